This is an optimization exercise on Yosys and OpenROAD, whose aim is small area, a short achievable clock period and few clock cycles, not a production implementation.
At most, simulation tests tie the RTL to the original design; equivalence was not proved.
The runs stand in the order in which they began. Some may have run side by side, so a run need not build on the results above it, and the first need not be the original design.
Not every run is shown, and edits may drop behaviour that the tests do not exercise.
Function not checked in runs 1 and 3: the RTL went through the layout flow alone.

### design/flow/design.v
module frame_block (
    input  wire        clk,
    input  wire        rst,
    input  wire        in_valid,
    input  wire [7:0]  in_data,
    output wire        in_ready,
    output wire        ovf,
    output wire        res_valid,
    input  wire        res_ack,
    output wire [3:0]  res_err,
    output wire [7:0]  res_dlen,
    output wire [31:0] res_msg_id,
    output wire [7:0]  res_ch_off,
    output wire [7:0]  res_ch_len,
    output wire [7:0]  res_ct_off,
    output wire [7:0]  res_ct_len,
    output wire [7:0]  res_pl_off,
    output wire [15:0] res_pl_len,
    output wire [31:0] res_crc_expected,
    output wire [31:0] res_crc_actual,
    input  wire [6:0]  rd_addr,
    output wire [7:0]  rd_data
);
    localparam CAP         = 128;
    localparam MAX_PAYLOAD = 100;
    localparam E_NONE      = 4'd0;
    localparam E_COBS_ZERO = 4'd1;
    localparam E_COBS_EOF  = 4'd2;
    localparam E_VERSION   = 4'd3;
    localparam E_LENGTH    = 4'd4;
    localparam E_CH_LONG   = 4'd5;
    localparam E_CT_LONG   = 4'd6;
    localparam E_CH_UTF8   = 4'd7;
    localparam E_CT_UTF8   = 4'd8;
    localparam E_PL_LEN    = 4'd9;
    localparam E_PL_LARGE  = 4'd10;
    localparam E_CRC       = 4'd11;
    localparam S_COL   = 3'd0;
    localparam S_UCODE = 3'd1;
    localparam S_UCOPY = 3'd2;
    localparam S_PARSE = 3'd3;
    localparam S_DONE  = 3'd4;
    localparam P_VER  = 4'd0;
    localparam P_DL0  = 4'd1;
    localparam P_DL1  = 4'd2;
    localparam P_MID  = 4'd3;
    localparam P_CLEN = 4'd4;
    localparam P_CSTR = 4'd5;
    localparam P_TLEN = 4'd6;
    localparam P_TSTR = 4'd7;
    localparam P_PL0  = 4'd8;
    localparam P_PL1  = 4'd9;
    localparam P_PAY  = 4'd10;
    localparam P_CRC  = 4'd11;
    reg [7:0]  buffer [0:CAP-1];
    reg [2:0]  state;
    reg        collecting;
    reg [7:0]  len;           
    reg        ovf_r;
    reg [7:0]  rdp;           
    reg [7:0]  wrp;           
    reg [7:0]  code;
    reg [7:0]  cnt;
    reg [3:0]  pstep;
    reg [7:0]  pos;
    reg [7:0]  dlen;
    reg [7:0]  rem;           
    reg [15:0] rem16;
    reg [7:0]  lo_byte;
    reg [31:0] crc;
    reg [1:0]  u_need;        
    reg [7:0]  u_lo, u_hi;    
    reg [3:0]  err;
    reg [31:0] msg_id;
    reg [7:0]  ch_len, ct_off, ct_len, pl_off;
    reg [15:0] pl_len;
    reg [31:0] crc_exp;
    reg [31:0] crc_act;
    function [31:0] crc_byte(input [31:0] c, input [7:0] b);
        integer i;
        reg [31:0] r;
        begin
            r = c ^ {b, 24'h0};
            for (i = 0; i < 8; i = i + 1)
                r = r[31] ? ((r << 1) ^ 32'h04C11DB7) : (r << 1);
            crc_byte = r;
        end
    endfunction
    wire        take   = in_valid && in_ready;
    wire [7:0]  cur    = buffer[pos[6:0]];      
    wire [7:0]  ubyte  = buffer[rdp[6:0]];      
    wire [31:0] crc_nx = crc_byte(crc, cur);
    reg        u_bad;
    reg [1:0]  u_need_nx;
    reg [7:0]  u_lo_nx, u_hi_nx;
    always @(*) begin
        u_bad     = 1'b0;
        u_need_nx = 2'd0;
        u_lo_nx   = 8'h80;
        u_hi_nx   = 8'hBF;
        if (u_need != 2'd0) begin
            if (cur < u_lo || cur > u_hi) u_bad = 1'b1;
            u_need_nx = u_need - 2'd1;
        end else if (cur <= 8'h7F) begin
            u_need_nx = 2'd0;
        end else if (cur >= 8'hC2 && cur <= 8'hDF) begin
            u_need_nx = 2'd1;
        end else if (cur == 8'hE0) begin
            u_need_nx = 2'd2; u_lo_nx = 8'hA0;
        end else if (cur == 8'hED) begin
            u_need_nx = 2'd2; u_hi_nx = 8'h9F;
        end else if (cur >= 8'hE1 && cur <= 8'hEF) begin
            u_need_nx = 2'd2;
        end else if (cur == 8'hF0) begin
            u_need_nx = 2'd3; u_lo_nx = 8'h90;
        end else if (cur >= 8'hF1 && cur <= 8'hF3) begin
            u_need_nx = 2'd3;
        end else if (cur == 8'hF4) begin
            u_need_nx = 2'd3; u_hi_nx = 8'h8F;
        end else begin
            u_bad = 1'b1;
        end
    end
    wire [16:0] pl_end = {9'd0, pos} + 17'd1 + {1'b0, cur, lo_byte} + 17'd4;
    always @(posedge clk) begin
        ovf_r <= 1'b0;
        if (rst) begin
            state      <= S_COL;
            collecting <= 1'b0;
            len        <= 8'd0;
        end else begin
            case (state)
            S_COL: if (take) begin
                if (!collecting) begin
                    if (in_data == 8'h00) begin
                        collecting <= 1'b1;
                        len        <= 8'd0;
                    end
                end else if (in_data == 8'h00) begin
                    if (len != 8'd0) begin
                        state <= S_UCODE;
                        rdp   <= 8'd0;
                        wrp   <= 8'd0;
                    end
                end else if (len >= CAP) begin
                    ovf_r      <= 1'b1;
                    collecting <= 1'b0;
                    len        <= 8'd0;
                end else begin
                    buffer[len[6:0]] <= in_data;
                    len              <= len + 8'd1;
                end
            end
            S_UCODE: begin
                if (rdp >= len) begin
                    dlen  <= wrp;
                    state <= S_PARSE;
                    pstep <= P_VER;
                    pos   <= 8'd0;
                    crc   <= 32'hFFFFFFFF;
                end else if (ubyte == 8'h00) begin
                    err   <= E_COBS_ZERO;
                    state <= S_DONE;
                end else begin
                    code  <= ubyte;
                    cnt   <= ubyte - 8'd1;
                    rdp   <= rdp + 8'd1;
                    state <= S_UCOPY;
                end
            end
            S_UCOPY: begin
                if (cnt == 8'd0) begin
                    if (code != 8'hFF && rdp < len) begin
                        buffer[wrp[6:0]] <= 8'h00;
                        wrp              <= wrp + 8'd1;
                    end
                    state <= S_UCODE;
                end else if (rdp >= len) begin
                    err   <= E_COBS_EOF;
                    state <= S_DONE;
                end else begin
                    buffer[wrp[6:0]] <= ubyte;
                    wrp              <= wrp + 8'd1;
                    rdp              <= rdp + 8'd1;
                    cnt              <= cnt - 8'd1;
                end
            end
            S_PARSE: begin
                case (pstep)
                P_VER: begin
                    if (dlen < 8'd1) begin
                        err <= E_LENGTH; state <= S_DONE;
                    end else if (cur != 8'h01) begin
                        err <= E_VERSION; state <= S_DONE;
                    end else begin
                        crc <= crc_nx; pos <= pos + 8'd1; pstep <= P_DL0;
                    end
                end
                P_DL0: begin
                    if (dlen < 8'd3) begin
                        err <= E_LENGTH; state <= S_DONE;
                    end else begin
                        lo_byte <= cur;
                        crc <= crc_nx; pos <= pos + 8'd1; pstep <= P_DL1;
                    end
                end
                P_DL1: begin
                    if ({cur, lo_byte} != {8'd0, dlen} - 16'd1) begin
                        err <= E_LENGTH; state <= S_DONE;
                    end else begin
                        crc <= crc_nx; pos <= pos + 8'd1; pstep <= P_MID;
                    end
                end
                P_MID: begin
                    if (dlen < 8'd7) begin
                        err <= E_LENGTH; state <= S_DONE;
                    end else begin
                        case (pos[1:0])
                        2'd3: msg_id[7:0]   <= cur;
                        2'd0: msg_id[15:8]  <= cur;
                        2'd1: msg_id[23:16] <= cur;
                        2'd2: msg_id[31:24] <= cur;
                        endcase
                        crc <= crc_nx; pos <= pos + 8'd1;
                        if (pos == 8'd6) pstep <= P_CLEN;
                    end
                end
                P_CLEN: begin
                    if (dlen < 8'd8 || {1'b0, pos} + 9'd1 + {1'b0, cur} > {1'b0, dlen}) begin
                        err <= E_CH_LONG; state <= S_DONE;
                    end else begin
                        ch_len <= cur; rem <= cur;
                        u_need <= 2'd0;
                        crc <= crc_nx; pos <= pos + 8'd1; pstep <= P_CSTR;
                    end
                end
                P_CSTR: begin
                    if (rem == 8'd0) begin
                        if (u_need != 2'd0) begin
                            err <= E_CH_UTF8; state <= S_DONE;
                        end else begin
                            pstep <= P_TLEN;
                        end
                    end else if (u_bad) begin
                        err <= E_CH_UTF8; state <= S_DONE;
                    end else begin
                        u_need <= u_need_nx; u_lo <= u_lo_nx; u_hi <= u_hi_nx;
                        rem <= rem - 8'd1;
                        crc <= crc_nx; pos <= pos + 8'd1;
                    end
                end
                P_TLEN: begin
                    if (pos >= dlen || {1'b0, pos} + 9'd1 + {1'b0, cur} > {1'b0, dlen}) begin
                        err <= E_CT_LONG; state <= S_DONE;
                    end else begin
                        ct_off <= pos + 8'd1; ct_len <= cur; rem <= cur;
                        u_need <= 2'd0;
                        crc <= crc_nx; pos <= pos + 8'd1; pstep <= P_TSTR;
                    end
                end
                P_TSTR: begin
                    if (rem == 8'd0) begin
                        if (u_need != 2'd0) begin
                            err <= E_CT_UTF8; state <= S_DONE;
                        end else begin
                            pstep <= P_PL0;
                        end
                    end else if (u_bad) begin
                        err <= E_CT_UTF8; state <= S_DONE;
                    end else begin
                        u_need <= u_need_nx; u_lo <= u_lo_nx; u_hi <= u_hi_nx;
                        rem <= rem - 8'd1;
                        crc <= crc_nx; pos <= pos + 8'd1;
                    end
                end
                P_PL0: begin
                    if ({1'b0, pos} + 9'd2 > {1'b0, dlen}) begin
                        err <= E_PL_LEN; state <= S_DONE;
                    end else begin
                        lo_byte <= cur;
                        crc <= crc_nx; pos <= pos + 8'd1; pstep <= P_PL1;
                    end
                end
                P_PL1: begin
                    if (pl_end > {9'd0, dlen}) begin
                        err <= E_PL_LEN; state <= S_DONE;
                    end else if ({cur, lo_byte} > MAX_PAYLOAD) begin
                        err <= E_PL_LARGE; state <= S_DONE;
                    end else if (pl_end != {9'd0, dlen}) begin
                        err <= E_LENGTH; state <= S_DONE;
                    end else begin
                        pl_off <= pos + 8'd1; pl_len <= {cur, lo_byte};
                        rem16 <= {cur, lo_byte};
                        crc <= crc_nx; pos <= pos + 8'd1; pstep <= P_PAY;
                    end
                end
                P_PAY: begin
                    if (rem16 == 16'd0) begin
                        rem   <= 8'd0;
                        pstep <= P_CRC;
                    end else begin
                        rem16 <= rem16 - 16'd1;
                        crc <= crc_nx; pos <= pos + 8'd1;
                    end
                end
                P_CRC: begin
                    case (rem[1:0])
                    2'd0: crc_exp[7:0]   <= cur;
                    2'd1: crc_exp[15:8]  <= cur;
                    2'd2: crc_exp[23:16] <= cur;
                    2'd3: crc_exp[31:24] <= cur;
                    endcase
                    pos <= pos + 8'd1;
                    rem <= rem + 8'd1;
                    if (rem[1:0] == 2'd3) begin
                        crc_act <= crc;
                        err     <= ({cur, crc_exp[23:0]} == crc) ? E_NONE : E_CRC;
                        state   <= S_DONE;
                    end
                end
                default: begin
                    err <= E_LENGTH; state <= S_DONE;
                end
                endcase
            end
            S_DONE: if (res_ack) begin
                state      <= S_COL;
                collecting <= 1'b0;
                len        <= 8'd0;
            end
            default: state <= S_COL;
            endcase
        end
    end
    assign in_ready         = (state == S_COL);
    assign ovf              = ovf_r;
    assign res_valid        = (state == S_DONE);
    assign res_err          = err;
    assign res_dlen         = dlen;
    assign res_msg_id       = msg_id;
    assign res_ch_off       = 8'd8;
    assign res_ch_len       = ch_len;
    assign res_ct_off       = ct_off;
    assign res_ct_len       = ct_len;
    assign res_pl_off       = pl_off;
    assign res_pl_len       = pl_len;
    assign res_crc_expected = crc_exp;
    assign res_crc_actual   = crc_act;
    assign rd_data          = buffer[rd_addr];
endmodule
### design/flow/run.sh
#!/bin/bash
# synth_recipe.tcl (not shown) runs the flow's synth.tcl, then flattens the netlist and writes it again
# the make line also repeats each setting of config.mk as NAME=value (left out here)
make -C /OpenROAD-flow-scripts/flow DESIGN_CONFIG=/design/flow/config.mk WORK_HOME=/design/flow/orfs CLKGATE_MAP_FILE= SYNTH_SCRIPT=/design/flow/synth_recipe.tcl finish
### design/flow/config.mk
export PLATFORM = sky130hd
export DESIGN_NAME = frame_block
export DESIGN_NICKNAME = frame_block
export VERILOG_FILES = /design/flow/design.v
export SDC_FILE = /design/flow/constraint.sdc
export NUM_CORES = 4
export LEC_CHECK = 0
export CAP_MARGIN = 30
export CORE_MARGIN = 2
export CORE_UTILIZATION = 40
export PLACE_DENSITY = 0.6
export SLEW_MARGIN = 30
### design/flow/constraint.sdc
create_clock -name core_clock -period 9.0 [get_ports {clk}]
set_input_delay 1.8000 -clock core_clock [delete_from_list [all_inputs] [get_ports {clk}]]
set_output_delay 1.8000 -clock core_clock [all_outputs]
set_load 0.01 [all_outputs]
==> flow_metrics.py, run 1 <==
metrics = {
    "run_status": {
        "status": "complete, no violations",
    },
    "setup_path": {
        "endpoint_kind": "register",
        "rr_endpoint": "crc[21]",
        "cp_slowest_cell": "dfxtp_2",
        "worstSetupPathType": "reg -> reg",
        "cp.arrival_ns": 8.10,
        "cp_data_required_time_ns": 9.43,
        "cp_top_family": "simple AND/OR/NAND/NOR gates",
        "crit_top_cell": "nand2_1",
        "crit_buf_inv": 3,
        "reg2regPathDepth": 29,
        "path_max_fanout": 36,
        "ff2ff_setup_slack_ns": 1.33,
        "startpoint_type": "register",
        "max_stage_delay_ns": 0.91,
    },
    "timing": {
        "setup_viol": 0,
        "max_freq_mhz": 130,
        "fin_crit_ns": 7.67,
        "maxSlewHeadroom": 0.227,
        "finalHoldViolCount": 0,
        "finalCritPeriodShare": 0.853,
        "worst_slew_pin_slew_ns": 1.13,
        "grt_setup_unrepaired": "no",
        "final_max_slew_viol_count": 0,
        "fin_skew_ns": 0.0379,
        "setup_tns_ns": 0,
    },
    "routing": {
        "dr.pass1.iters": 9,
        "routed-wl-met3_mm": 24.2,
        "met1_length_mm": 90.9,
        "drc": 0,
        "wl_per_cell_um": 35.2,
        "antenna_left": 0,
        "route.met2.wl_mm": 114,
        "drt-total-wl_mm": 245,
        "highest_layer": "met5",
        "num_vias": 45760,
        "viasPerCell": 6.56,
        "drtIter0Drc": 6439,
    },
    "layout": {
        "syn_to_final_growth_pct": 14.1,
        "layout.nets": 4597,
        "drive_gt1_frac": 0.323,
        "mostFrequentLayoutCells": "edfxtp_1, mux4_2, nor2_1",
        "final_common_cell": "edfxtp_1",
    },
    "grt": {
        "grt_pass1_vias": 45540,
        "gr-usage-all-layers": 0.264,
        "grt_max_degree": 93,
        "grt-ovfl-total": 0,
        "antenna_found_initial": 9,
        "grt_first_pass_wirelength_mm": 346,
    },
    "yosys": {
        "ys.warnings.count": 1,
        "synth_edf_count": 1294,
        "ys.flop_type": "edfxtp_1",
        "syn_inst": 4292,
        "yosysTopAreaCell": "edfxtp_1",
        "avgSynthCellArea_um2": 16.8,
        "synthArstFlopShare": 0,
        "synth_seq_cells": 1321,
        "syn_area_um2": 72000,
        "netlist.area_leader.share": 0.540,
        "seq_area_frac_synth": 0.547,
        "synth.area.top_cells": "edfxtp_1, mux4_2, mux2i_1",
        "yosysUniqueCellTypes": 97,
    },
    "floorplan": {
        "initial_core_util": 0.403,
        "die_area_um2": 183000,
        "core_area_um2": 179000,
        "die_y_um": 428,
        "io_pins": 194,
        "rows": 155,
        "die_w_um": 428,
    },
    "min_path": {
        "hp-class": "reg -> reg",
        "whs_path_depth": 0,
        "hold-path-endpoint": "crc_act[26]",
        "worst_hold_startpoint": "crc[26]",
    },
    "clock_network": {
        "postCtsSetupBuffers": 0,
        "cts_max_level": 4,
        "cts-resized-gates": 0,
        "clkSlewWorstSetupHoldPaths_ns": 0.07,
        "numCtsBuffers": 144,
        "cts_tree": "done",
        "cts.path.max_buffers": 3,
        "cts_hold_buf": 0,
        "cts-root-buf": "clkbuf_16",
        "clk_latency_ns": 0.81,
        "cts_sinks": 1321,
    },
    "placement": {
        "place.gp.congestion": 0.938,
        "io_buffers": 185,
        "hpwlAfterDp_mm": 167,
    },
    "flow_run": {
        "maxCapViolCount": 0,
    },
}
cell families after synthesis:
group	after synthesis	synth area share
fa+ha+maj	91	0.0161
simple gates	859	0.0595
mux	1047	0.290
buf+inv	403	0.0266
compound gates	397	0.0386
other cells	2	0.000104
xor+xnor	172	0.0213
flops	1321	0.547
metal layers:
metal	track usage	vias up
met5	0	-
li1	-	18309
met2	0.411	2878
met4	0.156	4
met3	0.0598	608
met1	0.341	23961
worst max-delay path by stage:
| stage | to | startpoint | slack, ns | cells past startpoint |
|---|---|---|---|---|
| floorplan | crc[0] | register | 1.26 | 31 |
| finish | crc[21] | register | 1.33 | 29 |
| CTS | crc[27] | register | 1.51 | 29 |
| global placement | crc[27] | register | 1.61 | 29 |
| detailed placement | crc[1] | register | 1.57 | 29 |
| global route | crc[19] | register | 0.86 | 29 |
registers in the layout, summed over array words and instances, names as in the netlist, 8 cells and up, named ones only:
signal and flops:
ct_len 8, ch_len 8, lo_byte 8, pl_len 16
crc_act 32, crc 32, rdp 8, dlen 8
pos 8, code 8, buffer 1024, pl_off 8
wrp 8, cnt 8, rem16 16, msg_id 32
rem 8, ct_off 8, len 8, crc_exp 32
Yosys cell counts, types with 28 or more instances:
cell / number
nor4_1: 42
a211oi_1: 49
mux2i_1: 130
mux4_2: 821
ha_1: 88
nor2b_1: 69
nand2_1: 180
xnor2_1: 119
nand4_1: 33
mux2_2: 94
nor2_1: 267
inv_1: 58
nor3_1: 55
a21oi_1: 72
nand3_1: 62
a31oi_1: 28
o21ai_0: 47
buf_1: 64
xor2_1: 50
o22ai_1: 44
buf_2: 56
edfxtp_1: 1294
clkbuf_1: 171
per-stage QoR:
step | hold WS [ns] | setup WS (ns) | instances | cell area, um^2 | util
finish | 0.456 | 1.33 | 6971 | 82100 | 0.460
global route | 0.472 | 0.863 | 6964 | 82100 | 0.460
CTS | 0.454 | 1.51 | 6962 | 82000 | 0.459
detailed placement | 0.459 | 1.57 | 6694 | 77200 | 0.432
global placement | 0.455 | 1.61 | 6693 | 77000 | 0.431
floorplan | 0.436 | 1.26 | 4298 | 72000 | -
cell type report:
cell class	count	area, um^2
fillers	15257	96500
flip-flops and latches	1321	39400
multi-input cells	2574	31000
clock buffers	176	3860
repair buffers	385	3660
well taps	2355	2950
clock inverters	92	923
inverters	61	229
diodes	7	17.5
worst register-to-register path, delay by kind of cell, from the launching register on:
| family | cells | cell delay, ns |
|---|---|---|
| compound gates | 10 | 2.07 |
| xor+xnor | 1 | 0.10 |
| fa+ha+maj | 3 | 0.92 |
| buf+inv | 3 | 0.66 |
| flops | 1 | 0.91 |
| simple gates | 12 | 2.59 |
Power of run 1 is not shown: the default activity estimate is doubtful for this run.
==> run 2: changes to the inputs <==
==> design/flow/design.v (replaced) <==
module frame_block (
    input  wire        clk,
    input  wire        rst,
    input  wire        in_valid,
    input  wire [7:0]  in_data,
    output wire        in_ready,
    output wire        ovf,
    output wire        res_valid,
    input  wire        res_ack,
    output wire [3:0]  res_err,
    output wire [7:0]  res_dlen,
    output wire [31:0] res_msg_id,
    output wire [7:0]  res_ch_off,
    output wire [7:0]  res_ch_len,
    output wire [7:0]  res_ct_off,
    output wire [7:0]  res_ct_len,
    output wire [7:0]  res_pl_off,
    output wire [15:0] res_pl_len,
    output wire [31:0] res_crc_expected,
    output wire [31:0] res_crc_actual,
    input  wire [6:0]  rd_addr,
    output wire [7:0]  rd_data
);
    localparam CAP         = 128;
    localparam MAX_PAYLOAD = 100;
    localparam E_NONE      = 4'd0;
    localparam E_COBS_EOF  = 4'd2;
    localparam E_VERSION   = 4'd3;
    localparam E_LENGTH    = 4'd4;
    localparam E_CH_LONG   = 4'd5;
    localparam E_CT_LONG   = 4'd6;
    localparam E_CH_UTF8   = 4'd7;
    localparam E_CT_UTF8   = 4'd8;
    localparam E_PL_LEN    = 4'd9;
    localparam E_PL_LARGE  = 4'd10;
    localparam E_CRC       = 4'd11;
    localparam P_CSTR  = 4'd0;
    localparam P_TLEN  = 4'd1;
    localparam P_TSTR  = 4'd2;
    localparam P_PL0   = 4'd3;
    localparam P_PL1   = 4'd4;
    localparam P_PAY   = 4'd5;
    localparam P_CRC   = 4'd6;
    localparam P_END   = 4'd7;
    localparam P_TRAIL = 4'd8;
    reg        collecting;
    reg        pending;       
    reg        ovf_r;
    reg [7:0]  len;           
    reg [7:0]  cnt;           
    reg        zpend;         
    reg [6:0]  wr;            
    reg        ver_ok;
    reg [7:0]  decl_lo;
    reg        decl_hi_nz;
    reg [31:0] msg_id;
    reg [7:0]  ch_len;
    reg [3:0]  phase;
    reg [7:0]  rem;
    reg [1:0]  u_need;
    reg [3:0]  u_rk;          
    reg        ch_bad, ct_bad;
    reg        p_big;
    reg [7:0]  pl_lo;
    reg [31:0] crc;
    reg [3:0]  err;
    reg [7:0]  ct_off, ct_len, pl_off;
    reg [6:0]  pl_len;
    reg [31:0] crc_exp;
    reg [7:0]  buffer [8:CAP-2];
    function [31:0] crc_byte(input [31:0] c, input [7:0] b);
        integer i;
        reg [31:0] r;
        begin
            r = c ^ {b, 24'h0};
            for (i = 0; i < 8; i = i + 1)
                r = r[31] ? ((r << 1) ^ 32'h04C11DB7) : (r << 1);
            crc_byte = r;
        end
    endfunction
    wire        take    = in_valid && in_ready;
    wire        is_code = (len == 8'd0) || (cnt == 8'd0);
    wire        b_zero  = (in_data == 8'h00);
    wire        full    = len[7];
    wire        store   = take && collecting && !b_zero && !full;
    wire [7:0]  d       = is_code ? 8'h00 : in_data;      
    wire        emit    = store && (!is_code || (zpend && len != 8'd0));
    wire        early   = (wr[6:3] == 4'd0);              
    reg        u_bad;
    reg [1:0]  u_need_nx;
    reg [3:0]  u_rk_nx;
    always @(*) begin
        u_bad     = 1'b0;
        u_need_nx = 2'd0;
        u_rk_nx   = 4'd0;
        if (u_need != 2'd0) begin
            if (d[7:6] != 2'b10) u_bad = 1'b1;
            if (u_rk[0] && !d[5]) u_bad = 1'b1;
            if (u_rk[1] &&  d[5]) u_bad = 1'b1;
            if (u_rk[2] && d[5:4] == 2'b00) u_bad = 1'b1;
            if (u_rk[3] && d[5:4] != 2'b00) u_bad = 1'b1;
            u_need_nx = u_need - 2'd1;
        end else if (d <= 8'h7F) begin
            u_need_nx = 2'd0;
        end else if (d >= 8'hC2 && d <= 8'hDF) begin
            u_need_nx = 2'd1;
        end else if (d == 8'hE0) begin
            u_need_nx = 2'd2; u_rk_nx = 4'b0001;
        end else if (d == 8'hED) begin
            u_need_nx = 2'd2; u_rk_nx = 4'b0010;
        end else if (d >= 8'hE1 && d <= 8'hEF) begin
            u_need_nx = 2'd2;
        end else if (d == 8'hF0) begin
            u_need_nx = 2'd3; u_rk_nx = 4'b0100;
        end else if (d >= 8'hF1 && d <= 8'hF3) begin
            u_need_nx = 2'd3;
        end else if (d == 8'hF4) begin
            u_need_nx = 2'd3; u_rk_nx = 4'b1000;
        end else begin
            u_bad = 1'b1;
        end
    end
    wire        s_last  = (rem == 8'd1);
    wire        s_bad   = u_bad || (s_last && u_need_nx != 2'd0);
    reg [3:0]  err_nx;
    always @(*) begin
        if (cnt != 8'd0)                                        err_nx = E_COBS_EOF;
        else if (wr == 7'd0)                                    err_nx = E_LENGTH;
        else if (!ver_ok)                                       err_nx = E_VERSION;
        else if (wr < 7'd3 || decl_hi_nz ||
                 decl_lo != {1'b0, wr} - 8'd1)                  err_nx = E_LENGTH;
        else if (wr < 7'd7)                                     err_nx = E_LENGTH;
        else if (wr == 7'd7 || phase == P_CSTR)                 err_nx = E_CH_LONG;
        else if (ch_bad)                                        err_nx = E_CH_UTF8;
        else if (phase == P_TLEN || phase == P_TSTR)            err_nx = E_CT_LONG;
        else if (ct_bad)                                        err_nx = E_CT_UTF8;
        else if (phase != P_END && phase != P_TRAIL)            err_nx = E_PL_LEN;
        else if (pl_len > MAX_PAYLOAD)                          err_nx = E_PL_LARGE;
        else if (phase == P_TRAIL)                              err_nx = E_LENGTH;
        else if (crc != crc_exp)                                err_nx = E_CRC;
        else                                                    err_nx = E_NONE;
    end
    always @(posedge clk) begin
        ovf_r <= 1'b0;
        if (rst) begin
            collecting <= 1'b0;
            pending    <= 1'b0;
            len        <= 8'd0;
        end else begin
            if (pending && res_ack)
                pending <= 1'b0;
            if (take) begin
                if (!collecting) begin
                    if (b_zero) begin
                        collecting <= 1'b1;
                        len        <= 8'd0;
                    end
                end else if (b_zero) begin
                    if (len != 8'd0) begin
                        err        <= err_nx;
                        pending    <= 1'b1;
                        collecting <= 1'b0;
                        len        <= 8'd0;
                    end
                end else if (full) begin
                    ovf_r      <= 1'b1;
                    collecting <= 1'b0;
                    len        <= 8'd0;
                end else begin
                    len <= len + 8'd1;
                end
            end
        end
    end
    always @(posedge clk) begin
        if (store) begin
            if (is_code) begin
                cnt   <= in_data - 8'd1;
                zpend <= (in_data != 8'hFF);
            end else begin
                cnt   <= cnt - 8'd1;
            end
            if (len == 8'd0)
                wr <= 7'd0;
            else if (emit)
                wr <= wr + 7'd1;
        end
    end
    always @(posedge clk) begin
        if (wr == 7'd0) ver_ok          <= (d == 8'h01);
        if (wr == 7'd1) decl_lo         <= d;
        if (wr == 7'd2) decl_hi_nz      <= (d != 8'h00);
        if (wr == 7'd3) msg_id[7:0]     <= d;
        if (wr == 7'd4) msg_id[15:8]    <= d;
        if (wr == 7'd5) msg_id[23:16]   <= d;
        if (wr == 7'd6) msg_id[31:24]   <= d;
        if (wr == 7'd7) ch_len          <= d;
    end
    genvar gi;
    generate
        for (gi = 8; gi < CAP - 1; gi = gi + 1) begin : g_buf
            always @(posedge clk)
                if (wr == gi) buffer[gi] <= d;
        end
    endgenerate
    always @(posedge clk) begin
        if (store && len == 8'd0)
            crc <= 32'hFFFFFFFF;
        else if (emit) begin
            if (early || phase <= P_PAY)
                crc <= crc_byte(crc, d);
            if (early) begin
                if (wr == 7'd7) begin
                    rem    <= d;
                    phase  <= (d == 8'd0) ? P_TLEN : P_CSTR;
                    u_need <= 2'd0;
                    ch_bad <= 1'b0;
                end
            end else begin
                case (phase)
                P_CSTR: begin
                    u_need <= u_need_nx; u_rk <= u_rk_nx;
                    rem    <= rem - 8'd1;
                    if (s_bad) ch_bad <= 1'b1;
                    if (s_last) phase <= P_TLEN;
                end
                P_TLEN: begin
                    ct_len <= d;
                    ct_off <= {1'b0, wr} + 8'd1;
                    rem    <= d;
                    phase  <= (d == 8'd0) ? P_PL0 : P_TSTR;
                    u_need <= 2'd0;
                    ct_bad <= 1'b0;
                end
                P_TSTR: begin
                    u_need <= u_need_nx; u_rk <= u_rk_nx;
                    rem    <= rem - 8'd1;
                    if (s_bad) ct_bad <= 1'b1;
                    if (s_last) phase <= P_PL0;
                end
                P_PL0: begin
                    pl_lo <= d;
                    phase <= P_PL1;
                end
                P_PL1: begin
                    pl_off <= {1'b0, wr} + 8'd1;
                    pl_len <= pl_lo[6:0];
                    p_big  <= (d != 8'd0) || pl_lo[7];
                    rem    <= pl_lo;
                    phase  <= (d == 8'd0 && pl_lo == 8'd0) ? P_CRC : P_PAY;
                end
                P_PAY: begin
                    rem <= rem - 8'd1;
                    if (s_last && !p_big) phase <= P_CRC;
                end
                P_CRC: begin
                    crc_exp <= {d, crc_exp[31:8]};
                    rem     <= rem + 8'd1;
                    if (rem[1:0] == 2'd3) phase <= P_END;
                end
                default: phase <= P_TRAIL;
                endcase
            end
        end
    end
    reg [7:0] rd_mux;
    always @(*) begin
        case (rd_addr)
        7'd0: rd_mux = 8'h01;
        7'd1: rd_mux = decl_lo;
        7'd2: rd_mux = 8'h00;
        7'd3: rd_mux = msg_id[7:0];
        7'd4: rd_mux = msg_id[15:8];
        7'd5: rd_mux = msg_id[23:16];
        7'd6: rd_mux = msg_id[31:24];
        7'd7: rd_mux = ch_len;
        7'd127: rd_mux = 8'h00;
        default: rd_mux = buffer[rd_addr];
        endcase
    end
    assign in_ready         = !(pending && collecting);
    assign ovf              = ovf_r;
    assign res_valid        = pending;
    assign res_err          = err;
    assign res_dlen         = {1'b0, wr};
    assign res_msg_id       = msg_id;
    assign res_ch_off       = 8'd8;
    assign res_ch_len       = ch_len;
    assign res_ct_off       = ct_off;
    assign res_ct_len       = ct_len;
    assign res_pl_off       = pl_off;
    assign res_pl_len       = {9'd0, pl_len};
    assign res_crc_expected = crc_exp;
    assign res_crc_actual   = crc;
    assign rd_data          = rd_mux;
endmodule
==> flow_metrics.py, run 2 <==
metrics = {
    "flow_run": {
        "maxCapViolCount": 0,
    },
    "clock_network": {
        "cts_max_level": 3,
        "cts_tree": "done",
        "clkSlewWorstSetupHoldPaths_ns": 0.06,
        "postCtsSetupBuffers": 0,
        "cts-root-buf": "clkbuf_16",
        "numCtsBuffers": 118,
        "cts.path.max_buffers": 3,
        "cts-resized-gates": 0,
        "clk_latency_ns": 0.77,
        "cts_hold_buf": 0,
        "cts_sinks": 1157,
    },
    "yosys": {
        "synth_seq_cells": 1157,
        "yosysUniqueCellTypes": 87,
        "ys.flop_type": "edfxtp_1",
        "ys.warnings.count": 66,
        "avgSynthCellArea_um2": 15.1,
        "yosys-top-cells-count": "edfxtp_1, nor2_1, a22oi_1, clkbuf_1, nand2_1",
        "netlist.area_leader.share": 0.717,
        "yosysMostFrequentCell": "edfxtp_1",
        "synth.area.top_cells": "edfxtp_1, a22oi_1, nor2_1",
        "syn_inst": 3092,
        "synthArstFlopShare": 0,
        "synth_edf_count": 1114,
        "seq_area_frac_synth": 0.735,
        "syn_area_um2": 46700,
        "yosysTopAreaCell": "edfxtp_1",
    },
    "min_path": {
        "worst_hold_startpoint": "pl_lo[2]",
        "hold-path-endpoint": "pl_len[2]",
        "whs_path_depth": 0,
        "hp-class": "reg -> reg",
    },
    "routing": {
        "viasPerCell": 6.78,
        "num_vias": 33955,
        "antenna_left": 0,
        "wl_per_cell_um": 43.2,
        "dr.pass1.iters": 9,
        "drtIter0Drc": 6471,
        "drt-total-wl_mm": 217,
        "drc": 0,
    },
    "grt": {
        "grt_pass1_vias": 31510,
        "grt_first_pass_wirelength_mm": 286,
        "grt_max_degree": 81,
        "grt-ovfl-total": 0,
        "gr-usage-all-layers": 0.353,
        "antenna_found_initial": 11,
    },
    "layout": {
        "layout.nets": 3411,
        "drive_gt1_frac": 0.146,
        "syn_to_final_growth_pct": 18.3,
        "nFillCells": 10074,
        "ff_latch_area_um2": 34300,
        "largest_register_ffs": 952,
        "mostFrequentLayoutCells": "edfxtp_1, a22oi_1, nor2_1",
        "multi_input_area_um2": 11900,
        "final_common_cell": "edfxtp_1",
    },
    "timing": {
        "setup_slack_ns": 0.170,
        "max_freq_mhz": 113,
        "setup_viol": 0,
        "finalCritPeriodShare": 0.981,
        "worst_slew_pin_slew_ns": 1.13,
        "finalHoldViolCount": 0,
        "final_max_slew_viol_count": 0,
        "grt_setup_unrepaired": "no",
        "worst_hold_slack_ns": 0.491,
        "maxSlewHeadroom": 0.248,
        "setup_tns_ns": 0,
        "fin_crit_ns": 8.83,
        "fin_skew_ns": 0.0636,
    },
    "placement": {
        "io_buffers": 175,
        "hpwlAfterDp_mm": 148,
        "place.gp.congestion": 1.12,
        "post-place-ws_ns": 0.634,
    },
    "floorplan": {
        "io_pins": 194,
        "die_w_um": 346,
        "core_area_um2": 116000,
        "die_area_um2": 119000,
        "initial_core_util": 0.403,
        "rows": 125,
        "die_y_um": 346,
    },
    "setup_path": {
        "cp_data_required_time_ns": 7.20,
        "path_cells": "clkdlybuf4s50_1, buf_4, nand3b_1, buf_4, nor2_1, a222oi_1, buf_4, nand3_1, nor4_1, buf_4, nand4_1, nor4_1, buf_4, o21ai_1, clkdlybuf4s50_1",
        "max_stage_delay_ns": 0.77,
        "reg2regPathDepth": 8,
        "cp.arrival_ns": 7.03,
        "crit_top_cell": "buf_4",
        "ff2ff_setup_slack_ns": 4.96,
        "path_max_fanout": 18,
        "startpoint_type": "input port",
        "worstSetupPathType": "in -> out",
        "cp_top_family": "buffers and inverters",
        "endpoint_kind": "output pin",
        "regToRegStartpoint": "len[0]",
        "crit_buf_inv": 7,
        "rr_endpoint": "buffer[30][3]",
        "cp_slowest_cell": "clkdlybuf4s50_1",
    },
    "run_status": {
        "status": "complete, no violations",
    },
}
## run 2: cell types whose count changed in the layout (fill, tap and decap cells not counted), moves of 70 or more
cell | before | now
mux4_2 | 821 | 0
mux2_2 | 94 | 3
ha_1 | 88 | 11
a22oi_1 | 22 | 270
edfxtp_1 | 1294 | 1114
mux2i_1 | 127 | 8
a32oi_1 | 2 | 72
## run 2: cells by family (layout without fill, tap and decap cells)
| family | Yosys count | in the layout | share of synthesized area |
|---|---|---|---|
| compound gates | 774 | 774 | 0.126 |
| xor+xnor | 139 | 139 | 0.0283 |
| fa+ha+maj | 11 | 11 | 0.00295 |
| buf+inv | 238 | 612 | 0.0228 |
| flops | 1157 | 1157 | 0.735 |
| mux | 11 | 11 | 0.00244 |
| other cells | 2 | 21 | 0.000161 |
| simple gates | 760 | 760 | 0.0819 |
## run 2: area by class of cell
class,instances,area share
multi-input cells,1713,0.216
well taps,1524,0.0345
repair buffers,366,0.0603
diodes,3,0.000136
inverters,25,0.00179
clock buffers,158,0.0575
clock inverters,63,0.00890
flip-flops and latches,1157,0.621
## run 2: how the worst max path moves through the flow
stage	startpoint	to	slack [ns]	depth (start not counted)
2_1_floorplan	in_data[0]	crc_exp[0]	3.03	7
3_3_place_gp	rd_addr[6]	rd_data[7]	0.64	10
3_5_place_dp	rd_addr[6]	rd_data[1]	0.63	15
4_1_cts	rd_addr[6]	rd_data[1]	0.61	15
5_1_grt	rd_addr[6]	rd_data[1]	0.36	15
6_report	rd_addr[6]	rd_data[1]	0.17	15
## run 2: layer usage
layer  GRT usage  wire, um
met5           0        60
met4       0.230     17800
met3       0.132     32500
met2       0.508     90700
met1       0.447     75700
## run 2: worst register-to-register path: cells and delay by family (launching register included)
family / cells / cell delay (ns)
simple gates: 4 / 1.58
flops: 1 / 0.39
fa+ha+maj: 1 / 0.20
buf+inv: 3 / 1.46
## run 2: stage by stage
| step | utilization | instance area, um^2 | instances |
|---|---|---|---|
| floorplan | - | 46700 | 3108 |
| global placement | 0.442 | 51200 | 4777 |
| detailed placement | 0.444 | 51500 | 4782 |
| CTS | 0.476 | 55100 | 5003 |
| global route | 0.476 | 55200 | 5006 |
| finish | 0.477 | 55200 | 5009 |
Testbench counts for the RTL of run 2, summed over its fixed seeds: cycles 12,749.
Power of run 2 is not shown: the default activity estimate is doubtful for this run.
==> run 3: changes to the inputs <==
--- a/design/flow/design.v
+++ b/design/flow/design.v
@@ -63,6 +63,5 @@
     reg        p_big;
-    reg [7:0]  pl_lo;
     reg [31:0] crc;
     reg [3:0]  err;
-    reg [7:0]  ct_off, ct_len, pl_off;
+    reg [7:0]  ct_len, pl_off;
     reg [6:0]  pl_len;
@@ -228,3 +227,2 @@
                     ct_len <= d;
-                    ct_off <= {1'b0, wr} + 8'd1;
                     rem    <= d;
@@ -241,3 +239,3 @@
                 P_PL0: begin
-                    pl_lo <= d;
+                    rem   <= d;                  
                     phase <= P_PL1;
@@ -246,6 +244,5 @@
                     pl_off <= {1'b0, wr} + 8'd1;
-                    pl_len <= pl_lo[6:0];
-                    p_big  <= (d != 8'd0) || pl_lo[7];
-                    rem    <= pl_lo;
-                    phase  <= (d == 8'd0 && pl_lo == 8'd0) ? P_CRC : P_PAY;
+                    pl_len <= rem[6:0];
+                    p_big  <= (d != 8'd0) || rem[7];
+                    phase  <= (d == 8'd0 && rem == 8'd0) ? P_CRC : P_PAY;
                 end
@@ -265,16 +262,15 @@
     end
-    reg [7:0] rd_mux;
+    wire [127:0] rsel = 128'd1 << rd_addr;
+    reg  [7:0]   rd_mux;
+    integer      ri;
     always @(*) begin
-        case (rd_addr)
-        7'd0: rd_mux = 8'h01;
-        7'd1: rd_mux = decl_lo;
-        7'd2: rd_mux = 8'h00;
-        7'd3: rd_mux = msg_id[7:0];
-        7'd4: rd_mux = msg_id[15:8];
-        7'd5: rd_mux = msg_id[23:16];
-        7'd6: rd_mux = msg_id[31:24];
-        7'd7: rd_mux = ch_len;
-        7'd127: rd_mux = 8'h00;
-        default: rd_mux = buffer[rd_addr];
-        endcase
+        rd_mux = ({8{rsel[0]}} & 8'h01)
+               | ({8{rsel[1]}} & decl_lo)
+               | ({8{rsel[3]}} & msg_id[7:0])
+               | ({8{rsel[4]}} & msg_id[15:8])
+               | ({8{rsel[5]}} & msg_id[23:16])
+               | ({8{rsel[6]}} & msg_id[31:24])
+               | ({8{rsel[7]}} & ch_len);
+        for (ri = 8; ri < CAP - 1; ri = ri + 1)
+            rd_mux = rd_mux | ({8{rsel[ri]}} & buffer[ri]);
     end
@@ -288,3 +284,3 @@
     assign res_ch_len       = ch_len;
-    assign res_ct_off       = ct_off;
+    assign res_ct_off       = ch_len + 8'd9;
     assign res_ct_len       = ct_len;
--- a/design/flow/config.mk
+++ b/design/flow/config.mk
@@ -10,3 +10,5 @@
 export CORE_UTILIZATION = 40
+export CTS_BUF_LIST = sky130_fd_sc_hd__clkbuf_4 sky130_fd_sc_hd__clkbuf_8
 export PLACE_DENSITY = 0.6
+export SETUP_SLACK_MARGIN = 3
 export SLEW_MARGIN = 30
==> flow_metrics.py, run 3 <==
metrics = {
    "run_status": {
        "status": "complete, no violations",
    },
    "grt": {
        "grt_first_pass_wirelength_mm": 270,
        "grt_pass1_vias": 32498,
        "gr-usage-all-layers": 0.333,
        "grt_max_degree": 98,
        "antenna_found_initial": 10,
        "grt-ovfl-total": 0,
    },
    "layout": {
        "final_common_cell": "edfxtp_1",
        "nFillCells": 9637,
        "mostFrequentLayoutCells": "edfxtp_1, buf_4, a22oi_1",
        "syn_to_final_growth_pct": 24.2,
        "layout.nets": 3573,
        "final_cells": 5201,
        "largest_register_ffs": 952,
        "drive_gt1_frac": 0.257,
    },
    "routing": {
        "drc": 0,
        "dr.pass1.iters": 11,
        "drt-total-wl_mm": 202,
        "wl_per_cell_um": 38.8,
        "antenna_left": 0,
        "num_vias": 35156,
        "drtIter0Drc": 7623,
        "viasPerCell": 6.76,
    },
    "yosys": {
        "seq_area_frac_synth": 0.731,
        "syn_area_um2": 46300,
        "syn_inst": 3057,
        "synth_edf_count": 1098,
        "yosysMostFrequentCell": "edfxtp_1",
        "synth.area.top_cells": "edfxtp_1, a22oi_1, dfxtp_1",
        "ys.flop_type": "edfxtp_1",
        "netlist.area_leader.share": 0.713,
        "synthArstFlopShare": 0,
        "yosysTopAreaCell": "edfxtp_1",
        "yosys-top-cells-count": "edfxtp_1, a22oi_1, nor2_1, nand2_1, nand3_1",
        "avgSynthCellArea_um2": 15.1,
        "synth_seq_cells": 1141,
        "yosysUniqueCellTypes": 100,
        "ys.warnings.count": 2,
    },
    "placement": {
        "place_inst": 4720,
        "io_buffers": 175,
        "hpwlAfterDp_mm": 126,
        "place.gp.congestion": 1.08,
    },
    "setup_path": {
        "worstSetupPathType": "in -> out",
        "startpoint_type": "input port",
        "regToRegStartpoint": "len[0]",
        "path_max_fanout": 6,
        "crit_start": "rd_addr[4]",
        "cp_data_required_time_ns": 7.20,
        "endpoint_kind": "output pin",
        "cp.arrival_ns": 4.68,
    },
    "floorplan": {
        "die_w_um": 344,
        "initial_core_util": 0.404,
        "rows": 124,
        "die_area_um2": 118000,
        "io_pins": 194,
        "core_area_um2": 115000,
        "die_y_um": 344,
    },
    "clock_network": {
        "clkSlewWorstSetupHoldPaths_ns": 0.05,
        "cts_max_level": 4,
        "cts_tree": "done",
        "numCtsBuffers": 184,
        "clk_latency_ns": 0.90,
        "cts-root-buf": "clkbuf_8",
        "cts_sinks": 1141,
        "cts.path.max_buffers": 3,
    },
    "flow_run": {
        "maxCapViolCount": 0,
    },
    "timing": {
        "worst_slew_pin_slew_ns": 1.16,
        "fin_crit_ns": 6.48,
        "setup_tns_ns": 0,
        "max_freq_mhz": 154,
        "finalHoldViolCount": 0,
        "maxSlewHeadroom": 0.226,
        "setup_viol": 0,
        "fin_skew_ns": 0.0695,
        "final_max_slew_viol_count": 0,
        "grt_setup_unrepaired": "yes",
        "finalCritPeriodShare": 0.720,
    },
    "min_path": {
        "hp-class": "reg -> reg",
        "worst_hold_startpoint": "len[0]",
    },
}
==> run 3: changes by cell type in the layout (fill, tap and decap cells not counted), sizes merged, moves of 30 or more <==
cell    delta
buf      +123
clkbuf    +94
nand3     +77
nor2      -66
a32oi     -64
o22ai     -62
a22oi     -33
a31oi     +30
==> run 3: cell families after synthesis <==
family / share of synthesized area
simple gates: 0.0814
other cells: 0.000162
flops: 0.731
compound gates: 0.118
fa+ha+maj: 0.00325
mux: 0.00784
buf+inv: 0.0262
xor+xnor: 0.0315
==> run 3: routing by layer <==
metal	part of all wire	vias to the layer above	GRT usage	wire length, um
li1	-	13212	-	-
met1	0.35	17286	0.424	69700
met2	0.40	3735	0.456	80500
met3	0.18	909	0.171	36500
met4	0.074	14	0.186	14800
met5	0.0014	-	0.00721	282
==> run 3: timing repair <==
action / in CTS / in global routing
pin swaps: 93 / 57
hold buffers: 0 / 0
gates cloned: 14 / 4
gates resized for setup: 318 / 44
endpoints found under the setup margin: 8 / 8
setup buffers: 101 / 28
==> run 3: worst paths after layout <==
path	to	slack, ns	depth (start not counted)
worst min-delay path	len[0]	0.49	2
worst min register to register	len[0]	0.49	2
worst max-delay path	rd_data[7]	2.52	11
worst max register to register	buffer[93][4]	4.79	7
==> run 3: layout make-up <==
class / instances / area (um^2) / share of cell area
tap: 1512 / 1890 / 0.0329
timing repair buffer: 493 / 5220 / 0.0908
multi-input combinational: 1688 / 12700 / 0.221
antenna: 9 / 22.5 / 0.000392
clock buffer: 246 / 3020 / 0.0526
clock inverter: 78 / 574 / 0.0100
sequential: 1141 / 33800 / 0.589
inverter: 34 / 158 / 0.00274
==> run 3: per-stage QoR <==
step | hold slack (ns) | utilization | instance area [um^2] | setup WS, ns
3_5_place_dp | 0.492 | 0.443 | 50800 | 0.577
5_1_grt | 0.515 | 0.502 | 57400 | 2.66
3_3_place_gp | 0.478 | 0.441 | 50500 | 0.507
4_1_cts | 0.499 | 0.495 | 56700 | 2.85
2_1_floorplan | 0.424 | - | 46300 | 3.56
6_report | 0.488 | 0.502 | 57400 | 2.52
==> run 3: critical path, stage by stage <==
cell	delay [ns]
buf_12	0.12
buf_8	0.13
nor3b_2	0.43
buf_4	0.29
a31oi_1	0.13
nor4b_2	0.83
a21oi_1	0.19
nand4_1	0.19
a2111oi_4	0.06
nand4_1	0.29
buf_2	0.20
Power of run 3 is not shown: the default activity estimate is doubtful for this run.
==> run 4: changes to the inputs <==
--- a/design/flow/design.v
+++ b/design/flow/design.v
@@ -262,15 +262,32 @@
     end
-    wire [127:0] rsel = 128'd1 << rd_addr;
-    reg  [7:0]   rd_mux;
-    integer      ri;
+    wire [7:0] row [0:127];
+    assign row[0] = 8'h01;
+    assign row[1] = decl_lo;
+    assign row[2] = 8'h00;
+    assign row[3] = msg_id[7:0];
+    assign row[4] = msg_id[15:8];
+    assign row[5] = msg_id[23:16];
+    assign row[6] = msg_id[31:24];
+    assign row[7] = ch_len;
+    assign row[127] = 8'h00;
+    genvar gr;
+    generate
+        for (gr = 8; gr < CAP - 1; gr = gr + 1) begin : g_row
+            assign row[gr] = buffer[gr];
+        end
+    endgenerate
+    wire [15:0]  lo_hot = 16'd1 << rd_addr[3:0];
+    wire [7:0] hi_hot = 8'd1 << rd_addr[6:4];
+    reg  [7:0]  grp [0:7];
+    reg  [7:0]  rd_mux;
+    integer     gi2, gj2;
     always @(*) begin
-        rd_mux = ({8{rsel[0]}} & 8'h01)
-               | ({8{rsel[1]}} & decl_lo)
-               | ({8{rsel[3]}} & msg_id[7:0])
-               | ({8{rsel[4]}} & msg_id[15:8])
-               | ({8{rsel[5]}} & msg_id[23:16])
-               | ({8{rsel[6]}} & msg_id[31:24])
-               | ({8{rsel[7]}} & ch_len);
-        for (ri = 8; ri < CAP - 1; ri = ri + 1)
-            rd_mux = rd_mux | ({8{rsel[ri]}} & buffer[ri]);
+        for (gi2 = 0; gi2 < 8; gi2 = gi2 + 1) begin
+            grp[gi2] = 8'h00;
+            for (gj2 = 0; gj2 < 16; gj2 = gj2 + 1)
+                grp[gi2] = grp[gi2] | ({8{lo_hot[gj2]}} & row[gi2 * 16 + gj2]);
+        end
+        rd_mux = 8'h00;
+        for (gi2 = 0; gi2 < 8; gi2 = gi2 + 1)
+            rd_mux = rd_mux | ({8{hi_hot[gi2]}} & grp[gi2]);
     end
==> design/flow/flow/run.sh (new file) <==
#!/bin/bash
# The standard layout (standard.sh: standard synthesis, floorplan, place,
# CTS, route), with one change: buffer_ports makes the port buffers from the
# smallest buffer cell instead of the cell it picks by itself. Repair still
# resizes the buffers on critical ports. The full make output goes to
# standard_flow.log; ORFS's per-step logs stay under orfs/logs/.
set -euo pipefail
export BUFFER_PORTS_ARGS="-buffer_cell sky130_fd_sc_hd__buf_1"
bash standard.sh finish > standard_flow.log 2>&1
==> design/flow/standard.sh (new file) <==
#!/bin/bash
# synth_recipe.tcl (not shown) runs the flow's synth.tcl, then flattens the netlist and writes it again
# the make line also repeats each setting of config.mk as NAME=value (left out here)
make -C /OpenROAD-flow-scripts/flow DESIGN_CONFIG=/design/flow/config.mk WORK_HOME=/design/flow/orfs CLKGATE_MAP_FILE= SYNTH_SCRIPT=/design/flow/synth_recipe.tcl "${@:-finish}"
--- a/design/flow/config.mk
+++ b/design/flow/config.mk
@@ -10,5 +10,7 @@
 export CORE_UTILIZATION = 40
-export CTS_BUF_LIST = sky130_fd_sc_hd__clkbuf_4 sky130_fd_sc_hd__clkbuf_8
-export PLACE_DENSITY = 0.6
-export SETUP_SLACK_MARGIN = 3
+export CTS_BUF_LIST = sky130_fd_sc_hd__clkbuf_8 sky130_fd_sc_hd__clkbuf_16
+export CTS_CLUSTER_DIAMETER = 80
+export CTS_CLUSTER_SIZE = 20
+export PLACE_DENSITY = 0.75
+export SETUP_SLACK_MARGIN = 4
 export SLEW_MARGIN = 30
removed: design/flow/run.sh
==> flow_metrics.py, run 4 <==
metrics = {
    "layout": {
        "multi_input_area_um2": 10900,
        "ff_latch_area_um2": 33800,
        "layout.nets": 2985,
        "syn_to_final_growth_pct": 15.5,
        "drive_gt1_frac": 0.143,
        "final_common_cell": "edfxtp_1",
        "mostFrequentLayoutCells": "edfxtp_1, a22oi_1, nor2_1",
        "nFillCells": 9177,
        "largest_register_ffs": 952,
    },
    "setup_path": {
        "cp_top_family": "compound AO/OA/AOI/OAI gates",
        "crit_start": "rd_addr[3]",
        "regToRegStartpoint": "len[0]",
        "crit_top_cell": "buf_12",
        "ff2ff_setup_slack_ns": 5.12,
        "rr_endpoint": "cnt[7]",
        "cp.arrival_ns": 4.35,
        "path_max_fanout": 6,
        "startpoint_type": "input port",
        "crit_buf_inv": 5,
        "path_cells": "buf_12, nand2b_4, buf_12, nor3_4, buf_12, buf_16, a222oi_1, a31oi_4, nor4_4, nand4_1, buf_2",
        "path_depth": 11,
        "reg2regPathDepth": 10,
        "max_stage_delay_ns": 0.69,
        "worstSetupPathType": "in -> out",
        "cp_slowest_cell": "a222oi_1",
        "cp_data_required_time_ns": 7.20,
        "endpoint_kind": "output pin",
    },
    "routing": {
        "wl_per_cell_um": 31.2,
        "num_vias": 28551,
        "viasPerCell": 6.39,
        "antenna_left": 0,
        "drt-total-wl_mm": 139,
        "drtIter0Drc": 4811,
        "drc": 0,
        "dr.pass1.iters": 9,
    },
    "yosys": {
        "ys.warnings.count": 3,
        "yosysUniqueCellTypes": 69,
        "synth_edf_count": 1098,
        "seq_area_frac_synth": 0.764,
        "yosys-top-cells-count": "edfxtp_1, nor2_1, a22oi_1, a221oi_1, a22o_1",
        "ys.flop_type": "edfxtp_1",
        "avgSynthCellArea_um2": 16.2,
        "synth_seq_cells": 1141,
        "netlist.area_leader.share": 0.745,
        "synth.area.top_cells": "edfxtp_1, a22oi_1, a221oi_1",
        "syn_inst": 2732,
        "syn_area_um2": 44300,
        "synthArstFlopShare": 0,
        "yosysTopAreaCell": "edfxtp_1",
        "yosysMostFrequentCell": "edfxtp_1",
    },
    "placement": {
        "hpwlAfterDp_mm": 80.9,
        "io_buffers": 175,
        "place.gp.congestion": 0.918,
    },
    "timing": {
        "maxSlewHeadroom": 0.250,
        "setup_viol": 0,
        "fin_skew_ns": 0.0385,
        "worst_slew_pin_slew_ns": 1.12,
        "finalHoldViolCount": 0,
        "max_freq_mhz": 163,
        "finalCritPeriodShare": 0.683,
        "final_max_slew_viol_count": 0,
        "fin_crit_ns": 6.15,
        "setup_tns_ns": 0,
        "grt_setup_unrepaired": "yes",
    },
    "floorplan": {
        "die_y_um": 337,
        "die_w_um": 337,
        "die_area_um2": 113000,
        "io_pins": 194,
        "initial_core_util": 0.402,
        "core_area_um2": 110000,
        "rows": 122,
    },
    "grt": {
        "gr-usage-all-layers": 0.237,
        "grt-ovfl-total": 0,
        "antenna_found_initial": 7,
        "grt_pass1_vias": 26692,
        "grt_max_degree": 104,
        "grt_first_pass_wirelength_mm": 194,
    },
    "clock_network": {
        "clk_latency_ns": 0.68,
        "numCtsBuffers": 69,
        "clkSlewWorstSetupHoldPaths_ns": 0.08,
        "cts_sinks": 1141,
        "cts_max_level": 3,
        "cts_tree": "done",
        "cts-root-buf": "clkbuf_16",
        "cts.path.max_buffers": 3,
    },
    "run_status": {
        "status": "complete, no violations",
    },
    "min_path": {
        "whs_path_depth": 0,
        "worst_hold_startpoint": "crc_exp[8]",
        "hp-class": "reg -> reg",
        "hold-path-endpoint": "crc_exp[0]",
    },
    "flow_run": {
        "maxCapViolCount": 0,
    },
}
## run 4: changes by cell type after synthesis, sizes merged, moves of 31 or more
cell / previous run / this run
buf: 119 / 28
clkbuf: 95 / 142
a21oi: 101 / 47
a22o: 36 / 146
nand3: 135 / 47
a22oi: 237 / 195
nand2: 149 / 87
a221oi: 52 / 147
a222oi: 40 / 9
## run 4: final cells by class
| class | instances | area share |
|---|---|---|
| clock buffer | 72 | 0.0350 |
| sequential | 1141 | 0.662 |
| tap | 1488 | 0.0364 |
| multi-input combinational | 1411 | 0.214 |
| antenna | 7 | 0.000343 |
| clock inverter | 16 | 0.00357 |
| timing repair buffer | 303 | 0.0464 |
| inverter | 28 | 0.00245 |
## run 4: how the worst max path moves through the flow
stage	slack (ns)	endpoint
after CTS	3.06	rd_data[4]
after global routing	2.85	rd_data[4]
after global placement	1.75	rd_data[5]
final	2.85	rd_data[3]
after detailed placement	1.72	rd_data[0]
after floorplan	3.73	rd_data[7]
## run 4: what timing repair did
item / in CTS / in global routing
hold endpoints to repair: 0 / 0
pin swaps: 51 / 48
setup buffers: 32 / 27
hold buffers: 0 / 0
gates cloned: 10 / 2
resized for setup: 193 / 69
endpoints found under the setup margin: 8 / 8
## run 4: logic make-up after synthesis
logic type	after synthesis	share of synthesized area
DFF	1141	0.764
AOI/OAI and AO/OA	695	0.121
and+or+nand+nor	535	0.0586
adders and majority gates	12	0.00339
muxes	10	0.00226
buffers and inverters	198	0.0184
xor gates and xnor gates	139	0.0315
other	2	0.000170
## run 4: metal layers
metal / global-route usage / up-vias / routed length (um)
met5: 0.00383 / - / 47
met4: 0.108 / 6 / 7820
met3: 0.0813 / 480 / 21300
met2: 0.361 / 2546 / 62600
met1: 0.305 / 14100 / 47600
li1: - / 11419 / -
## run 4: worst reg2reg max path, stage by stage (launching register included)
cell      delay (ns)
dfxtp_1         0.35
inv_1           0.07
ha_1            0.14
or4b_4          0.48
or4_1           0.78
nand2_1         0.65
mux2i_1         0.36
nand3_1         0.17
a21oi_1         0.24
a21boi_0        0.28
xnor2_1         0.11
## run 4: through the flow
stage	setup slack [ns]	cell area [um^2]	hold slack, ns	utilization	instances
floorplan	3.73	44700	0.424	-	2748
global placement	1.75	46800	0.504	0.425	4293
detailed placement	1.72	46900	0.512	0.426	4297
CTS	3.06	50300	0.532	0.457	4427
global route	2.85	51100	0.555	0.464	4462
finish	2.85	51100	0.524	0.464	4466
Testbench counts for the RTL of run 4, summed over its fixed seeds: cycles 12,749.
Power of run 4 is not shown: the default activity estimate is doubtful for this run.
==> run 5: changes to the inputs <==
==> design/flow/run.sh (new file) <==
#!/bin/bash
# synth_recipe.tcl (not shown) runs the flow's synth.tcl, then flattens the netlist and writes it again
# the make line also repeats each setting of config.mk as NAME=value (left out here)
make -C /OpenROAD-flow-scripts/flow DESIGN_CONFIG=/design/flow/config.mk WORK_HOME=/design/flow/orfs CLKGATE_MAP_FILE= SYNTH_SCRIPT=/design/flow/synth_recipe.tcl finish
removed: design/flow/flow/run.sh
removed: design/flow/standard.sh
==> flow_metrics.py, run 5 <==
metrics = {
    "yosys": {
        "synth_edf_count": 1098,
        "synthMuxAreaShare": 0.00226,
        "synth_seq_cells": 1141,
        "synthAdderAreaFrac": 0.00339,
        "yosys-top-cells-count": "edfxtp_1, nor2_1, a22oi_1, a221oi_1, a22o_1",
        "syn_inst": 2732,
        "seq_area_frac_synth": 0.764,
        "synth-simple-area-share": 0.0586,
        "yosysMostFrequentCell": "edfxtp_1",
        "syn_area_um2": 44300,
        "synthArstFlopShare": 0,
        "synth_xor_area_frac": 0.0315,
        "yosysUniqueCellTypes": 69,
        "synth_compound_area_frac": 0.121,
        "avgSynthCellArea_um2": 16.2,
        "netlist.area_leader.share": 0.745,
        "yosysTopAreaCell": "edfxtp_1",
        "synth_comb_area_leader": "compound AO/OA/AOI/OAI gates",
        "synth.area.top_cells": "edfxtp_1, a22oi_1, a221oi_1",
        "ys.flop_type": "edfxtp_1",
        "ys.warnings.count": 3,
    },
    "layout": {
        "ff_latch_area_um2": 33800,
        "final_cells": 4455,
        "mostFrequentLayoutCells": "edfxtp_1, a22oi_1, nor2_1",
        "final_common_cell": "edfxtp_1",
        "design_area_um2": 52200,
        "syn_to_final_growth_pct": 17.9,
        "multi_input_area_um2": 11100,
        "largest_register_ffs": 952,
        "drive_gt1_frac": 0.147,
        "nFillCells": 9044,
        "layout.nets": 2979,
    },
    "floorplan": {
        "initial_core_util": 0.402,
        "core_area_um2": 110000,
        "rows": 122,
        "die_area_um2": 113000,
        "die_w_um": 337,
        "die_y_um": 337,
        "io_pins": 194,
    },
    "clock_network": {
        "cts_sinks": 1141,
        "numCtsBuffers": 68,
        "cts-root-buf": "clkbuf_16",
        "cts_hold_buf": 0,
        "cts_max_level": 3,
        "clk_latency_ns": 0.67,
        "cts.path.max_buffers": 3,
        "cts_tree": "done",
        "clkSlewWorstSetupHoldPaths_ns": 0.08,
    },
    "grt": {
        "gr-usage-all-layers": 0.243,
        "grt_pass1_vias": 27258,
        "grt_max_degree": 110,
        "grt-ovfl-total": 0,
        "grt_first_pass_wirelength_mm": 199,
        "antenna_found_initial": 3,
    },
    "setup_path": {
        "path_max_fanout": 9,
        "cp_slowest_cell": "clkdlybuf4s50_1",
        "worstSetupPathType": "in -> out",
        "cp.arrival_ns": 4.28,
        "cp_data_required_time_ns": 7.20,
        "max_stage_delay_ns": 0.78,
        "endpoint_kind": "output pin",
        "path_cells": "clkdlybuf4s50_1, nand3_2, a31oi_1, nor4_1, nand4_1, buf_2",
        "startpoint_type": "input port",
    },
    "timing": {
        "finalCritPeriodShare": 0.676,
        "maxSlewHeadroom": 0.286,
        "grt_setup_unrepaired": "yes",
        "worst_slew_pin_slew_ns": 1.07,
        "final_max_slew_viol_count": 0,
        "fin_skew_ns": 0.0486,
        "setup_tns_ns": 0,
        "finalHoldViolCount": 0,
        "max_freq_mhz": 164,
        "setup_viol": 0,
        "fin_crit_ns": 6.08,
    },
    "min_path": {
        "hp-class": "reg -> reg",
    },
    "placement": {
        "place.gp.congestion": 0.898,
        "place_area_um2": 48100,
        "hpwlAfterDp_mm": 81.7,
        "place_inst": 4295,
        "io_buffers": 175,
    },
    "run_status": {
        "status": "complete, no violations",
    },
    "flow_run": {
        "maxCapViolCount": 0,
    },
    "routing": {
        "num_vias": 28591,
        "drtIter0Drc": 5145,
        "drt-total-wl_mm": 142,
        "drc": 0,
        "viasPerCell": 6.42,
        "antenna_left": 0,
        "wl_per_cell_um": 32.0,
        "dr.pass1.iters": 6,
    },
}
run 5: changes by cell type in the layout (fill, tap and decap cells not counted), moves of 4 or more:
cell / change
and3_1: +5
diode_2: -5
clkdlybuf4s50_1: +162
buf_8: -4
a221oi_2: +5
a221oi_1: -7
buf_6: -5
o21ai_1: -4
and3_4: -6
buf_1: -164
run 5: worst max-delay path, delay by kind of cell:
family / cells / cell delay [ns]
AND/OR/NAND/NOR: 3 / 0.90
buffers and inverters: 2 / 0.97
AO/OA/AOI/OAI: 1 / 0.58
run 5: what timing repair did:
action | CTS | global route
gates cloned | 12 | 4
setup buffers | 49 | 3
resized for setup | 233 | 65
pin swaps | 56 | 45
endpoints found under the setup margin | 8 | 8
run 5: layout make-up:
cell class / count / area share
sequential: 1141 / 0.648
multi-input combinational: 1412 / 0.213
timing repair buffer: 297 / 0.0643
tap: 1488 / 0.0357
clock buffer: 71 / 0.0340
clock inverter: 16 / 0.00242
inverter: 28 / 0.00240
antenna: 2 / 0.0000959
run 5: routing by layer:
| layer | track usage | share of wire |
|---|---|---|
| met2 | 0.373 | 0.45 |
| met1 | 0.312 | 0.34 |
| met4 | 0.117 | 0.057 |
| met3 | 0.0782 | 0.15 |
| met5 | 0 | 0.00017 |
run 5: cells by family after synthesis:
group	count (synthesis)
flops	1141
compound gates	695
simple gates	535
buf+inv	198
xor+xnor	139
fa+ha+maj	12
mux	10
other cells	2
run 5: worst paths after layout:
path	startpoint	end	slack, ns	cells after the start
hold / removal	crc_exp[9]	crc_exp[1]	0.50	0
setup reg to reg	len[0]	crc[10]	5.15	12
hold reg to reg	crc_exp[9]	crc_exp[1]	0.50	0
setup / recovery	rd_addr[5]	rd_data[3]	2.92	6
run 5: stage by stage:
step | util | worst slack (ns) | hold slack (ns)
6_report | 0.474 | 2.92 | 0.499
5_1_grt | 0.474 | 2.93 | 0.502
4_1_cts | 0.468 | 3.06 | 0.501
3_5_place_dp | 0.436 | 0.974 | 0.493
3_3_place_gp | 0.435 | 0.996 | 0.489
2_1_floorplan | - | 3.73 | 0.424
Power of run 5 is not shown: the default activity estimate is doubtful for this run.
==> run 6: changes to the inputs <==
--- a/design/flow/design.v
+++ b/design/flow/design.v
@@ -52,2 +52,4 @@
     reg [6:0]  wr;            
+    reg [6:0]  kturn;         
+    reg [6:0]  slip;          
     reg        ver_ok;
@@ -68,3 +70,3 @@
     reg [31:0] crc_exp;
-    reg [7:0]  buffer [8:CAP-2];
+    reg [7:0]  ring [0:CAP-1];
     function [31:0] crc_byte(input [31:0] c, input [7:0] b);
@@ -87,2 +89,3 @@
     wire        early   = (wr[6:3] == 4'd0);              
+    wire        inline  = (slip == 7'd0);
     reg        u_bad;
@@ -174,2 +177,12 @@
     always @(posedge clk) begin
+        if (store && len == 8'd0) begin
+            kturn <= 7'd127;
+            slip  <= 7'd0;
+        end else begin
+            kturn <= kturn + 7'd1;
+            if (!emit)
+                slip <= slip + 7'd1;
+        end
+    end
+    always @(posedge clk) begin
         if (store) begin
@@ -197,9 +210,8 @@
     end
-    genvar gi;
-    generate
-        for (gi = 8; gi < CAP - 1; gi = gi + 1) begin : g_buf
-            always @(posedge clk)
-                if (wr == gi) buffer[gi] <= d;
-        end
-    endgenerate
+    integer ri;
+    always @(posedge clk) begin
+        ring[0] <= inline ? d : ring[CAP-1];
+        for (ri = 1; ri < CAP; ri = ri + 1)
+            ring[ri] <= ring[ri-1];
+    end
     always @(posedge clk) begin
@@ -262,34 +274,44 @@
     end
-    wire [7:0] row [0:127];
-    assign row[0] = 8'h01;
-    assign row[1] = decl_lo;
-    assign row[2] = 8'h00;
-    assign row[3] = msg_id[7:0];
-    assign row[4] = msg_id[15:8];
-    assign row[5] = msg_id[23:16];
-    assign row[6] = msg_id[31:24];
-    assign row[7] = ch_len;
-    assign row[127] = 8'h00;
-    genvar gr;
+    wire [2:0]  al  = rd_addr[2:0];
+    wire [3:0]  ah  = rd_addr[6:3];
+    wire [2:0]  kl  = kturn[2:0];
+    wire [3:0]  kh  = kturn[6:3];
+    wire        bor = (al > kl);
+    reg  [7:0]  lo_hot;
+    reg  [15:0] e_hi, hi_hot;
+    reg  [7:0]  rd_mux;
+    wire [7:0]  ring_rd;
+    wire [CAP*8-1:0] ring_flat;
+    genvar      gf;
     generate
-        for (gr = 8; gr < CAP - 1; gr = gr + 1) begin : g_row
-            assign row[gr] = buffer[gr];
+        for (gf = 0; gf < CAP; gf = gf + 1) begin : g_flat
+            assign ring_flat[gf*8 +: 8] = ring[gf];
         end
     endgenerate
-    wire [15:0]  lo_hot = 16'd1 << rd_addr[3:0];
-    wire [7:0] hi_hot = 8'd1 << rd_addr[6:4];
-    reg  [7:0]  grp [0:7];
-    reg  [7:0]  rd_mux;
+    frame_block_rdsel u_rdsel (
+        .lo_hot(lo_hot), .hi_hot(hi_hot), .slots(ring_flat), .q(ring_rd)
+    );
     integer     gi2, gj2;
     always @(*) begin
-        for (gi2 = 0; gi2 < 8; gi2 = gi2 + 1) begin
-            grp[gi2] = 8'h00;
-            for (gj2 = 0; gj2 < 16; gj2 = gj2 + 1)
-                grp[gi2] = grp[gi2] | ({8{lo_hot[gj2]}} & row[gi2 * 16 + gj2]);
-        end
-        rd_mux = 8'h00;
-        for (gi2 = 0; gi2 < 8; gi2 = gi2 + 1)
-            rd_mux = rd_mux | ({8{hi_hot[gi2]}} & grp[gi2]);
+        for (gj2 = 0; gj2 < 8; gj2 = gj2 + 1)
+            lo_hot[gj2] = (al == kl - gj2[2:0]);
+        for (gi2 = 0; gi2 < 16; gi2 = gi2 + 1)
+            e_hi[gi2] = (ah == kh - gi2[3:0]);
+        for (gi2 = 0; gi2 < 16; gi2 = gi2 + 1)
+            hi_hot[gi2] = bor ? e_hi[(gi2 + 1) % 16] : e_hi[gi2];
+        case (al)
+        3'd0: rd_mux = 8'h01;
+        3'd1: rd_mux = decl_lo;
+        3'd2: rd_mux = 8'h00;
+        3'd3: rd_mux = msg_id[7:0];
+        3'd4: rd_mux = msg_id[15:8];
+        3'd5: rd_mux = msg_id[23:16];
+        3'd6: rd_mux = msg_id[31:24];
+        default: rd_mux = ch_len;
+        endcase
+        if (ah != 4'd0)
+            rd_mux = ring_rd;
     end
-    assign in_ready         = !(pending && collecting);
+    assign in_ready         = !(pending && collecting) &&
+                              !(collecting && len != 8'd0 && !inline);
     assign ovf              = ovf_r;
@@ -309 +331,19 @@
 endmodule
+module frame_block_rdsel (
+    input  wire [7:0]    lo_hot,
+    input  wire [15:0]   hi_hot,
+    input  wire [1023:0] slots,
+    output reg  [7:0]    q
+);
+    reg [7:0] grp;
+    integer   h, i;
+    always @(*) begin
+        q = 8'h00;
+        for (h = 0; h < 16; h = h + 1) begin
+            grp = 8'h00;
+            for (i = 0; i < 8; i = i + 1)
+                grp = grp | ({8{lo_hot[i]}} & slots[(h * 8 + i) * 8 +: 8]);
+            q = q | ({8{hi_hot[h]}} & grp);
+        end
+    end
+endmodule
==> design/flow/flow/run.sh (new file) <==
#!/bin/bash
# The standard layout (standard.sh: standard synthesis, floorplan, place,
# CTS, route), with one change: buffer_ports makes the port buffers from the
# smallest buffer cell instead of the cell it picks by itself. Repair still
# resizes the buffers on critical ports. The full make output goes to
# standard_flow.log; ORFS's per-step logs stay under orfs/logs/.
set -euo pipefail
export BUFFER_PORTS_ARGS="-buffer_cell sky130_fd_sc_hd__buf_1"
bash standard.sh finish > standard_flow.log 2>&1
==> design/flow/standard.sh (new file) <==
#!/bin/bash
# synth_recipe.tcl (not shown) runs the flow's synth.tcl, then flattens the netlist and writes it again
# the make line also repeats each setting of config.mk as NAME=value (left out here)
make -C /OpenROAD-flow-scripts/flow DESIGN_CONFIG=/design/flow/config.mk WORK_HOME=/design/flow/orfs CLKGATE_MAP_FILE= SYNTH_SCRIPT=/design/flow/synth_recipe.tcl "${@:-finish}"
--- a/design/flow/config.mk
+++ b/design/flow/config.mk
@@ -16 +16,3 @@
 export SLEW_MARGIN = 30
+export SYNTH_HIERARCHICAL = 1
+export SYNTH_MINIMUM_KEEP_SIZE = 0
removed: design/flow/run.sh
==> flow_metrics.py, run 6 <==
metrics = {
    "clock_network": {
        "cts.path.max_buffers": 3,
        "cts_hold_buf": 0,
        "cts_max_level": 3,
        "clk_latency_ns": 0.64,
        "cts_tree": "done",
        "cts-root-buf": "clkbuf_16",
        "numCtsBuffers": 72,
        "cts_sinks": 1227,
        "clkSlewWorstSetupHoldPaths_ns": 0.08,
    },
    "layout": {
        "multi_input_area_um2": 12200,
        "layout.nets": 3184,
        "drive_gt1_frac": 0.127,
        "syn_to_final_growth_pct": 16.4,
        "largest_register_ffs": 1024,
        "design_area_um2": 44300,
        "final_common_cell": "dfxtp_1",
        "mostFrequentLayoutCells": "dfxtp_1, a22oi_1, buf_1",
        "ff_latch_area_um2": 26000,
        "nFillCells": 7893,
        "finish.utilization": 0.468,
    },
    "grt": {
        "antenna_found_initial": 4,
        "grt-ovfl-total": 0,
        "grt_first_pass_wirelength_mm": 161,
        "gr-usage-all-layers": 0.213,
        "grt_max_degree": 96,
        "grt_pass1_vias": 25744,
    },
    "timing": {
        "max_freq_mhz": 153,
        "maxSlewHeadroom": 0.415,
        "fin_skew_ns": 0.0280,
        "grt_setup_unrepaired": "yes",
        "finalCritPeriodShare": 0.727,
        "worst_slew_pin_slew_ns": 0.876,
        "worst_hold_slack_ns": 0.342,
        "setup_viol": 0,
        "final_max_slew_viol_count": 0,
        "fin_crit_ns": 6.54,
        "finalHoldViolCount": 0,
        "setup_tns_ns": 0,
    },
    "placement": {
        "place.gp.congestion": 0.919,
        "place_area_um2": 39800,
        "io_buffers": 175,
        "hpwlAfterDp_mm": 60.4,
    },
    "floorplan": {
        "initial_core_util": 0.402,
        "die_y_um": 312,
        "die_area_um2": 97600,
        "rows": 113,
        "die_w_um": 312,
        "core_area_um2": 94600,
        "io_pins": 194,
    },
    "flow_run": {
        "maxCapViolCount": 0,
    },
    "setup_path": {
        "max_stage_delay_ns": 0.36,
        "path_cells": "buf_6, buf_12, xnor2_4, buf_12, xor2_4, nor3b_4, buf_6, buf_16, a22oi_1, a41oi_1, a2111oi_4, nand4_1, nor2_2, a21oi_2, buf_2",
        "cp_data_required_time_ns": 7.20,
        "startpoint_type": "input port",
        "path_max_fanout": 24,
        "endpoint_kind": "output pin",
        "cp_slowest_cell": "a41oi_1",
        "cp.arrival_ns": 4.74,
        "worstSetupPathType": "in -> out",
    },
    "yosys": {
        "synth_seq_cells": 1227,
        "avgSynthCellArea_um2": 12.9,
        "synth_edf_count": 146,
        "seq_area_frac_synth": 0.684,
        "netlist.area_leader.share": 0.569,
        "syn_inst": 2952,
        "yosysUniqueCellTypes": 80,
        "syn_area_um2": 38000,
        "yosysTopAreaCell": "dfxtp_1",
        "ys.warnings.count": 9,
        "synthArstFlopShare": 0,
        "yosys-top-cells-count": "dfxtp_1, a22oi_1, edfxtp_1, a41oi_1, nand2_1",
        "yosysMostFrequentCell": "dfxtp_1",
        "ys.flop_type": "dfxtp_1",
        "synth.area.top_cells": "dfxtp_1, edfxtp_1, a22oi_1",
    },
    "run_status": {
        "status": "complete, no violations",
    },
    "routing": {
        "viasPerCell": 5.92,
        "drt-total-wl_mm": 110,
        "drc": 0,
        "drtIter0Drc": 3322,
        "wl_per_cell_um": 24.9,
        "num_vias": 26215,
        "dr.pass1.iters": 7,
        "antenna_left": 0,
    },
    "min_path": {
        "hp-class": "reg -> reg",
    },
}
run 6: stage by stage:
step	instances	worst slack, ns
6_report	4425	2.46
5_1_grt	4425	2.45
4_1_cts	4412	2.59
3_5_place_dp	4251	1.57
3_3_place_gp	4250	1.45
2_1_floorplan	2968	3.43
run 6: metal layers:
layer | routed length, um | part of all wire | track usage | up-vias
met2 | 51400 | 0.47 | 0.343 | 1450
li1 | - | - | - | 11319
met1 | 43700 | 0.40 | 0.273 | 13107
met5 | 36 | 0.00033 | 0 | -
met3 | 8810 | 0.080 | 0.0384 | 333
met4 | 6260 | 0.057 | 0.117 | 6
run 6: final timing paths:
| kind | startpoint | end | slack (ns) | cells past startpoint |
|---|---|---|---|---|
| setup / recovery | rd_addr[2] | rd_data[1] | 2.46 | 15 |
| hold / removal | ring[51][1] | ring[52][1] | 0.34 | 0 |
| setup reg to reg | cnt[5] | crc[12] | 5.05 | 10 |
| hold reg to reg | ring[51][1] | ring[52][1] | 0.34 | 0 |
run 6: kinds of logic after synthesis:
kind of cell	count (synthesis)	synth area share
compound gates	847	0.166
xor+xnor	177	0.0459
fa+ha+maj	26	0.00855
buf+inv	245	0.0334
flops	1227	0.684
mux	26	0.00796
other cells	2	0.000197
simple gates	402	0.0540
run 6: cell type report:
type | instances | area share
Clock buffer | 74 | 0.0416
Timing Repair Buffer | 282 | 0.0516
Clock inverter | 20 | 0.00356
Tap cell | 1265 | 0.0357
Antenna cell | 1 | 0.0000565
Inverter | 56 | 0.00534
Multi-Input combinational cell | 1500 | 0.274
Sequential cell | 1227 | 0.588
run 6: timing repair:
| item | in CTS | in global routing |
|---|---|---|
| gates cloned | 21 | 1 |
| gates resized for setup | 233 | 53 |
| pin swaps | 61 | 29 |
| setup buffers | 46 | 10 |
| endpoints found under the setup margin | 8 | 8 |
run 6: worst max-delay path: cells and delay by family:
family | cells | cell delay [ns]
AND/OR/NAND/NOR | 3 | 0.70
XOR/XNOR | 2 | 0.43
AO/OA/AOI/OAI | 4 | 0.78
buffers and inverters | 6 | 0.99
run 6: modules after synthesis, one instance, submodules excluded:
module | cells | cell area [um^2] | flip-flops and latches | copies in the design
frame_block | 2148 | 32100 | 1227 | 1
frame_block_rdsel | 804 | 5940 | 0 | 1
Testbench counts for the RTL of run 6, summed over its fixed seeds: cycles 12,749.
Power of run 6 is not shown: the default activity estimate is doubtful for this run.
==> run 7: changes to the inputs <==
--- a/design/flow/design.v
+++ b/design/flow/design.v
@@ -278,7 +278,17 @@
     wire [3:0]  kh  = kturn[6:3];
-    wire        bor = (al > kl);
-    reg  [7:0]  lo_hot;
-    reg  [15:0] e_hi, hi_hot;
-    reg  [7:0]  rd_mux;
-    wire [7:0]  ring_rd;
+    reg  [23:0] lo_tgt;
+    reg  [63:0] hi_tgt;
+    integer     ti;
+    always @(*) begin
+        for (ti = 0; ti < 8; ti = ti + 1)
+            lo_tgt[ti*3 +: 3] = kl - ti[2:0];
+        for (ti = 0; ti < 16; ti = ti + 1)
+            hi_tgt[ti*4 +: 4] = kh - ti[3:0];
+    end
+    wire [7:0]  lo_hot, sp_hot;
+    wire [15:0] hi_hot;
+    frame_block_hot u_hot (
+        .al(al), .ah(ah), .kl(kl), .lo_tgt(lo_tgt), .hi_tgt(hi_tgt),
+        .lo_hot(lo_hot), .hi_hot(hi_hot), .sp_hot(sp_hot)
+    );
     wire [CAP*8-1:0] ring_flat;
@@ -290,26 +300,8 @@
     endgenerate
+    wire [63:0] sp_flat = {ch_len, msg_id, 8'h00, decl_lo, 8'h01};
+    wire [7:0]  rd_mux;
     frame_block_rdsel u_rdsel (
-        .lo_hot(lo_hot), .hi_hot(hi_hot), .slots(ring_flat), .q(ring_rd)
+        .lo_hot(lo_hot), .hi_hot(hi_hot), .slots(ring_flat),
+        .sp_hot(sp_hot), .sp(sp_flat), .q(rd_mux)
     );
-    integer     gi2, gj2;
-    always @(*) begin
-        for (gj2 = 0; gj2 < 8; gj2 = gj2 + 1)
-            lo_hot[gj2] = (al == kl - gj2[2:0]);
-        for (gi2 = 0; gi2 < 16; gi2 = gi2 + 1)
-            e_hi[gi2] = (ah == kh - gi2[3:0]);
-        for (gi2 = 0; gi2 < 16; gi2 = gi2 + 1)
-            hi_hot[gi2] = bor ? e_hi[(gi2 + 1) % 16] : e_hi[gi2];
-        case (al)
-        3'd0: rd_mux = 8'h01;
-        3'd1: rd_mux = decl_lo;
-        3'd2: rd_mux = 8'h00;
-        3'd3: rd_mux = msg_id[7:0];
-        3'd4: rd_mux = msg_id[15:8];
-        3'd5: rd_mux = msg_id[23:16];
-        3'd6: rd_mux = msg_id[31:24];
-        default: rd_mux = ch_len;
-        endcase
-        if (ah != 4'd0)
-            rd_mux = ring_rd;
-    end
     assign in_ready         = !(pending && collecting) &&
@@ -331,2 +323,27 @@
 endmodule
+module frame_block_hot (
+    input  wire [2:0]  al,
+    input  wire [3:0]  ah,
+    input  wire [2:0]  kl,
+    input  wire [23:0] lo_tgt,
+    input  wire [63:0] hi_tgt,
+    output reg  [7:0]  lo_hot,
+    output reg  [15:0] hi_hot,
+    output reg  [7:0]  sp_hot
+);
+    wire       bor = (al > kl);
+    wire       nz  = (ah != 4'd0);
+    reg [15:0] e;
+    integer    i;
+    always @(*) begin
+        for (i = 0; i < 8; i = i + 1) begin
+            lo_hot[i] = (al == lo_tgt[i*3 +: 3]);
+            sp_hot[i] = !nz && (al == i[2:0]);
+        end
+        for (i = 0; i < 16; i = i + 1)
+            e[i] = (ah == hi_tgt[i*4 +: 4]);
+        for (i = 0; i < 16; i = i + 1)
+            hi_hot[i] = nz && (bor ? e[(i + 1) % 16] : e[i]);
+    end
+endmodule
 module frame_block_rdsel (
@@ -335,2 +352,4 @@
     input  wire [1023:0] slots,
+    input  wire [7:0]    sp_hot,
+    input  wire [63:0]   sp,
     output reg  [7:0]    q
@@ -341,2 +360,4 @@
         q = 8'h00;
+        for (i = 0; i < 8; i = i + 1)
+            q = q | ({8{sp_hot[i]}} & sp[i * 8 +: 8]);
         for (h = 0; h < 16; h = h + 1) begin
==> flow_metrics.py, run 7 <==
metrics = {
    "yosys": {
        "synth-simple-area-share": 0.0727,
        "synthAdderAreaFrac": 0.00843,
        "yosysMostFrequentCell": "dfxtp_1",
        "synthArstFlopShare": 0,
        "ys.flop_type": "dfxtp_1",
        "synth_seq_cells": 1227,
        "yosysTopAreaCell": "dfxtp_1",
        "synth_edf_count": 146,
        "synth_comb_area_leader": "compound AO/OA/AOI/OAI gates",
        "ys.warnings.count": 10,
        "netlist.area_leader.share": 0.561,
        "synthMuxAreaShare": 0.00233,
        "syn_inst": 3082,
        "yosysUniqueCellTypes": 78,
        "syn_area_um2": 38600,
        "synth.area.top_cells": "dfxtp_1, edfxtp_1, a22oi_1",
        "synth_compound_area_frac": 0.147,
        "seq_area_frac_synth": 0.674,
        "synth_xor_area_frac": 0.0603,
        "avgSynthCellArea_um2": 12.5,
        "yosys-top-cells-count": "dfxtp_1, a22oi_1, nand4_1, edfxtp_1, xor2_1",
    },
    "floorplan": {
        "rows": 113,
        "die_y_um": 315,
        "core_area_um2": 95300,
        "initial_core_util": 0.405,
        "die_w_um": 315,
        "io_pins": 194,
        "die_area_um2": 99000,
    },
    "setup_path": {
        "crit_buf_inv": 2,
        "max_stage_delay_ns": 0.56,
        "regToRegStartpoint": "len[0]",
        "cp_data_required_time_ns": 7.20,
        "reg2regPathDepth": 11,
        "worstSetupPathType": "in -> out",
        "endpoint_kind": "output pin",
        "rr_endpoint": "ct_len[3]",
        "cp.arrival_ns": 4.31,
        "crit_start": "rd_addr[1]",
        "path_depth": 10,
        "path_max_fanout": 8,
        "cp_slowest_cell": "a222oi_1",
        "path_cells": "buf_16, ha_4, nor2b_4, o21a_4, o211ai_1, a21oi_4, a222oi_1, nand3_1, or3_4, buf_6",
        "critPathCapture": "rd_data[0]",
        "cp_top_family": "compound AO/OA/AOI/OAI gates",
        "startpoint_type": "input port",
        "ff2ff_setup_slack_ns": 4.62,
    },
    "clock_network": {
        "cts_sinks": 1227,
        "clk_latency_ns": 0.66,
        "cts_tree": "done",
        "numCtsBuffers": 72,
        "cts.path.max_buffers": 3,
        "cts_max_level": 3,
        "clkSlewWorstSetupHoldPaths_ns": 0.09,
        "cts-root-buf": "clkbuf_16",
    },
    "routing": {
        "dr.pass1.iters": 7,
        "num_vias": 26497,
        "viasPerCell": 5.86,
        "drtIter0Drc": 3124,
        "drt-total-wl_mm": 110,
        "drc": 0,
        "antenna_left": 0,
        "wl_per_cell_um": 24.3,
    },
    "flow_run": {
        "maxCapViolCount": 0,
    },
    "timing": {
        "grt_setup_unrepaired": "yes",
        "final_max_slew_viol_count": 0,
        "setup_viol": 0,
        "setup_slack_ns": 2.89,
        "fin_crit_ns": 6.11,
        "maxSlewHeadroom": 0.328,
        "worst_hold_slack_ns": 0.335,
        "finalHoldViolCount": 0,
        "worst_slew_pin_slew_ns": 0.999,
        "setup_tns_ns": 0,
        "fin_skew_ns": 0.0457,
        "finalCritPeriodShare": 0.679,
        "max_freq_mhz": 164,
    },
    "layout": {
        "syn_to_final_growth_pct": 13.9,
        "largest_register_ffs": 1024,
        "mostFrequentLayoutCells": "dfxtp_1, a22oi_1, buf_1",
        "ff_latch_area_um2": 26000,
        "layout.nets": 3280,
        "final_common_cell": "dfxtp_1",
        "nFillCells": 8266,
        "drive_gt1_frac": 0.0956,
        "final_cells": 4519,
        "multi_input_area_um2": 12200,
    },
    "placement": {
        "post-place-ws_ns": 1.99,
        "io_buffers": 175,
        "hpwlAfterDp_mm": 63.5,
        "place_inst": 4374,
        "place.gp.congestion": 0.889,
    },
    "grt": {
        "gr-usage-all-layers": 0.212,
        "grt_pass1_vias": 25439,
        "grt_max_degree": 78,
        "grt-ovfl-total": 0,
        "grt_first_pass_wirelength_mm": 162,
        "antenna_found_initial": 5,
    },
    "min_path": {
        "hp-class": "reg -> reg",
    },
    "run_status": {
        "status": "complete, no violations",
    },
}
==> run 7: changes by cell type after synthesis, sizes merged, moves of 8 or more <==
cell | before | now
nor2 | 86 | 70
a2111oi | 34 | 2
o211ai | 19 | 37
o21ai | 59 | 46
clkbuf | 67 | 98
a222oi | 0 | 8
a41oi | 99 | 1
mux2i | 19 | 9
xor2 | 84 | 126
nor3 | 26 | 38
xnor2 | 87 | 124
nand4 | 48 | 162
a22oi | 523 | 577
==> run 7: metal layers <==
layer | global-route usage | routed length, um
met4 | 0.0874 | 4680
met5 | 0 | 22
met1 | 0.292 | 45600
met2 | 0.321 | 48700
met3 | 0.0503 | 10800
==> run 7: through the flow <==
step,cell area (um^2),util
after floorplan,38900,-
after global placement,40400,0.424
after detailed placement,40500,0.424
after CTS,43600,0.458
after global routing,44000,0.462
final,44000,0.462
==> run 7: how the worst min path moves through the flow <==
stage | from | end | slack [ns] | cells past startpoint
4_1_cts | ring[125][6] | ring[126][6] | 0.33 | 0
3_5_place_dp | ring[38][6] | ring[39][6] | 0.34 | 0
3_3_place_gp | ring[36][2] | ring[37][2] | 0.33 | 0
2_1_floorplan | ring[0][6] | ring[1][6] | 0.33 | 0
6_report | ring[125][6] | ring[126][6] | 0.33 | 0
5_1_grt | ring[3][3] | ring[4][3] | 0.35 | 0
==> run 7: logic make-up (layout without fill, tap and decap cells) <==
family	count (synthesis)	in the layout
other	2	35
DFF	1227	1227
muxes	9	9
AOI/OAI and AO/OA	781	781
and+or+nand+nor	511	512
adders and majority gates	26	26
xor gates and xnor gates	253	253
buffers and inverters	273	411
==> run 7: per-module statistics from Yosys, one instance, submodules excluded <==
module             times used  flops+latches
frame_block_rdsel           1              0
frame_block_hot             1              0
frame_block                 1           1227
==> run 7: cell type report <==
class / instances / share of cell area
Clock buffer: 73 / 0.0413
Timing Repair Buffer: 261 / 0.0443
Antenna cell: 1 / 0.0000569
Sequential cell: 1227 / 0.592
Tap cell: 1265 / 0.0360
Multi-Input combinational cell: 1615 / 0.278
Clock inverter: 19 / 0.00364
Inverter: 58 / 0.00518
==> run 7: repair_timing <==
item,CTS,global route
hold buffers,0,0
gates cloned,13,2
resized for setup,140,53
endpoints found under the hold margin,0,0
pin swaps,40,29
setup endpoints to repair,8,9
setup buffers,23,13
Testbench counts for the RTL of run 7, summed over its fixed seeds: cycles 12,749.
Power of run 7 is not shown: the default activity estimate is doubtful for this run.
==> run 8: changes to the inputs <==
--- a/design/flow/design.v
+++ b/design/flow/design.v
@@ -287,3 +287,3 @@
     end
-    wire [7:0]  lo_hot, sp_hot;
+    wire [7:0]  lo_hot;
     wire [15:0] hi_hot;
@@ -291,3 +291,3 @@
         .al(al), .ah(ah), .kl(kl), .lo_tgt(lo_tgt), .hi_tgt(hi_tgt),
-        .lo_hot(lo_hot), .hi_hot(hi_hot), .sp_hot(sp_hot)
+        .lo_hot(lo_hot), .hi_hot(hi_hot)
     );
@@ -300,7 +300,5 @@
     endgenerate
-    wire [63:0] sp_flat = {ch_len, msg_id, 8'h00, decl_lo, 8'h01};
     wire [7:0]  rd_mux;
     frame_block_rdsel u_rdsel (
-        .lo_hot(lo_hot), .hi_hot(hi_hot), .slots(ring_flat),
-        .sp_hot(sp_hot), .sp(sp_flat), .q(rd_mux)
+        .lo_hot(lo_hot), .hi_hot(hi_hot), .slots(ring_flat), .q(rd_mux)
     );
@@ -330,7 +328,5 @@
     output reg  [7:0]  lo_hot,
-    output reg  [15:0] hi_hot,
-    output reg  [7:0]  sp_hot
+    output reg  [15:0] hi_hot
 );
     wire       bor = (al > kl);
-    wire       nz  = (ah != 4'd0);
     reg [15:0] e;
@@ -338,6 +334,4 @@
     always @(*) begin
-        for (i = 0; i < 8; i = i + 1) begin
+        for (i = 0; i < 8; i = i + 1)
             lo_hot[i] = (al == lo_tgt[i*3 +: 3]);
-            sp_hot[i] = !nz && (al == i[2:0]);
-        end
         for (i = 0; i < 16; i = i + 1)
@@ -345,3 +339,3 @@
         for (i = 0; i < 16; i = i + 1)
-            hi_hot[i] = nz && (bor ? e[(i + 1) % 16] : e[i]);
+            hi_hot[i] = bor ? e[(i + 1) % 16] : e[i];
     end
@@ -352,4 +346,2 @@
     input  wire [1023:0] slots,
-    input  wire [7:0]    sp_hot,
-    input  wire [63:0]   sp,
     output reg  [7:0]    q
@@ -360,4 +352,2 @@
         q = 8'h00;
-        for (i = 0; i < 8; i = i + 1)
-            q = q | ({8{sp_hot[i]}} & sp[i * 8 +: 8]);
         for (h = 0; h < 16; h = h + 1) begin
==> flow_metrics.py, run 8 <==
metrics = {
    "placement": {
        "hpwlAfterDp_mm": 57.9,
        "io_buffers": 175,
        "place.gp.congestion": 0.848,
    },
    "setup_path": {
        "cp.arrival_ns": 4.34,
        "cp_data_required_time_ns": 7.20,
        "worstSetupPathType": "in -> out",
        "startpoint_type": "input port",
        "max_stage_delay_ns": 0.43,
        "cp_slowest_cell": "a2111oi_4",
        "regToRegStartpoint": "len[0]",
        "crit_top_cell": "buf_12",
        "ff2ff_setup_slack_ns": 5.09,
        "path_cells": "bufbuf_16, xor2_2, nor3_4, buf_12, buf_12, a22oi_2, a41oi_4, a2111oi_4, nand4_1, buf_2",
        "rr_endpoint": "crc[9]",
        "reg2regPathDepth": 10,
        "path_max_fanout": 64,
        "endpoint_kind": "output pin",
    },
    "yosys": {
        "yosysMostFrequentCell": "dfxtp_1",
        "yosysUniqueCellTypes": 73,
        "synth_edf_count": 146,
        "ys.warnings.count": 10,
        "syn_inst": 2939,
        "seq_area_frac_synth": 0.683,
        "avgSynthCellArea_um2": 13.0,
        "yosys-top-cells-count": "dfxtp_1, a22oi_1, edfxtp_1, xnor2_1",
        "syn_area_um2": 38100,
        "synthArstFlopShare": 0,
        "yosysTopAreaCell": "dfxtp_1",
        "synth_seq_cells": 1227,
        "synth.area.top_cells": "dfxtp_1, edfxtp_1, a22oi_1",
        "ys.flop_type": "dfxtp_1",
        "netlist.area_leader.share": 0.568,
    },
    "timing": {
        "grt_setup_unrepaired": "yes",
        "max_freq_mhz": 163,
        "finalCritPeriodShare": 0.682,
        "final_max_slew_viol_count": 0,
        "finalHoldViolCount": 0,
        "worst_slew_pin_slew_ns": 0.925,
        "fin_skew_ns": 0.0317,
        "setup_viol": 0,
        "setup_tns_ns": 0,
        "fin_crit_ns": 6.14,
        "maxSlewHeadroom": 0.382,
    },
    "clock_network": {
        "cts_sinks": 1227,
        "cts_tree": "done",
        "cts-root-buf": "clkbuf_16",
        "numCtsBuffers": 72,
        "clkSlewWorstSetupHoldPaths_ns": 0.08,
        "cts.path.max_buffers": 3,
        "cts_max_level": 3,
        "clk_latency_ns": 0.65,
    },
    "layout": {
        "nFillCells": 8209,
        "final_common_cell": "dfxtp_1",
        "largest_register_ffs": 1024,
        "mostFrequentLayoutCells": "dfxtp_1, a22oi_1, buf_1",
        "drive_gt1_frac": 0.104,
        "syn_to_final_growth_pct": 14.5,
        "layout.nets": 3146,
        "diodes": 0,
    },
    "min_path": {
        "hold-path-endpoint": "ring[13][0]",
        "hp-class": "reg -> reg",
        "whs_path_depth": 0,
        "worst_hold_startpoint": "ring[12][0]",
    },
    "grt": {
        "grt-ovfl-total": 0,
        "grt_max_degree": 129,
        "grt_first_pass_wirelength_mm": 151,
        "gr-usage-all-layers": 0.198,
        "grt_pass1_vias": 24490,
        "antenna_found_initial": 3,
    },
    "routing": {
        "drt-total-wl_mm": 102,
        "wl_per_cell_um": 23.2,
        "drc": 0,
        "dr.pass1.iters": 6,
        "viasPerCell": 5.69,
        "num_vias": 24928,
        "drtIter0Drc": 2546,
        "antenna_left": 0,
    },
    "floorplan": {
        "initial_core_util": 0.402,
        "core_area_um2": 94700,
        "io_pins": 194,
        "rows": 113,
        "die_area_um2": 97700,
        "die_y_um": 313,
        "die_w_um": 313,
    },
    "run_status": {
        "status": "complete, no violations",
    },
    "flow_run": {
        "maxCapViolCount": 0,
    },
}
run 8: critical path: cells and delay by family:
kind            cells  cell delay [ns]
xor+xnor            1             0.23
compound gates      3             0.88
simple gates        2             0.45
buf+inv             4             0.88
run 8: per-module statistics from Yosys (local to each module, per instance):
module             times used  flops+latches
frame_block_hot             1              0
frame_block_rdsel           1              0
frame_block                 1           1227
run 8: final cells by class:
| class | count | area, um^2 | area share |
|---|---|---|---|
| clock buffers | 73 | 1820 | 0.0416 |
| well taps | 1265 | 1580 | 0.0363 |
| flip-flops and latches | 1227 | 26000 | 0.597 |
| inverters | 69 | 265 | 0.00608 |
| repair buffers | 258 | 2030 | 0.0465 |
| clock inverters | 17 | 158 | 0.00361 |
| multi-input cells | 1473 | 11800 | 0.269 |
run 8: routing by layer:
layer  global-route usage  wire length (um)  vias up
li1                     -                 -    11106
met4               0.0648              3040        4
met3               0.0424              9020      192
met1                0.273             43100    12412
met5                    0                29        -
met2                0.312             46600     1214
run 8: cell families after synthesis:
family                     synth area share
AOI/OAI and AO/OA                     0.153
xor gates and xnor gates             0.0595
adders and majority gates           0.00854
buffers and inverters                0.0348
DFF                                   0.683
muxes                               0.00893
other                              0.000197
and+or+nand+nor                      0.0523
run 8: metrics by stage:
stage	utilization	std cells	hold slack [ns]	setup WS, ns	cell area (um^2)
floorplan	-	2955	0.331	3.49	38200
global placement	0.420	4236	0.332	1.55	39800
detailed placement	0.420	4237	0.336	1.70	39800
CTS	0.456	4365	0.340	3.01	43200
global route	0.461	4382	0.351	2.85	43600
finish	0.461	4382	0.337	2.86	43600
run 8: timing repair:
item	CTS	global route
gates cloned	11	1
pin swaps	37	15
hold buffers	0	0
resized for setup	152	49
setup buffers	27	16
endpoints found under the setup margin	8	8
run 8: worst max path at each step:
stage                     startpoint         end  slack (ns)
after floorplan           rd_addr[0]  rd_data[1]        3.49
after global placement    rd_addr[0]  rd_data[6]        1.55
after detailed placement  rd_addr[1]  rd_data[6]        1.70
after CTS                 rd_addr[1]  rd_data[3]        3.01
after global routing      rd_addr[1]  rd_data[4]        2.85
final                     rd_addr[0]  rd_data[1]        2.86
Testbench counts for the RTL of run 8, summed over its fixed seeds: cycles 12,749.
Power of run 8 is not shown: the default activity estimate is doubtful for this run.
==> run 9: changes to the inputs <==
--- a/design/flow/design.v
+++ b/design/flow/design.v
@@ -53,3 +53,2 @@
     reg [6:0]  kturn;         
-    reg [6:0]  slip;          
     reg        ver_ok;
@@ -89,3 +88,3 @@
     wire        early   = (wr[6:3] == 4'd0);              
-    wire        inline  = (slip == 7'd0);
+    wire        inline  = (kturn + 7'd1 == wr);            
     reg        u_bad;
@@ -177,10 +176,6 @@
     always @(posedge clk) begin
-        if (store && len == 8'd0) begin
+        if (store && len == 8'd0)
             kturn <= 7'd127;
-            slip  <= 7'd0;
-        end else begin
+        else
             kturn <= kturn + 7'd1;
-            if (!emit)
-                slip <= slip + 7'd1;
-        end
     end
@@ -266,4 +261,4 @@
                     crc_exp <= {d, crc_exp[31:8]};
-                    rem     <= rem + 8'd1;
-                    if (rem[1:0] == 2'd3) phase <= P_END;
+                    rem     <= rem - 8'd1;           
+                    if (rem[1:0] == 2'd1) phase <= P_END;
                 end
--- a/design/flow/config.mk
+++ b/design/flow/config.mk
@@ -9,3 +9,3 @@
 export CORE_MARGIN = 2
-export CORE_UTILIZATION = 40
+export CORE_UTILIZATION = 55
 export CTS_BUF_LIST = sky130_fd_sc_hd__clkbuf_8 sky130_fd_sc_hd__clkbuf_16
==> flow_metrics.py, run 9 <==
metrics = {
    "clock_network": {
        "cts_sinks": 1220,
        "numCtsBuffers": 72,
        "cts_hold_buf": 0,
        "cts_tree": "done",
        "cts_max_level": 3,
        "cts-root-buf": "clkbuf_16",
        "clk_latency_ns": 0.65,
        "clkSlewWorstSetupHoldPaths_ns": 0.08,
        "cts.path.max_buffers": 3,
    },
    "timing": {
        "fin_crit_ns": 6.05,
        "max_freq_mhz": 165,
        "grt_setup_unrepaired": "yes",
        "fin_skew_ns": 0.0284,
        "final_max_slew_viol_count": 0,
        "worst_slew_pin_slew_ns": 0.943,
        "maxSlewHeadroom": 0.362,
        "setup_viol": 0,
        "finalCritPeriodShare": 0.672,
        "finalHoldViolCount": 0,
        "setup_tns_ns": 0,
    },
    "routing": {
        "num_vias": 25004,
        "dr.pass1.iters": 8,
        "antenna_left": 0,
        "drt-total-wl_mm": 102,
        "drc": 0,
        "drtIter0Drc": 2472,
        "viasPerCell": 6.30,
        "wl_per_cell_um": 25.7,
    },
    "yosys": {
        "avgSynthCellArea_um2": 13.0,
        "syn_inst": 2910,
        "netlist.area_leader.share": 0.566,
        "synth_edf_count": 146,
        "ys.warnings.count": 10,
        "synth.area.top_cells": "dfxtp_1, edfxtp_1, a22oi_1",
        "synth_seq_cells": 1220,
        "yosys-top-cells-count": "dfxtp_1, a22oi_1, xnor2_1, edfxtp_1, a41oi_1",
        "yosysUniqueCellTypes": 78,
        "synthArstFlopShare": 0,
        "syn_area_um2": 38000,
        "yosysMostFrequentCell": "dfxtp_1",
        "yosysTopAreaCell": "dfxtp_1",
        "ys.flop_type": "dfxtp_1",
        "seq_area_frac_synth": 0.682,
    },
    "grt": {
        "gr-usage-all-layers": 0.266,
        "grt_first_pass_wirelength_mm": 147,
        "grt_pass1_vias": 25045,
        "grt-ovfl-total": 0,
        "antenna_found_initial": 5,
        "grt_max_degree": 129,
    },
    "setup_path": {
        "cp.arrival_ns": 4.25,
        "cp_data_required_time_ns": 7.20,
        "max_stage_delay_ns": 0.42,
        "cp_slowest_cell": "a2111oi_4",
        "endpoint_kind": "output pin",
        "path_cells": "buf_8, xor2_1, nor3_2, buf_12, a22oi_1, a41oi_2, a2111oi_4, nand4_1, buf_2",
        "worstSetupPathType": "in -> out",
        "startpoint_type": "input port",
        "path_max_fanout": 128,
        "reg2regPathDepth": 10,
    },
    "layout": {
        "syn_to_final_growth_pct": 12.6,
        "finish.utilization": 0.624,
        "mostFrequentLayoutCells": "dfxtp_1, a22oi_1, xnor2_1",
        "largest_register_ffs": 1024,
        "layout.nets": 3103,
        "drive_gt1_frac": 0.101,
        "final_common_cell": "dfxtp_1",
    },
    "run_status": {
        "status": "complete, no violations",
    },
    "placement": {
        "hpwlAfterDp_mm": 56.5,
        "io_buffers": 175,
        "place.gp.congestion": 0.894,
    },
    "min_path": {
        "whs_path_depth": 0,
        "hp-class": "reg -> reg",
    },
    "flow_run": {
        "maxCapViolCount": 0,
    },
    "floorplan": {
        "io_pins": 194,
        "die_w_um": 267,
        "die_y_um": 267,
        "die_area_um2": 71100,
        "rows": 96,
        "initial_core_util": 0.554,
        "core_area_um2": 68500,
    },
}
[run 9: cell count changes after synthesis, sizes merged, moves of 8 or more]
cell	before	now
nand2b	1	12
buf	124	135
nor2	76	52
xnor2	144	170
nor3	44	36
o21ai	36	25
a31oi	2	10
xor2	98	66
nand2	87	75
mux2i	34	26
o211ai	1	27
[run 9: Yosys stat by module (local to each module, per instance)]
| module | area, um^2 | cells inside | flip-flops and latches |
|---|---|---|---|
| frame_block | 30800 | 1956 | 1220 |
| frame_block_rdsel | 5940 | 804 | 0 |
| frame_block_hot | 1240 | 150 | 0 |
[run 9: path summary, 6_finish.rpt]
check / from / to / slack, ns
min: ring[89][5] / ring[90][5] / 0.34
min reg2reg: ring[89][5] / ring[90][5] / 0.34
max: rd_addr[2] / rd_data[6] / 2.95
max reg2reg: kturn[0] / pl_off[1] / 5.04
[run 9: timing repair]
action                     4_1_cts  5_1_grt
pin swaps                       30       19
gates resized for setup        153       85
setup endpoints to repair        9        9
setup buffers                   27       20
cloned                           2        9
hold endpoints to repair         0        0
[run 9: cell families after synthesis]
kind of cell,share of synthesized area
adder cells (fa/ha/maj),0.00758
other,0.000198
multiplexers,0.00686
XOR/XNOR,0.0612
flip-flops,0.682
buffers and inverters,0.0352
AO/OA/AOI/OAI,0.154
AND/OR/NAND/NOR,0.0526
[run 9: final cells by class]
type,count,area (um^2)
antenna,3,7.51
tap,882,1100
timing repair buffer,254,1710
clock buffer,72,1800
inverter,62,335
clock inverter,22,219
multi-input combinational,1451,11700
sequential,1220,25900
fill,4976,25700
[run 9: worst max-delay path, delay by kind of cell]
| family | cells | cell delay, ns |
|---|---|---|
| AOI/OAI and AO/OA | 3 | 1.05 |
| and+or+nand+nor | 2 | 0.34 |
| buffers and inverters | 3 | 0.62 |
| xor gates and xnor gates | 1 | 0.22 |
[run 9: routing by layer]
layer | share of wire | global-route usage | vias up | wire length, um
met5 | 0 | 0 | - | 0
met4 | 0.038 | 0.108 | 0 | 3900
met3 | 0.080 | 0.0531 | 224 | 8100
met2 | 0.48 | 0.442 | 1212 | 48600
met1 | 0.40 | 0.341 | 12586 | 41200
li1 | - | - | 10982 | -
[run 9: metrics by stage]
step           instances  setup slack (ns)  hold slack (ns)  cell area (um^2)
6_report            3966              2.95            0.337             42700
5_1_grt             3966              2.89            0.340             42700
4_1_cts             3933              3.04            0.337             42000
3_5_place_dp        3810              1.63            0.336             39000
3_3_place_gp        3809              1.71            0.333             39000
2_1_floorplan       2926              3.49            0.331             38100
Testbench counts for the RTL of run 9, summed over its fixed seeds: cycles 12,749.
Power of run 9 is not shown: the default activity estimate is doubtful for this run.
==> run 10: changes to the inputs <==
--- a/design/flow/config.mk
+++ b/design/flow/config.mk
@@ -12,3 +12,3 @@
 export CTS_CLUSTER_DIAMETER = 80
-export CTS_CLUSTER_SIZE = 20
+export CTS_CLUSTER_SIZE = 25
 export PLACE_DENSITY = 0.75
==> flow_metrics.py, run 10 <==
metrics = {
    "timing": {
        "finalCritPeriodShare": 0.679,
        "fin_crit_ns": 6.11,
        "fin_skew_ns": 0.0568,
        "setup_tns_ns": 0,
        "worst_slew_pin_slew_ns": 0.914,
        "finalHoldViolCount": 0,
        "final_max_slew_viol_count": 0,
        "grt_setup_unrepaired": "yes",
        "max_freq_mhz": 164,
        "maxSlewHeadroom": 0.381,
        "setup_viol": 0,
    },
    "routing": {
        "antenna_left": 0,
        "drtIter0Drc": 2901,
        "num_vias": 24977,
        "drc": 0,
        "drt-total-wl_mm": 105,
        "viasPerCell": 6.32,
        "wl_per_cell_um": 26.6,
        "dr.pass1.iters": 6,
    },
    "yosys": {
        "synthArstFlopShare": 0,
        "ys.warnings.count": 10,
        "yosysUniqueCellTypes": 78,
        "yosysTopAreaCell": "dfxtp_1",
        "seq_area_frac_synth": 0.682,
        "ys.flop_type": "dfxtp_1",
        "synth_edf_count": 146,
        "synth_seq_cells": 1220,
        "synth.area.top_cells": "dfxtp_1, edfxtp_1, a22oi_1",
        "avgSynthCellArea_um2": 13.0,
        "yosysMostFrequentCell": "dfxtp_1",
        "syn_area_um2": 38000,
        "syn_inst": 2910,
        "netlist.area_leader.share": 0.566,
        "yosys-top-cells-count": "dfxtp_1, a22oi_1, xnor2_1, edfxtp_1, a41oi_1",
    },
    "layout": {
        "final_common_cell": "dfxtp_1",
        "layout.nets": 3097,
        "largest_register_ffs": 1024,
        "drive_gt1_frac": 0.100,
        "mostFrequentLayoutCells": "dfxtp_1, a22oi_1, xnor2_1",
        "syn_to_final_growth_pct": 12.2,
        "nFillCells": 4985,
    },
    "setup_path": {
        "worstSetupPathType": "in -> out",
        "regToRegStartpoint": "kturn[0]",
        "crit_start": "rd_addr[1]",
        "path_max_fanout": 8,
        "endpoint_kind": "output pin",
        "cp_data_required_time_ns": 7.20,
        "startpoint_type": "input port",
        "cp.arrival_ns": 4.31,
    },
    "grt": {
        "grt_first_pass_wirelength_mm": 145,
        "grt-ovfl-total": 0,
        "grt_max_degree": 129,
        "gr-usage-all-layers": 0.261,
        "antenna_found_initial": 3,
        "grt_pass1_vias": 24608,
    },
    "min_path": {
        "hp-class": "reg -> reg",
        "worst_hold_startpoint": "ring[92][1]",
    },
    "placement": {
        "io_buffers": 175,
        "place.gp.congestion": 0.894,
        "hpwlAfterDp_mm": 56.5,
    },
    "clock_network": {
        "cts.path.max_buffers": 3,
        "numCtsBuffers": 55,
        "cts_hold_buf": 0,
        "cts_sinks": 1220,
        "cts_tree": "done",
        "clkSlewWorstSetupHoldPaths_ns": 0.09,
        "cts_max_level": 2,
        "cts-root-buf": "clkbuf_16",
        "clk_latency_ns": 0.68,
    },
    "floorplan": {
        "io_pins": 194,
        "die_w_um": 267,
        "core_area_um2": 68500,
        "die_area_um2": 71100,
        "rows": 96,
        "initial_core_util": 0.554,
        "die_y_um": 267,
    },
    "flow_run": {
        "maxCapViolCount": 0,
    },
    "run_status": {
        "status": "complete, no violations",
    },
}
-- run 10: layer usage --
metal / GRT usage / vias to the layer above / routed length [um]
li1: - / 10943 / -
met1: 0.339 / 12482 / 41700
met2: 0.434 / 1303 / 49900
met3: 0.0511 / 249 / 9290
met4: 0.0917 / 0 / 4300
met5: 0 / - / 0
-- run 10: cell families (layout without fill, tap and decap cells) --
group | after synthesis | after routing | synth area share
xor gates and xnor gates | 246 | 246 | 0.0612
other | 2 | 20 | 0.000198
adders and majority gates | 23 | 23 | 0.00758
buffers and inverters | 255 | 396 | 0.0352
DFF | 1220 | 1220 | 0.682
muxes | 26 | 26 | 0.00686
AOI/OAI and AO/OA | 775 | 775 | 0.154
and+or+nand+nor | 363 | 363 | 0.0526
-- run 10: per-stage QoR --
| step | hold WS [ns] | area, um^2 | instances | setup WS, ns | util |
|---|---|---|---|---|---|
| finish | 0.324 | 42600 | 3951 | 2.89 | 0.622 |
| global route | 0.336 | 42600 | 3951 | 2.86 | 0.622 |
| CTS | 0.329 | 41500 | 3907 | 3.02 | 0.606 |
| detailed placement | 0.336 | 39000 | 3810 | 1.63 | 0.570 |
| global placement | 0.333 | 39000 | 3809 | 1.71 | 0.570 |
| floorplan | 0.331 | 38100 | 2926 | 3.49 | - |
-- run 10: worst paths after layout --
kind | endpoint | slack, ns | cells past startpoint
max | rd_data[0] | 2.89 | 15
max reg2reg | pl_off[1] | 4.97 | 10
min | ring[93][1] | 0.32 | 0
min reg2reg | ring[93][1] | 0.32 | 0
-- run 10: Yosys stat by module, one instance, submodules excluded --
module / flops+latches / times used
frame_block: 1220 / 1
frame_block_rdsel: 0 / 1
frame_block_hot: 0 / 1
-- run 10: area by class of cell --
class / instances / area (um^2) / share of cell area
Clock inverter: 13 / 114 / 0.00267
Clock buffer: 56 / 1400 / 0.0329
Tap cell: 882 / 1100 / 0.0259
Inverter: 62 / 309 / 0.00726
Antenna cell: 2 / 5.00 / 0.000118
Sequential cell: 1220 / 25900 / 0.608
Timing Repair Buffer: 265 / 2020 / 0.0474
Multi-Input combinational cell: 1451 / 11700 / 0.276
-- run 10: timing repair --
action                     CTS  global route
gates cloned                 4            16
setup buffers               24            25
resized for setup          137           118
setup endpoints to repair    9             9
pin swaps                   30            28
-- run 10: critical path, cell delays in order --
cell       delay (ns)
buf_12           0.11
ha_4             0.26
and2b_1          0.14
o21ai_2          0.07
a32oi_4          0.22
buf_12           0.17
buf_12           0.11
buf_16           0.11
mux2i_1          0.27
bufinv_8         0.28
buf_4            0.15
a41oi_2          0.20
a2111oi_4        0.05
nand4_1          0.19
buf_2            0.18
Power of run 10 is not shown: the default activity estimate is doubtful for this run.
==> run 11: changes to the inputs <==
--- a/design/flow/design.v
+++ b/design/flow/design.v
@@ -269,17 +269,17 @@
     end
-    wire [2:0]  al  = rd_addr[2:0];
-    wire [3:0]  ah  = rd_addr[6:3];
-    wire [2:0]  kl  = kturn[2:0];
-    wire [3:0]  kh  = kturn[6:3];
-    reg  [23:0] lo_tgt;
-    reg  [63:0] hi_tgt;
+    wire [3:0]  al  = rd_addr[3:0];
+    wire [2:0]  ah  = rd_addr[6:4];
+    wire [3:0]  kl  = kturn[3:0];
+    wire [2:0]  kh  = kturn[6:4];
+    reg  [63:0] lo_tgt;
+    reg  [23:0] hi_tgt;
     integer     ti;
     always @(*) begin
-        for (ti = 0; ti < 8; ti = ti + 1)
-            lo_tgt[ti*3 +: 3] = kl - ti[2:0];
         for (ti = 0; ti < 16; ti = ti + 1)
-            hi_tgt[ti*4 +: 4] = kh - ti[3:0];
+            lo_tgt[ti*4 +: 4] = kl - ti[3:0];
+        for (ti = 0; ti < 8; ti = ti + 1)
+            hi_tgt[ti*3 +: 3] = kh - ti[2:0];
     end
-    wire [7:0]  lo_hot;
-    wire [15:0] hi_hot;
+    wire [15:0] lo_hot;
+    wire [7:0]  hi_hot;
     frame_block_hot u_hot (
@@ -317,20 +317,20 @@
 module frame_block_hot (
-    input  wire [2:0]  al,
-    input  wire [3:0]  ah,
-    input  wire [2:0]  kl,
-    input  wire [23:0] lo_tgt,
-    input  wire [63:0] hi_tgt,
-    output reg  [7:0]  lo_hot,
-    output reg  [15:0] hi_hot
+    input  wire [3:0]  al,
+    input  wire [2:0]  ah,
+    input  wire [3:0]  kl,
+    input  wire [63:0] lo_tgt,
+    input  wire [23:0] hi_tgt,
+    output reg  [15:0] lo_hot,
+    output reg  [7:0]  hi_hot
 );
     wire       bor = (al > kl);
-    reg [15:0] e;
+    reg [7:0]  e;
     integer    i;
     always @(*) begin
-        for (i = 0; i < 8; i = i + 1)
-            lo_hot[i] = (al == lo_tgt[i*3 +: 3]);
         for (i = 0; i < 16; i = i + 1)
-            e[i] = (ah == hi_tgt[i*4 +: 4]);
-        for (i = 0; i < 16; i = i + 1)
-            hi_hot[i] = bor ? e[(i + 1) % 16] : e[i];
+            lo_hot[i] = (al == lo_tgt[i*4 +: 4]);
+        for (i = 0; i < 8; i = i + 1)
+            e[i] = (ah == hi_tgt[i*3 +: 3]);
+        for (i = 0; i < 8; i = i + 1)
+            hi_hot[i] = bor ? e[(i + 1) % 8] : e[i];
     end
@@ -338,4 +338,4 @@
 module frame_block_rdsel (
-    input  wire [7:0]    lo_hot,
-    input  wire [15:0]   hi_hot,
+    input  wire [15:0]   lo_hot,
+    input  wire [7:0]    hi_hot,
     input  wire [1023:0] slots,
@@ -347,6 +347,6 @@
         q = 8'h00;
-        for (h = 0; h < 16; h = h + 1) begin
+        for (h = 0; h < 8; h = h + 1) begin
             grp = 8'h00;
-            for (i = 0; i < 8; i = i + 1)
-                grp = grp | ({8{lo_hot[i]}} & slots[(h * 8 + i) * 8 +: 8]);
+            for (i = 0; i < 16; i = i + 1)
+                grp = grp | ({8{lo_hot[i]}} & slots[(h * 16 + i) * 8 +: 8]);
             q = q | ({8{hi_hot[h]}} & grp);
==> flow_metrics.py, run 11 <==
metrics = {
    "layout": {
        "drive_gt1_frac": 0.137,
        "nFillCells": 4771,
        "mostFrequentLayoutCells": "dfxtp_1, a22o_1, a221oi_1",
        "largest_register_ffs": 1024,
        "final_common_cell": "dfxtp_1",
        "layout.nets": 3055,
        "syn_to_final_growth_pct": 15.4,
    },
    "clock_network": {
        "cts_sinks": 1220,
        "cts.path.max_buffers": 3,
        "cts_max_level": 2,
        "clkSlewWorstSetupHoldPaths_ns": 0.09,
        "cts-root-buf": "clkbuf_16",
        "cts_tree": "done",
        "cts_hold_buf": 0,
        "numCtsBuffers": 57,
        "clk_latency_ns": 0.67,
    },
    "setup_path": {
        "startpoint_type": "input port",
        "reg2regPathDepth": 13,
        "path_max_fanout": 7,
        "cp_data_required_time_ns": 7.20,
        "cp.arrival_ns": 4.30,
        "rr_endpoint": "pl_off[7]",
        "regToRegStartpoint": "kturn[0]",
        "endpoint_kind": "output pin",
        "ff2ff_setup_slack_ns": 5.00,
        "worstSetupPathType": "in -> out",
    },
    "yosys": {
        "netlist.area_leader.share": 0.567,
        "synth_edf_count": 146,
        "synthArstFlopShare": 0,
        "ys.flop_type": "dfxtp_1",
        "ys.warnings.count": 10,
        "avgSynthCellArea_um2": 13.3,
        "yosysUniqueCellTypes": 77,
        "synth.area.top_cells": "dfxtp_1, edfxtp_1, a221oi_1",
        "seq_area_frac_synth": 0.683,
        "yosys-top-cells-count": "dfxtp_1, a221oi_1, a22o_1, edfxtp_1, xnor2_1",
        "yosysMostFrequentCell": "dfxtp_1",
        "syn_inst": 2840,
        "yosysTopAreaCell": "dfxtp_1",
        "syn_area_um2": 37900,
        "synth_seq_cells": 1220,
    },
    "routing": {
        "drt-total-wl_mm": 106,
        "num_vias": 24947,
        "wl_per_cell_um": 27.0,
        "drc": 0,
        "viasPerCell": 6.38,
        "antenna_left": 0,
        "drtIter0Drc": 2723,
        "dr.pass1.iters": 6,
    },
    "floorplan": {
        "core_area_um2": 68500,
        "initial_core_util": 0.554,
        "die_y_um": 267,
        "die_area_um2": 71000,
        "rows": 96,
        "io_pins": 194,
        "die_w_um": 267,
    },
    "grt": {
        "antenna_found_initial": 5,
        "gr-usage-all-layers": 0.293,
        "grt_first_pass_wirelength_mm": 158,
        "grt_max_degree": 65,
        "grt-ovfl-total": 0,
        "grt_pass1_vias": 25284,
    },
    "min_path": {
        "hp-class": "reg -> reg",
        "hold-path-endpoint": "ring[31][4]",
        "whs_path_depth": 0,
        "worst_hold_startpoint": "ring[30][4]",
    },
    "timing": {
        "final_max_slew_viol_count": 0,
        "max_freq_mhz": 164,
        "fin_crit_ns": 6.10,
        "finalCritPeriodShare": 0.678,
        "maxSlewHeadroom": 0.339,
        "worst_slew_pin_slew_ns": 0.991,
        "setup_viol": 0,
        "grt_setup_unrepaired": "yes",
        "finalHoldViolCount": 0,
        "setup_tns_ns": 0,
        "fin_skew_ns": 0.0442,
    },
    "run_status": {
        "status": "complete, no violations",
    },
    "placement": {
        "place.gp.congestion": 0.896,
        "hpwlAfterDp_mm": 55.9,
        "io_buffers": 175,
    },
    "flow_run": {
        "maxCapViolCount": 0,
    },
}
[run 11: cell count changes in the layout (fill, tap and decap cells not counted), moves of 14 or more]
| cell | change |
|---|---|
| mux2i_1 | -15 |
| a22o_1 | +256 |
| a22oi_1 | -489 |
| xnor2_1 | -25 |
| buf_4 | +17 |
| a2111oi_2 | -17 |
| a41oi_2 | -15 |
| a41oi_1 | -83 |
| a221oi_1 | +178 |
| nand4_1 | +15 |
| buf_16 | +17 |
| xor2_1 | +14 |
| a221oi_2 | +77 |
[run 11: worst max-delay path, stage by stage]
cell      delay (ns)
buf_12          0.12
buf_12          0.15
xor2_4          0.20
nor4_4          0.07
buf_12          0.17
buf_16          0.15
a22o_1          0.22
a221oi_2        0.19
nand4_1         0.30
a22oi_2         0.30
nand4_1         0.34
buf_2           0.27
[run 11: cells by family (layout without fill, tap and decap cells)]
group,Yosys count,in the layout,share of synthesized area
compound gates,680,680,0.148
xor+xnor,255,255,0.0627
fa+ha+maj,24,24,0.00792
buf+inv,255,426,0.0358
flops,1220,1220,0.683
mux,21,21,0.00581
other cells,2,22,0.000198
simple gates,383,383,0.0571
[run 11: stage by stage]
stage	instances	utilization	instance area (um^2)	setup slack [ns]	hold WS [ns]
3_3_place_gp	3744	0.573	39300	1.91	0.333
6_report	3913	0.639	43700	2.90	0.337
2_1_floorplan	2856	-	38300	3.80	0.331
3_5_place_dp	3749	0.575	39400	2.36	0.337
4_1_cts	3902	0.635	43500	3.14	0.333
5_1_grt	3912	0.639	43700	2.91	0.344
[run 11: final cells by class]
cell class | instances | area [um^2] | share of cell area
flip-flops and latches | 1220 | 25900 | 0.592
clock buffers | 58 | 1450 | 0.0332
diodes | 4 | 10.0 | 0.000229
repair buffers | 299 | 2710 | 0.0618
well taps | 882 | 1100 | 0.0252
multi-input cells | 1381 | 12200 | 0.279
inverters | 53 | 210 | 0.00481
clock inverters | 16 | 183 | 0.00418
[run 11: worst max-delay path by stage]
stage / depth (start not counted) / to / from
4_1_cts: 12 / rd_data[2] / rd_addr[3]
3_5_place_dp: 11 / rd_data[1] / rd_addr[0]
2_1_floorplan: 11 / rd_data[2] / rd_addr[1]
5_1_grt: 14 / rd_data[2] / kturn[1]
6_report: 12 / rd_data[2] / rd_addr[3]
3_3_place_gp: 11 / rd_data[4] / rd_addr[0]
[run 11: layer usage]
metal	track usage	wire length, um	vias up
li1	-	-	10798
met2	0.464	48800	1305
met1	0.400	43700	12560
met3	0.0512	8680	284
met4	0.125	4560	0
met5	0	0	-
[run 11: modules after synthesis, one instance, submodules excluded]
module	flops+latches	cells	cell area, um^2	copies in the design
frame_block	1220	1960	30800	1
frame_block_rdsel	0	736	5880	1
frame_block_hot	0	144	1260	1
[run 11: timing repair]
item | 4_1_cts | 5_1_grt
setup buffers | 52 | 7
cloned | 27 | 0
pin swaps | 57 | 19
endpoints found under the setup margin | 16 | 9
hold endpoints to repair | 0 | 0
resized for setup | 242 | 27
Testbench counts for the RTL of run 11, summed over its fixed seeds: cycles 12,749.
Power of run 11 is not shown: the default activity estimate is doubtful for this run.
==> run 12: changes to the inputs <==
--- a/design/flow/design.v
+++ b/design/flow/design.v
@@ -269,17 +269,17 @@
     end
-    wire [3:0]  al  = rd_addr[3:0];
-    wire [2:0]  ah  = rd_addr[6:4];
-    wire [3:0]  kl  = kturn[3:0];
-    wire [2:0]  kh  = kturn[6:4];
-    reg  [63:0] lo_tgt;
-    reg  [23:0] hi_tgt;
+    wire [2:0]  al  = rd_addr[2:0];
+    wire [3:0]  ah  = rd_addr[6:3];
+    wire [2:0]  kl  = kturn[2:0];
+    wire [3:0]  kh  = kturn[6:3];
+    reg  [23:0] lo_tgt;
+    reg  [63:0] hi_tgt;
     integer     ti;
     always @(*) begin
-        for (ti = 0; ti < 16; ti = ti + 1)
-            lo_tgt[ti*4 +: 4] = kl - ti[3:0];
         for (ti = 0; ti < 8; ti = ti + 1)
-            hi_tgt[ti*3 +: 3] = kh - ti[2:0];
+            lo_tgt[ti*3 +: 3] = kl - ti[2:0];
+        for (ti = 0; ti < 16; ti = ti + 1)
+            hi_tgt[ti*4 +: 4] = kh - ti[3:0];
     end
-    wire [15:0] lo_hot;
-    wire [7:0]  hi_hot;
+    wire [7:0]  lo_hot;
+    wire [15:0] hi_hot;
     frame_block_hot u_hot (
@@ -317,20 +317,20 @@
 module frame_block_hot (
-    input  wire [3:0]  al,
-    input  wire [2:0]  ah,
-    input  wire [3:0]  kl,
-    input  wire [63:0] lo_tgt,
-    input  wire [23:0] hi_tgt,
-    output reg  [15:0] lo_hot,
-    output reg  [7:0]  hi_hot
+    input  wire [2:0]  al,
+    input  wire [3:0]  ah,
+    input  wire [2:0]  kl,
+    input  wire [23:0] lo_tgt,
+    input  wire [63:0] hi_tgt,
+    output reg  [7:0]  lo_hot,
+    output reg  [15:0] hi_hot
 );
     wire       bor = (al > kl);
-    reg [7:0]  e;
+    reg [15:0] e;
     integer    i;
     always @(*) begin
-        for (i = 0; i < 16; i = i + 1)
-            lo_hot[i] = (al == lo_tgt[i*4 +: 4]);
-        for (i = 0; i < 8; i = i + 1)
-            e[i] = (ah == hi_tgt[i*3 +: 3]);
         for (i = 0; i < 8; i = i + 1)
-            hi_hot[i] = bor ? e[(i + 1) % 8] : e[i];
+            lo_hot[i] = (al == lo_tgt[i*3 +: 3]);
+        for (i = 0; i < 16; i = i + 1)
+            e[i] = (ah == hi_tgt[i*4 +: 4]);
+        for (i = 0; i < 16; i = i + 1)
+            hi_hot[i] = bor ? e[(i + 1) % 16] : e[i];
     end
@@ -338,18 +338,36 @@
 module frame_block_rdsel (
-    input  wire [15:0]   lo_hot,
-    input  wire [7:0]    hi_hot,
+    input  wire [7:0]    lo_hot,
+    input  wire [15:0]   hi_hot,
     input  wire [1023:0] slots,
-    output reg  [7:0]    q
+    output wire [7:0]    q
 );
-    reg [7:0] grp;
-    integer   h, i;
+    wire [127:0] rows;
+    frame_block_rdrow u_row (.lo_hot(lo_hot), .slots(slots), .rows(rows));
+    frame_block_rdcol u_col (.hi_hot(hi_hot), .rows(rows), .q(q));
+endmodule
+module frame_block_rdrow (
+    input  wire [7:0]    lo_hot,
+    input  wire [1023:0] slots,
+    output reg  [127:0]  rows
+);
+    integer h, i;
     always @(*) begin
-        q = 8'h00;
-        for (h = 0; h < 8; h = h + 1) begin
-            grp = 8'h00;
-            for (i = 0; i < 16; i = i + 1)
-                grp = grp | ({8{lo_hot[i]}} & slots[(h * 16 + i) * 8 +: 8]);
-            q = q | ({8{hi_hot[h]}} & grp);
+        for (h = 0; h < 16; h = h + 1) begin
+            rows[h*8 +: 8] = 8'h00;
+            for (i = 0; i < 8; i = i + 1)
+                rows[h*8 +: 8] = rows[h*8 +: 8] | ({8{lo_hot[i]}} & slots[(h * 8 + i) * 8 +: 8]);
         end
     end
+endmodule
+module frame_block_rdcol (
+    input  wire [15:0]  hi_hot,
+    input  wire [127:0] rows,
+    output reg  [7:0]   q
+);
+    integer h;
+    always @(*) begin
+        q = 8'h00;
+        for (h = 0; h < 16; h = h + 1)
+            q = q | ({8{hi_hot[h]}} & rows[h*8 +: 8]);
+    end
 endmodule
==> flow_metrics.py, run 12 <==
metrics = {
    "grt": {
        "grt_max_degree": 65,
        "grt-ovfl-total": 0,
        "grt_pass1_vias": 25110,
        "antenna_found_initial": 4,
        "gr-usage-all-layers": 0.269,
        "grt_first_pass_wirelength_mm": 150,
    },
    "layout": {
        "syn_to_final_growth_pct": 9.28,
        "drive_gt1_frac": 0.0885,
        "layout.nets": 3113,
        "largest_register_ffs": 1024,
        "design_area_um2": 42200,
        "multi_input_area_um2": 11500,
        "final_common_cell": "dfxtp_1",
        "nFillCells": 5237,
        "mostFrequentLayoutCells": "dfxtp_1, a22oi_1, nand4_1",
        "ff_latch_area_um2": 25900,
    },
    "setup_path": {
        "cp_data_required_time_ns": 7.20,
        "reg2regPathDepth": 9,
        "endpoint_kind": "output pin",
        "startpoint_type": "input port",
        "cp.arrival_ns": 4.23,
        "worstSetupPathType": "in -> out",
        "path_max_fanout": 32,
    },
    "yosys": {
        "ys.warnings.count": 11,
        "ys.flop_type": "dfxtp_1",
        "seq_area_frac_synth": 0.671,
        "synthArstFlopShare": 0,
        "synth.area.top_cells": "dfxtp_1, edfxtp_1, a22oi_1",
        "yosysTopAreaCell": "dfxtp_1",
        "yosysUniqueCellTypes": 75,
        "syn_inst": 2953,
        "synth_seq_cells": 1220,
        "synth_edf_count": 146,
        "avgSynthCellArea_um2": 13.1,
        "syn_area_um2": 38600,
        "netlist.area_leader.share": 0.557,
        "yosysMostFrequentCell": "dfxtp_1",
        "yosys-top-cells-count": "dfxtp_1, a22oi_1, nand4_1, xnor2_1, edfxtp_1",
    },
    "timing": {
        "fin_crit_ns": 6.03,
        "final_max_slew_viol_count": 0,
        "finalHoldViolCount": 0,
        "setup_viol": 0,
        "maxSlewHeadroom": 0.309,
        "setup_tns_ns": 0,
        "finalCritPeriodShare": 0.670,
        "fin_skew_ns": 0.0220,
        "setup_slack_ns": 2.97,
        "worst_hold_slack_ns": 0.341,
        "grt_setup_unrepaired": "yes",
        "max_freq_mhz": 166,
        "worst_slew_pin_slew_ns": 1.04,
    },
    "floorplan": {
        "initial_core_util": 0.553,
        "core_area_um2": 69800,
        "die_y_um": 269,
        "io_pins": 194,
        "die_area_um2": 72300,
        "rows": 97,
        "die_w_um": 269,
    },
    "clock_network": {
        "numCtsBuffers": 56,
        "cts_max_level": 2,
        "clk_latency_ns": 0.67,
        "cts_tree": "done",
        "cts_hold_buf": 0,
        "clkSlewWorstSetupHoldPaths_ns": 0.09,
        "cts-root-buf": "clkbuf_16",
        "cts_sinks": 1220,
        "cts.path.max_buffers": 3,
    },
    "routing": {
        "antenna_left": 0,
        "dr.pass1.iters": 6,
        "drtIter0Drc": 2286,
        "wl_per_cell_um": 24.8,
        "num_vias": 24952,
        "drc": 0,
        "viasPerCell": 6.20,
        "drt-total-wl_mm": 100,
    },
    "min_path": {
        "hp-class": "reg -> reg",
        "whs_path_depth": 0,
    },
    "placement": {
        "place_area_um2": 39400,
        "post-place-ws_ns": 2.06,
        "hpwlAfterDp_mm": 55.0,
        "place.gp.congestion": 0.902,
        "io_buffers": 175,
    },
    "flow_run": {
        "maxCapViolCount": 0,
    },
    "run_status": {
        "status": "complete, no violations",
    },
}
[run 12: cell types whose count changed in the layout (fill, tap and decap cells not counted), moves of 18 or more]
cell / previous run / this run
a22oi_1: 19 / 513
a22o_1: 256 / 32
buf_12: 36 / 14
a221oi_1: 179 / 1
xor2_1: 59 / 38
xnor2_1: 142 / 160
nand4_1: 84 / 166
a221oi_2: 77 / 31
[run 12: per-stage QoR]
stage               instances   util
floorplan                2969      -
global placement         3902  0.564
detailed placement       3903  0.564
CTS                      4001  0.599
global route             4026  0.604
finish                   4026  0.604
[run 12: Yosys stat by module, one instance, submodules excluded, a selection]
module | times used | area (um^2) | flops+latches
frame_block | 1 | 30800 | 1220
frame_block_rdrow | 1 | 5770 | 0
frame_block_hot | 1 | 1240 | 0
frame_block_rdcol | 1 | 778 | 0
[run 12: kinds of logic after synthesis]
group                    Yosys count  share of synthesized area
flip-flops                      1220                      0.671
AO/OA/AOI/OAI                    722                      0.141
AND/OR/NAND/NOR                  455                     0.0654
buffers and inverters            262                     0.0482
XOR/XNOR                         234                     0.0573
multiplexers                      35                    0.00937
adder cells (fa/ha/maj)           23                    0.00746
other                              2                   0.000195
[run 12: worst max-delay path: stages]
cell,delay (ns)
buf_16,0.13
buf_4,0.14
xor2_2,0.21
nor3_4,0.07
buf_4,0.20
buf_16,0.20
a22oi_1,0.20
nand4_1,0.23
a22o_1,0.30
a221oi_2,0.20
nand4_1,0.27
buf_2,0.23
[run 12: cell type report]
class	instances	share of cell area
inverter	54	0.00499
sequential	1220	0.614
tap	940	0.0279
antenna	1	0.0000594
clock inverter	14	0.00460
clock buffer	58	0.0342
multi-input combinational	1487	0.273
timing repair buffer	252	0.0409
[run 12: worst paths after layout]
| kind | slack (ns) | start | end |
|---|---|---|---|
| setup / recovery | 2.97 | rd_addr[0] | rd_data[7] |
| hold / removal | 0.34 | ring[62][6] | ring[63][6] |
| setup reg to reg | 4.82 | kturn[0] | wr[1] |
| hold reg to reg | 0.34 | ring[62][6] | ring[63][6] |
[run 12: timing repair]
action                                  CTS  global route
resized for setup                        92            34
setup buffers                            15            22
endpoints found under the setup margin    9             9
cloned                                   11             2
pin swaps                                13            19
[run 12: routing by layer]
metal  vias up  track usage  share of wire
met5         -            0              0
met4         0        0.124          0.047
met3       266       0.0439          0.074
met2      1093        0.442           0.47
met1     12564        0.349           0.41
li1      11029            -              -
Testbench counts for the RTL of run 12, summed over its fixed seeds: cycles 12,749.
Power of run 12 is not shown: the default activity estimate is doubtful for this run.

==> afterwards: timing with drivers on the ports <==
The flow's constraints put no driver on any port. The routed layouts listed below were extracted and timed again, unchanged, in two steps. Step 1 assumes that a clkbuf_16 drives the clock port and a buf_2 every other input. Step 2 moves the port delays by t, midway between the first and last clock arrival at a register: inputs arrive t later, outputs are due t later. That takes back most of the time a late clock gives input paths. Three values: ideal, step 1, step 2; two values: the first two.
run	t, ns	setup WS [ns]	worst register clock-pin slew, ns
run 1	0.870	1.326 / 1.326 / 1.326	0.07 / 0.07
run 2	0.807	0.170 / 0.145 / 0.145	0.07 / 0.07
run 3	0.958	2.523 / 2.392 / 2.392	0.08 / 0.08
run 4	0.724	2.852 / 2.700 / 2.700	0.10 / 0.10
run 5	0.722	2.920 / 2.834 / 2.834	0.10 / 0.10
run 6	0.693	2.461 / 2.428 / 2.428	0.09 / 0.09
run 7	0.707	2.889 / 2.799 / 2.799	0.09 / 0.09
run 8	0.701	2.863 / 2.804 / 2.804	0.09 / 0.09
run 9	0.699	2.949 / 2.786 / 2.786	0.09 / 0.09
run 10	0.716	2.885 / 2.737 / 2.737	0.10 / 0.10
run 11	0.722	2.895 / 2.849 / 2.849	0.10 / 0.10
run 12	0.718	2.969 / 2.865 / 2.865	0.10 / 0.10
After both steps every run listed still meets setup and hold. The setup slack of run 9, which loses most, moves by -0.163 ns with the drivers and by -0.163 ns with both steps.
